What follows belongs to an exercise in optimizing a design on an open flow for small area, a short achievable clock period and few clock cycles; a production flow would make more cautious choices. Only simulation tests tie the RTL to the original design; equivalence was not proved. Order is by start time. A run may have started before the one above it ended, and the first run may already hold edits. The series may have gaps, and a smaller design here may also do less where the tests do not look. Power figures rest on the tool's default switching activity, not on a simulated workload.

## design/flow/run.sh

```bash
#!/bin/bash
# synth_recipe.tcl (not shown) runs the flow's synth.tcl, then flattens the netlist and writes it again
# the make line also repeats each setting of config.mk as NAME=value (left out here)
make -C /OpenROAD-flow-scripts/flow DESIGN_CONFIG=/design/flow/config.mk WORK_HOME=/design/flow/orfs CLKGATE_MAP_FILE= SYNTH_SCRIPT=/design/flow/synth_recipe.tcl finish
```

## design/flow/config.mk

```make
export PLATFORM = sky130hd
export DESIGN_NAME = sam_pe
export DESIGN_NICKNAME = sam_pe
export VERILOG_FILES = /design/flow/design.v
export SDC_FILE = /design/flow/constraint.sdc
export NUM_CORES = 4
export LEC_CHECK = 0
export CAP_MARGIN = 20
export CORE_MARGIN = 2
export CORE_UTILIZATION = 30
export PLACE_DENSITY = 0.5
export SLEW_MARGIN = 20
```

## design/flow/constraint.sdc

```tcl
create_clock -name core_clock -period 10.0 [get_ports {clk}]
set_input_delay 2.0000 -clock core_clock [delete_from_list [all_inputs] [get_ports {clk}]]
set_output_delay 2.0000 -clock core_clock [all_outputs]
set_load 0.01 [all_outputs]
```

## design/flow/design.v

```verilog
module sam_pe (
    input             clk,
    input             rst,
    input             bus_valid,
    input             bus_write,
    input      [1:0]  bus_space,    
    input      [16:0] bus_addr,
    input      [31:0] bus_wdata,
    output            bus_ready,
    output reg        bus_rvalid,
    output reg [31:0] bus_rdata
);
    localparam S_IDLE  = 4'd0;
    localparam S_CWALK = 4'd1;    
    localparam S_ZWALK = 4'd2;    
    localparam S_ZFILL = 4'd3;    
    localparam S_CWA   = 4'd4;    
    localparam S_CWB   = 4'd5;    
    localparam S_PWAIT = 4'd6;    
    localparam S_DEC   = 4'd7;    
    localparam S_ENC   = 4'd8;    
    localparam S_CKU   = 4'd9;    
    localparam E_OK        = 4'd0;
    localparam E_MALFORMED = 4'd1;
    localparam E_TRUNC     = 4'd2;
    localparam E_CKSUM     = 4'd3;
    localparam E_OVERSIZE  = 4'd4;
    localparam E_SHORT     = 4'd5;
    localparam E_WIDTH     = 4'd6;
    localparam E_NOFRAME   = 4'd7;
    localparam E_BADCMD    = 4'd8;
    reg [3:0]  st;
    reg        busy;
    reg [3:0]  err;
    reg        rxok, match, navp;
    reg [16:0] maxlen;
    reg [16:0] txlen;
    reg [16:0] rxlen;
    reg [7:0]  txcls, txid;
    reg [15:0] txlenf;
    reg [7:0]  rxcls, rxid;
    reg [15:0] rxlenf;
    reg [31:0] fval;
    reg [4:0]  fmeta;
    reg [7:0]  cka, ckb;
    reg        ack_ack, ack_nak;
    reg [7:0]  ack_cls, ack_id;
    reg [15:0] nav_year;
    reg [7:0]  nav_month, nav_day, nav_hour, nav_minute, nav_second;
    reg [3:0]  nav_valid;
    reg [2:0]  nav_fixtype;
    reg [15:0] nav_fixflags;
    reg [7:0]  nav_numsv;
    reg [31:0] nav_lon, nav_lat, nav_height, nav_hmsl, nav_hacc, nav_vacc;
    reg [31:0] nav_veln, nav_vele, nav_veld, nav_gspeed, nav_headmot;
    reg [31:0] nav_sacc, nav_headacc, nav_headveh;
    reg [15:0] nav_magdec, nav_magacc;
    wire [1023:0] txbuf;
    wire [1023:0] rxbuf;
    reg [6:0]  tptr;        
    reg [15:0] tcnt;        
    reg [6:0]  dptr;        
    reg [1:0]  bleft;       
    reg [31:0] sh;          
    reg        dec_w, dec_s;
    reg [2:0]  dec_k;
    reg [7:0]  cku_b;
    reg        rxrd_q;
    reg [6:0]  rxrd_a;
    assign bus_ready = ~busy;
    wire acc      = bus_valid & ~busy;
    wire acc_wr   = acc & bus_write;
    wire acc_rd   = acc & ~bus_write;
    wire [7:0] rnum = bus_addr[7:0];
    wire reg_wr   = acc_wr & (bus_space == 2'd0);
    wire tx_hwr   = acc_wr & (bus_space == 2'd1);
    wire rx_hwr   = acc_wr & (bus_space == 2'd2);
    wire cmd_wr   = reg_wr & (rnum == 8'h00);
    function [7:0] rxb;
        input integer i;
        rxb = rxbuf[8*i +: 8];
    endfunction
    wire [31:0] c = bus_wdata;
    wire is_ckclr = (c == 32'h10000000);
    wire is_ckupd = (c[31:8] == 24'h110000);
    wire is_comp  = (c == 32'h20000000);
    wire is_compz = (c == 32'h21000000);
    wire is_parse = (c == 32'h30000000);
    wire is_match = ((c & 32'hFFFC0000) == 32'h31000000);
    wire is_dec   = ((c & 32'hFCF80000) == 32'h40000000);
    wire is_enc   = ((c & 32'hFDFF0000) == 32'h48000000);
    wire is_nav   = (c == 32'h50000000);
    wire is_ack   = (c == 32'h58000000);
    wire [15:0] c_off = c[15:0];
    wire        c_w4  = c[25];
    wire [16:0] c_end = {1'b0, c_off} + (c_w4 ? 17'd4 : 17'd2);
    wire [6:0]  c_pos = c_off[6:0] + 7'd6;
    wire [7:0] hA = txcls + txid + txlenf[7:0] + txlenf[15:8];
    wire [7:0] hB = {txcls[5:0], 2'b00} + {txid[6:0], 1'b0} + txid
                  + {txlenf[6:0], 1'b0} + txlenf[15:8];
    reg  [16:0] sptr;        
    reg         sinv;        
    wire [16:0] s_eff = sinv ? 17'd2 : sptr;
    wire        dec_act = (st == S_DEC);
    wire [6:0]  rx_pa = rxrd_q ? rxrd_a : (dec_act ? dptr : s_eff[6:0]);
    wire [7:0]  rx_pd = rxbuf[{rx_pa, 3'b000} +: 8];
    wire [6:0]  tx_pa = busy ? tptr : bus_addr[6:0];
    wire [7:0]  tx_pd = txbuf[{tx_pa, 3'b000} +: 8];
    reg         sv;          
    reg  [1:0]  scls;        
    reg  [7:0]  sq;
    reg  [7:0]  sA, sB, sRA, sRB;
    wire [15:0] rlen   = {rxb(5), rxb(4)};
    wire [16:0] r_cka  = {1'b0, rlen} + 17'd6;
    wire [16:0] r_end  = {1'b0, rlen} + 17'd8;
    wire        s_port = ~rxrd_q & ~dec_act;
    wire        s_rd   = s_port & (s_eff != r_end);
    wire        s_byp  = rx_hwr & (bus_addr[6:0] == s_eff[6:0]);
    wire        s_hit  = rx_hwr & ~sinv &
                         ((sptr > 17'd128) || (bus_addr[6:0] >= 7'd2 && {10'd0, bus_addr[6:0]} < sptr));
    wire        s_done = ~sinv & (sptr == r_end) & (~sv | (scls == 2'd2));
    wire [7:0]  s_rcb  = sv ? sq : sRB;
    wire        s_good = (sA == sRA) & (sB == s_rcb);
    always @(posedge clk) begin
        if (rst) begin
            sinv <= 1'b1;
            sv   <= 1'b0;
            sptr <= 17'd2;
        end else begin
            sinv <= s_hit;
            if (s_rd) begin
                sq   <= s_byp ? bus_wdata[7:0] : rx_pd;
                scls <= (s_eff < r_cka) ? 2'd0 : ((s_eff == r_cka) ? 2'd1 : 2'd2);
                sptr <= s_eff + 17'd1;
            end else begin
                sptr <= s_eff;
            end
            sv <= s_rd;
            if (sinv) begin
                sA <= 8'd0;
                sB <= 8'd0;
            end else if (sv) begin
                case (scls)
                    2'd0: begin sA <= sA + sq; sB <= sB + sA + sq; end
                    2'd1: sRA <= sq;
                    default: sRB <= sq;
                endcase
            end
        end
    end
    reg        eng_we;
    reg [7:0]  eng_wd;
    always @(*) begin
        eng_we = 1'b0;
        eng_wd = 8'h00;
        case (st)
            S_ZWALK, S_ZFILL: eng_we = 1'b1;
            S_CWA: begin eng_we = 1'b1; eng_wd = cka; end
            S_CWB: begin eng_we = 1'b1; eng_wd = ckb; end
            S_ENC: begin eng_we = 1'b1; eng_wd = sh[7:0]; end
            default: ;
        endcase
    end
    wire       tw_en = busy ? eng_we : tx_hwr;
    wire [7:0] tw_d  = busy ? eng_wd : bus_wdata[7:0];
    wire       hdr_we = (st == S_CWALK) || (st == S_ZWALK) || (st == S_CWA);
    wire [47:0] hdr = {txlenf[15:8], txlenf[7:0], txid, txcls, 8'h62, 8'hB5};
    genvar gi;
    generate
        for (gi = 0; gi < 128; gi = gi + 1) begin : g_buf
            reg [7:0] tq, rq;
            if (gi < 6) begin : g_hdr
                always @(posedge clk) begin
                    if (tw_en && tx_pa == gi)
                        tq <= tw_d;
                    else if (hdr_we)
                        tq <= hdr[8*gi +: 8];
                end
            end else begin : g_pl
                always @(posedge clk) begin
                    if (tw_en && tx_pa == gi)
                        tq <= tw_d;
                end
            end
            always @(posedge clk) begin
                if (rx_hwr && bus_addr[6:0] == gi)
                    rq <= bus_wdata[7:0];
            end
            assign txbuf[8*gi +: 8] = tq;
            assign rxbuf[8*gi +: 8] = rq;
        end
    endgenerate
    wire p_over  = rxlen > maxlen;
    wire p_sync  = (rxlen < 17'd2) || (rxb(0) != 8'hB5) || (rxb(1) != 8'h62);
    wire p_short = (rxlen < 17'd6) || (rxlen < r_end);
    wire [7:0] fixb = rxb(26);
    wire [2:0] fixcode = (fixb < 8'd6) ? fixb[2:0] : 3'd6;
    wire [7:0] w_a = cka + tx_pd;
    wire [7:0] w_b = ckb + cka + tx_pd;
    always @(posedge clk) begin
        if (rst) begin
            st       <= S_IDLE;
            busy     <= 1'b0;
            err      <= E_OK;
            rxok     <= 1'b0;
            match    <= 1'b0;
            navp     <= 1'b0;
            maxlen   <= 17'd1000;
            txlen    <= 17'd0;
            rxlen    <= 17'd0;
            txcls    <= 8'd0;
            txid     <= 8'd0;
            txlenf   <= 16'd0;
            rxcls    <= 8'd0;
            rxid     <= 8'd0;
            rxlenf   <= 16'd0;
            fval     <= 32'd0;
            fmeta    <= 5'd0;
            cka      <= 8'd0;
            ckb      <= 8'd0;
            ack_ack  <= 1'b0;
            ack_nak  <= 1'b0;
            ack_cls  <= 8'd0;
            ack_id   <= 8'd0;
        end else begin
            if (rx_hwr) rxok <= 1'b0;
            if (tx_hwr) txlen <= 17'd0;
            case (st)
            S_IDLE: begin
                if (reg_wr) begin
                    case (rnum)
                        8'h02: maxlen <= bus_wdata[16:0];
                        8'h04: begin rxlen <= bus_wdata[16:0]; rxok <= 1'b0; end
                        8'h08: begin txcls <= bus_wdata[7:0];  txlen <= 17'd0; end
                        8'h09: begin txid <= bus_wdata[7:0];   txlen <= 17'd0; end
                        8'h0A: begin txlenf <= bus_wdata[15:0]; txlen <= 17'd0; end
                        8'h0E: fval <= bus_wdata;
                        default: ;
                    endcase
                end
                if (cmd_wr) begin
                    if (is_ckclr) begin
                        cka <= 8'd0;
                        ckb <= 8'd0;
                        err <= E_OK;
                    end else if (is_ckupd) begin
                        cku_b <= c[7:0];
                        busy  <= 1'b1;
                        st    <= S_CKU;
                    end else if (is_comp || is_compz) begin
                        busy <= 1'b1;
                        tptr <= 7'd6;
                        tcnt <= txlenf;
                        if (txlenf == 16'd0) begin
                            cka <= hA;
                            ckb <= hB;
                            st  <= S_CWA;
                        end else if (is_comp) begin
                            cka <= hA;
                            ckb <= hB;
                            st  <= S_CWALK;
                        end else if (txlenf <= 16'd122) begin
                            cka <= hA;
                            ckb <= hB;
                            st  <= S_ZWALK;
                        end else begin
                            st  <= S_ZFILL;
                        end
                    end else if (is_parse) begin
                        if (p_over) begin
                            rxok <= 1'b0;
                            err  <= E_OVERSIZE;
                        end else if (p_sync) begin
                            rxok <= 1'b0;
                            err  <= E_MALFORMED;
                        end else if (p_short) begin
                            rxok <= 1'b0;
                            err  <= E_TRUNC;
                        end else if (s_done) begin
                            cka <= sA;
                            ckb <= sB;
                            if (s_good) begin
                                rxcls  <= rxb(2);
                                rxid   <= rxb(3);
                                rxlenf <= rlen;
                                rxok   <= 1'b1;
                                err    <= E_OK;
                            end else begin
                                rxok   <= 1'b0;
                                err    <= E_CKSUM;
                            end
                        end else begin
                            busy <= 1'b1;
                            st   <= S_PWAIT;
                        end
                    end else if (is_match) begin
                        if (!rxok) begin
                            err <= E_NOFRAME;
                        end else begin
                            match <= (!c[16] || rxcls == c[15:8]) && (!c[17] || rxid == c[7:0]);
                            err   <= E_OK;
                        end
                    end else if (is_dec) begin
                        if (!rxok) begin
                            err <= E_NOFRAME;
                        end else if (c_end > {1'b0, rxlenf}) begin
                            err <= E_WIDTH;
                        end else begin
                            dptr  <= c_pos;
                            bleft <= c_w4 ? 2'd3 : 2'd1;
                            dec_w <= c_w4;
                            dec_s <= c[24];
                            dec_k <= c[18:16];
                            busy  <= 1'b1;
                            st    <= S_DEC;
                        end
                    end else if (is_enc) begin
                        if (c_end > 17'd65535) begin
                            err <= E_WIDTH;
                        end else begin
                            tptr  <= c_pos;
                            bleft <= c_w4 ? 2'd3 : 2'd1;
                            sh    <= fval;
                            busy  <= 1'b1;
                            st    <= S_ENC;
                        end
                    end else if (is_nav) begin
                        if (!rxok) begin
                            err <= E_NOFRAME;
                        end else if (rxlenf < 16'd92) begin
                            err <= E_SHORT;
                        end else begin
                            navp <= 1'b1;
                            err  <= E_OK;
                        end
                    end else if (is_ack) begin
                        if (!rxok) begin
                            err <= E_NOFRAME;
                        end else if (rxlenf < 16'd2) begin
                            err <= E_SHORT;
                        end else begin
                            ack_ack <= (rxb(6) == 8'h01);
                            ack_nak <= (rxb(6) == 8'h00);
                            ack_cls <= rxb(6);
                            ack_id  <= rxb(7);
                            err     <= E_OK;
                        end
                    end else begin
                        err <= E_BADCMD;
                    end
                end
            end
            S_CKU: begin
                cka  <= cka + cku_b;
                ckb  <= ckb + cka + cku_b;
                err  <= E_OK;
                busy <= 1'b0;
                st   <= S_IDLE;
            end
            S_ZFILL: begin
                tptr <= tptr + 7'd1;
                tcnt <= tcnt - 16'd1;
                if (tcnt == 16'd1) begin
                    cka  <= hA;
                    ckb  <= hB;
                    tptr <= 7'd6;
                    tcnt <= txlenf;
                    st   <= S_CWALK;
                end
            end
            S_ZWALK: begin
                ckb  <= ckb + cka;
                tptr <= tptr + 7'd1;
                tcnt <= tcnt - 16'd1;
                if (tcnt == 16'd1) st <= S_CWA;
            end
            S_CWALK: begin
                cka  <= w_a;
                ckb  <= w_b;
                tptr <= tptr + 7'd1;
                tcnt <= tcnt - 16'd1;
                if (tcnt == 16'd1) st <= S_CWA;
            end
            S_CWA: begin
                tptr <= tptr + 7'd1;
                st   <= S_CWB;
            end
            S_CWB: begin
                txlen <= {1'b0, txlenf} + 17'd8;
                err   <= E_OK;
                busy  <= 1'b0;
                st    <= S_IDLE;
            end
            S_PWAIT: begin
                if (s_done) begin
                    cka <= sA;
                    ckb <= sB;
                    if (s_good) begin
                        rxcls  <= rxb(2);
                        rxid   <= rxb(3);
                        rxlenf <= rlen;
                        rxok   <= 1'b1;
                        err    <= E_OK;
                    end else begin
                        rxok   <= 1'b0;
                        err    <= E_CKSUM;
                    end
                    busy <= 1'b0;
                    st   <= S_IDLE;
                end
            end
            S_DEC: begin
                sh    <= {rx_pd, sh[31:8]};
                dptr  <= dptr + 7'd1;
                bleft <= bleft - 2'd1;
                if (bleft == 2'd0) begin
                    if (dec_w)
                        fval <= {rx_pd, sh[31:8]};
                    else if (dec_s)
                        fval <= {{16{rx_pd[7]}}, rx_pd, sh[31:24]};
                    else
                        fval <= {16'd0, rx_pd, sh[31:24]};
                    fmeta <= {dec_w, dec_s, dec_k};
                    err   <= E_OK;
                    busy  <= 1'b0;
                    st    <= S_IDLE;
                end
            end
            S_ENC: begin
                sh    <= {8'd0, sh[31:8]};
                tptr  <= tptr + 7'd1;
                bleft <= bleft - 2'd1;
                if (bleft == 2'd0) begin
                    txlen <= 17'd0;
                    err   <= E_OK;
                    busy  <= 1'b0;
                    st    <= S_IDLE;
                end
            end
            default: begin
                busy <= 1'b0;
                st   <= S_IDLE;
            end
            endcase
        end
    end
    wire nav_ld = cmd_wr & is_nav & rxok & (rxlenf >= 16'd92);
    always @(posedge clk) begin
        if (nav_ld) begin
            nav_year     <= {rxb(11), rxb(10)};
            nav_month    <= rxb(12);
            nav_day      <= rxb(13);
            nav_hour     <= rxb(14);
            nav_minute   <= rxb(15);
            nav_second   <= rxb(16);
            nav_valid    <= rxbuf[8*17 +: 4];
            nav_fixtype  <= fixcode;
            nav_fixflags <= {rxb(28), rxb(27)};
            nav_numsv    <= rxb(29);
            nav_lon      <= {rxb(33), rxb(32), rxb(31), rxb(30)};
            nav_lat      <= {rxb(37), rxb(36), rxb(35), rxb(34)};
            nav_height   <= {rxb(41), rxb(40), rxb(39), rxb(38)};
            nav_hmsl     <= {rxb(45), rxb(44), rxb(43), rxb(42)};
            nav_hacc     <= {rxb(49), rxb(48), rxb(47), rxb(46)};
            nav_vacc     <= {rxb(53), rxb(52), rxb(51), rxb(50)};
            nav_veln     <= {rxb(57), rxb(56), rxb(55), rxb(54)};
            nav_vele     <= {rxb(61), rxb(60), rxb(59), rxb(58)};
            nav_veld     <= {rxb(65), rxb(64), rxb(63), rxb(62)};
            nav_gspeed   <= {rxb(69), rxb(68), rxb(67), rxb(66)};
            nav_headmot  <= {rxb(73), rxb(72), rxb(71), rxb(70)};
            nav_sacc     <= {rxb(77), rxb(76), rxb(75), rxb(74)};
            nav_headacc  <= {rxb(81), rxb(80), rxb(79), rxb(78)};
            nav_headveh  <= {rxb(93), rxb(92), rxb(91), rxb(90)};
            nav_magdec   <= {rxb(95), rxb(94)};
            nav_magacc   <= {rxb(97), rxb(96)};
        end
    end
    reg [31:0] nav_rd;
    always @(*) begin
        case (rnum)
            8'h20: nav_rd = {16'd0, nav_year};
            8'h21: nav_rd = {24'd0, nav_month};
            8'h22: nav_rd = {24'd0, nav_day};
            8'h23: nav_rd = {24'd0, nav_hour};
            8'h24: nav_rd = {24'd0, nav_minute};
            8'h25: nav_rd = {24'd0, nav_second};
            8'h26: nav_rd = {28'd0, nav_valid};
            8'h27: nav_rd = {29'd0, nav_fixtype};
            8'h28: nav_rd = {16'd0, nav_fixflags};
            8'h29: nav_rd = {24'd0, nav_numsv};
            8'h2A: nav_rd = nav_lon;
            8'h2B: nav_rd = nav_lat;
            8'h2C: nav_rd = nav_height;
            8'h2D: nav_rd = nav_hmsl;
            8'h2E: nav_rd = nav_hacc;
            8'h2F: nav_rd = nav_vacc;
            8'h30: nav_rd = nav_veln;
            8'h31: nav_rd = nav_vele;
            8'h32: nav_rd = nav_veld;
            8'h33: nav_rd = nav_gspeed;
            8'h34: nav_rd = nav_headmot;
            8'h35: nav_rd = nav_sacc;
            8'h36: nav_rd = nav_headacc;
            8'h37: nav_rd = nav_headveh;
            8'h38: nav_rd = {{16{nav_magdec[15]}}, nav_magdec};
            8'h39: nav_rd = {16'd0, nav_magacc};
            default: nav_rd = 32'd0;
        endcase
    end
    reg [31:0] reg_rd;
    always @(*) begin
        case (rnum)
            8'h01: reg_rd = {25'd0, navp, match, rxok, err};
            8'h02: reg_rd = {15'd0, maxlen};
            8'h03: reg_rd = {15'd0, txlen};
            8'h04: reg_rd = {15'd0, rxlen};
            8'h08: reg_rd = {24'd0, txcls};
            8'h09: reg_rd = {24'd0, txid};
            8'h0A: reg_rd = {16'd0, txlenf};
            8'h0B: reg_rd = {24'd0, rxcls};
            8'h0C: reg_rd = {24'd0, rxid};
            8'h0D: reg_rd = {16'd0, rxlenf};
            8'h0E: reg_rd = fval;
            8'h0F: reg_rd = {27'd0, fmeta};
            8'h10: reg_rd = {24'd0, cka};
            8'h11: reg_rd = {24'd0, ckb};
            8'h12: reg_rd = {8'd0, ack_id, ack_cls, 6'd0, ack_nak, ack_ack};
            default: reg_rd = navp ? nav_rd : 32'd0;
        endcase
    end
    always @(posedge clk) begin
        if (rst) begin
            bus_rvalid <= 1'b0;
            rxrd_q     <= 1'b0;
        end else begin
            bus_rvalid <= (acc_rd & (bus_space != 2'd2)) | rxrd_q;
            rxrd_q     <= acc_rd & (bus_space == 2'd2);
        end
        rxrd_a <= bus_addr[6:0];
        if (rxrd_q)
            bus_rdata <= {24'd0, rx_pd};
        else
            case (bus_space)
                2'd0: bus_rdata <= reg_rd;
                2'd1: bus_rdata <= {24'd0, tx_pd};
                default: bus_rdata <= 32'd0;
            endcase
    end
endmodule
```

==> results of run 1 <==
-- logic make-up after synthesis --
kind of cell	share of synthesized area (%)
XOR/XNOR	1.52
AND/OR/NAND/NOR	9.88
buffers and inverters	2.42
adder cells (fa/ha/maj)	1.97
AO/OA/AOI/OAI	7.96
flip-flops	69.0
multiplexers	7.26
-- per-layer routing --
layer,share of wire [%],GRT usage (%)
met4,6.1,12.0
met3,11,5.20
met2,44,34.5
met5,0.0094,0
met1,39,30.6
-- per-stage QoR --
stage | hold WS [ns] | utilization [%] | power (mW) | TNS (ns) | worst slack [ns]
2_1_floorplan | 0.417 | - | 15.0 | -4541.70 | -8.00
3_3_place_gp | 0.428 | 32.1 | 15.9 | 0 | 0.865
3_5_place_dp | 0.431 | 32.1 | 15.9 | 0 | 0.998
4_1_cts | 0.432 | 34.5 | 27.6 | 0 | 1.91
5_1_grt | 0.444 | 34.5 | 28.1 | 0 | 1.64
6_report | 0.438 | 34.5 | 27.4 | 0 | 1.83
-- power by group --
part | internal [mW] | switching [mW] | leakage [nW]
clock network | 6.73 | 5.06 | 4.89
registers | 13.7 | 0.0335 | 26.7
logic | 0.570 | 1.35 | 15.9
-- cell type report --
class                           count  area share (%)
Clock inverter                    156            1.09
Inverter                          105           0.286
Antenna cell                       14          0.0242
Sequential cell                  2992            60.2
Timing Repair Buffer              398            2.41
Clock buffer                      402            5.87
Multi-Input combinational cell   5118            25.4
Tap cell                         5520            4.76
-- layout by cell type (no fill, tap or decap), types with 96 or more instances in the layout --
| master | count |
|---|---|
| a31oi_1 | 100 |
| nand2_1 | 1206 |
| nor3_1 | 99 |
| and3_1 | 142 |
| a22oi_1 | 243 |
| buf_4 | 291 |
| nand3_1 | 333 |
| mux2i_1 | 186 |
| edfxtp_1 | 2734 |
| xnor2_1 | 128 |
| o21ai_0 | 177 |
| a21oi_1 | 287 |
| ha_1 | 126 |
| mux4_2 | 313 |
| nand4_1 | 120 |
| a211oi_1 | 110 |
| clkbuf_16 | 325 |
| dfxtp_1 | 257 |
| nor2_1 | 557 |
| inv_1 | 96 |
-- worst register-to-register path, cell delays in order (launching register included) --
cell	delay (ns)
dfxtp_1	0.87
and4b_2	0.72
mux2_2	0.50
nand2_8	0.50
buf_4	0.87
a211oi_1	0.19
a311oi_1	0.26
a21oi_1	0.08
o21a_1	0.25
a31oi_1	0.77
nand4_1	1.11
o311a_1	0.70
nor3_1	0.12
-- worst min-delay path by stage --
stage	to	depth (start not counted)
2_1_floorplan	nav_gspeed[29]	0
3_3_place_gp	nav_veld[18]	0
3_5_place_dp	nav_hmsl[18]	0
4_1_cts	nav_day[2]	0
5_1_grt	nav_day[1]	0
6_report	nav_headacc[8]	0
==> flow_summary.yaml, run 1 <==
clocking:
  htree_levels: 5
  clock_latency_ns: 0.94
  post_cts_resize_count: 0
  clockBufferDepth: 4
  cts_tree: "done"
  cts_hold_buf: 0
  cts_buffers: 317
  ctsRootBufferMaster: "clkbuf_16"
  cts.sinks: 2992
  path_clk_slew_ns: 0.06
  postCtsSetupBuffers: 0
floorplanning:
  coreArea_um2: 420000
  die_h_um: 653
  dieArea_um2: 427000
  ios: 89
  num_rows: 238
  die_w_um: 653
  start_util_pct: 30.1
setup_path:
  critPathKind: "in2reg"
  crit_slowest_cell: "clkdlybuf4s50_1"
  crit_arrival_ns: 8.90
  crit_family: "compound AO/OA/AOI/OAI gates"
  crit_required_ns: 10.73
  critPathMaxStageDelay_ns: 1.13
  cp-start-kind: "input port"
  crit_path_cell_trace: "clkdlybuf4s50_1 > mux2_8 > mux4_2 > nand2_1 > and3_1 > a311oi_1 > a31oi_1 > a221oi_1 > a21o_1 > o221ai_1 > o21ai_0 > ha_1 > a21o_1 > a21oi_1 > nor2b_1 > o21a_1 > o41ai_1 > xnor2_1 > xnor2_1 > o221ai_1 > a211oi_1 > nor3_1"
  endpoint_kind: "flop"
  rrSetupSlack_ns: 3.02
  reg2reg_depth: 12
  r2r-start: "st[2]"
  worstSetupStartpoint: "bus_addr[1]"
  reg2reg_to: "fval[28]"
  critPathBufInv: 1
  cp_max_fo: 47
  worstSetupPathDepth: 22
  worstSetupEndpoint: "cka[7]"
synthesis:
  synth_most_common_cell: "edfxtp_1"
  synth_cell_type_count: 104
  synth_edf_count: 2734
  synthTopCellsByCount: "2,734 x edfxtp_1, 1,209 x nand2_1, 597 x nor2_1, 348 x clkbuf_1, 334 x nand3_1"
  synth_area_leaders: "edfxtp_1 65%, mux4_2 5.6%, dfxtp_1 4.1%"
  synth_cells: 8780
  ys_warn_count: 1
  ys_ff_latch: 2992
  avgSynthCellArea_um2: 14.4
  synthFlopType: "edfxtp_1"
  seq_area_frac_synth_pct: 69.0
  synth_area_leader_cell: "edfxtp_1"
  synthArstFlopShare_pct: 0
  synthesis.area_um2: 126000
  syn_nets: 9006
  yosysTopAreaCellShare_pct: 64.9
timing:
  layout_worst_path_cycle_share_pct: 81.7
  finalHoldViolCount: 0
  maxSlewHeadroom_pct: 13.0
  skew_ns: 0.0697
  tightest_slew_ns: 1.30
  final-setup-viol-count: 0
  fmaxAchievable_ghz: 0.122
  maxSlewViolCount: 0
  rsz0062_at_grt: "false"
  finalCriticalPeriod_ns: 8.17
placement:
  dp.cells: 14100
  port_buffers: 79
  finalWeightedCongestion: 0.982
  place_area_um2: 135000
  dpl.hpwl_um: 343000
global_routing:
  grt_max_degree: 129
  grt_overflow: 0
  antenna_found_initial: 32
  grt_pass1_vias: 81000
  grt_usage_pct: 22.8
  grt_pass1_wl_um: 681000
cells_and_area:
  seq_area_um2: 87300
  area_growth_pct: 14.6
  reg_top3: "g_buf.rq (1024), g_buf.tq (1024)"
  drive_gt1_share_pct: 13.8
  multi_input_area_um2: 36800
  fin_nets: 9158
  stdcell_count: 14700
  fin_area_um2: 145000
  fillers: 40400
detailed_routing:
  ant_nets: 0
  drcViolationCount: 0
  first_pass_iters: 9
  via_count: 84600
  routed_via_density: 5.75
  wl_per_cell_um: 34.1
  dr.first_iter.drc_count: 13300
  routed_wl_um: 502000
min_path:
  hold_path.class: "reg2reg"
  hp-start: "g_buf[79].rq[0]"
flow_run:
  maxCapViolations: 0
power:
  p_per_area_nw_per_um2: 189
  irDropWorstVdd_v: 0.000140
  p_leak_nw: 47.4
run_status:
  status: "finished clean"
Testbench counts, summed over its fixed seeds: cycles 32,487.
==> inputs of run 2 (changes only) <==
--- a/design/flow/design.v
+++ b/design/flow/design.v
@@ -12,14 +12,16 @@
 );
     localparam S_IDLE  = 4'd0;
     localparam S_CWALK = 4'd1;    
-    localparam S_ZWALK = 4'd2;    
-    localparam S_ZFILL = 4'd3;    
-    localparam S_CWA   = 4'd4;    
-    localparam S_CWB   = 4'd5;    
-    localparam S_PWAIT = 4'd6;    
-    localparam S_DEC   = 4'd7;    
-    localparam S_ENC   = 4'd8;    
-    localparam S_CKU   = 4'd9;    
+    localparam S_CLAST = 4'd2;    
+    localparam S_ZWALK = 4'd3;    
+    localparam S_ZFILL = 4'd4;    
+    localparam S_CWA   = 4'd5;    
+    localparam S_CWB   = 4'd6;    
+    localparam S_PWAIT = 4'd7;    
+    localparam S_DEC   = 4'd8;    
+    localparam S_ENC   = 4'd9;    
+    localparam S_CKU   = 4'd10;   
+    localparam S_NAV   = 4'd11;   
     localparam E_OK        = 4'd0;
     localparam E_MALFORMED = 4'd1;
     localparam E_TRUNC     = 4'd2;
@@ -30,7 +32,7 @@
     localparam E_NOFRAME   = 4'd7;
     localparam E_BADCMD    = 4'd8;
     reg [3:0]  st;
-    reg        busy;
+    reg        rdy;
     reg [3:0]  err;
     reg        rxok, match, navp;
     reg [16:0] maxlen;
@@ -59,16 +61,16 @@
     wire [1023:0] rxbuf;
     reg [6:0]  tptr;        
     reg [15:0] tcnt;        
-    reg [6:0]  dptr;        
-    reg [1:0]  bleft;       
-    reg [31:0] sh;          
+    reg        tv;          
+    reg [1:0]  bi;          
     reg        dec_w, dec_s;
     reg [2:0]  dec_k;
     reg [7:0]  cku_b;
     reg        rxrd_q;
-    reg [6:0]  rxrd_a;
-    assign bus_ready = ~busy;
-    wire acc      = bus_valid & ~busy;
+    reg        dec_act;     
+    reg [6:0]  rpa;         
+    assign bus_ready = rdy;
+    wire acc      = bus_valid & rdy;
     wire acc_wr   = acc & bus_write;
     wire acc_rd   = acc & ~bus_write;
     wire [7:0] rnum = bus_addr[7:0];
@@ -94,18 +96,17 @@
     wire [15:0] c_off = c[15:0];
     wire        c_w4  = c[25];
     wire [16:0] c_end = {1'b0, c_off} + (c_w4 ? 17'd4 : 17'd2);
+    wire        c_encbad = c_w4 ? (c_off > 16'd65531) : (c_off > 16'd65533);
     wire [6:0]  c_pos = c_off[6:0] + 7'd6;
     wire [7:0] hA = txcls + txid + txlenf[7:0] + txlenf[15:8];
     wire [7:0] hB = {txcls[5:0], 2'b00} + {txid[6:0], 1'b0} + txid
                   + {txlenf[6:0], 1'b0} + txlenf[15:8];
-    reg  [16:0] sptr;        
-    reg         sinv;        
-    wire [16:0] s_eff = sinv ? 17'd2 : sptr;
-    wire        dec_act = (st == S_DEC);
-    wire [6:0]  rx_pa = rxrd_q ? rxrd_a : (dec_act ? dptr : s_eff[6:0]);
-    wire [7:0]  rx_pd = rxbuf[{rx_pa, 3'b000} +: 8];
-    wire [6:0]  tx_pa = busy ? tptr : bus_addr[6:0];
+    wire       l_zero  = (txlenf == 16'd0);
+    wire       l_short = (txlenf <= 16'd121);
+    wire [7:0]  rx_pd = rxbuf[{rpa, 3'b000} +: 8];
+    wire [6:0]  tx_pa = rdy ? bus_addr[6:0] : tptr;
     wire [7:0]  tx_pd = txbuf[{tx_pa, 3'b000} +: 8];
+    reg  [16:0] sptr;        
     reg         sv;          
     reg  [1:0]  scls;        
     reg  [7:0]  sq;
@@ -113,30 +114,28 @@
     wire [15:0] rlen   = {rxb(5), rxb(4)};
     wire [16:0] r_cka  = {1'b0, rlen} + 17'd6;
     wire [16:0] r_end  = {1'b0, rlen} + 17'd8;
-    wire        s_port = ~rxrd_q & ~dec_act;
-    wire        s_rd   = s_port & (s_eff != r_end);
-    wire        s_byp  = rx_hwr & (bus_addr[6:0] == s_eff[6:0]);
-    wire        s_hit  = rx_hwr & ~sinv &
+    wire        s_rd   = ~rxrd_q & ~dec_act & (sptr != r_end);
+    wire        s_byp  = rx_hwr & (bus_addr[6:0] == sptr[6:0]);
+    wire        s_hit  = rx_hwr &
                          ((sptr > 17'd128) || (bus_addr[6:0] >= 7'd2 && {10'd0, bus_addr[6:0]} < sptr));
-    wire        s_done = ~sinv & (sptr == r_end) & (~sv | (scls == 2'd2));
+    wire [16:0] sptr_n = s_hit ? 17'd2 : (s_rd ? sptr + 17'd1 : sptr);
+    wire        s_done = (sptr == r_end) & (~sv | (scls == 2'd2));
     wire [7:0]  s_rcb  = sv ? sq : sRB;
     wire        s_good = (sA == sRA) & (sB == s_rcb);
     always @(posedge clk) begin
         if (rst) begin
-            sinv <= 1'b1;
             sv   <= 1'b0;
             sptr <= 17'd2;
+            sA   <= 8'd0;
+            sB   <= 8'd0;
         end else begin
-            sinv <= s_hit;
+            sptr <= sptr_n;
             if (s_rd) begin
                 sq   <= s_byp ? bus_wdata[7:0] : rx_pd;
-                scls <= (s_eff < r_cka) ? 2'd0 : ((s_eff == r_cka) ? 2'd1 : 2'd2);
-                sptr <= s_eff + 17'd1;
-            end else begin
-                sptr <= s_eff;
+                scls <= (sptr < r_cka) ? 2'd0 : ((sptr == r_cka) ? 2'd1 : 2'd2);
             end
-            sv <= s_rd;
-            if (sinv) begin
+            sv <= s_rd & ~s_hit;
+            if (s_hit) begin
                 sA <= 8'd0;
                 sB <= 8'd0;
             end else if (sv) begin
@@ -150,35 +149,51 @@
     end
     reg        eng_we;
     reg [7:0]  eng_wd;
+    reg [7:0]  fv_byte;
     always @(*) begin
+        case (bi)
+            2'd0: fv_byte = fval[7:0];
+            2'd1: fv_byte = fval[15:8];
+            2'd2: fv_byte = fval[23:16];
+            default: fv_byte = fval[31:24];
+        endcase
         eng_we = 1'b0;
         eng_wd = 8'h00;
         case (st)
             S_ZWALK, S_ZFILL: eng_we = 1'b1;
             S_CWA: begin eng_we = 1'b1; eng_wd = cka; end
             S_CWB: begin eng_we = 1'b1; eng_wd = ckb; end
-            S_ENC: begin eng_we = 1'b1; eng_wd = sh[7:0]; end
+            S_ENC: begin eng_we = 1'b1; eng_wd = fv_byte; end
             default: ;
         endcase
     end
-    wire       tw_en = busy ? eng_we : tx_hwr;
-    wire [7:0] tw_d  = busy ? eng_wd : bus_wdata[7:0];
-    wire       hdr_we = (st == S_CWALK) || (st == S_ZWALK) || (st == S_CWA);
-    wire [47:0] hdr = {txlenf[15:8], txlenf[7:0], txid, txcls, 8'h62, 8'hB5};
+    wire       tw_eng = ~rdy & eng_we;
+    wire [7:0] tw_d   = rdy ? bus_wdata[7:0] : eng_wd;
+    wire       cmp_go = cmd_wr & (is_comp | is_compz);
+    wire       hdr_we = (cmp_go & l_short) | ((st == S_CWALK) & ~tv);
+    wire       ck0_we = cmp_go & l_zero;
+    wire [63:0] hdr = {hB, hA, txlenf[15:8], txlenf[7:0], txid, txcls, 8'h62, 8'hB5};
     genvar gi;
     generate
         for (gi = 0; gi < 128; gi = gi + 1) begin : g_buf
             reg [7:0] tq, rq;
             if (gi < 6) begin : g_hdr
                 always @(posedge clk) begin
-                    if (tw_en && tx_pa == gi)
+                    if ((tx_hwr && bus_addr[6:0] == gi) || (tw_eng && tptr == gi))
                         tq <= tw_d;
                     else if (hdr_we)
                         tq <= hdr[8*gi +: 8];
                 end
+            end else if (gi < 8) begin : g_ck0
+                always @(posedge clk) begin
+                    if ((tx_hwr && bus_addr[6:0] == gi) || (tw_eng && tptr == gi))
+                        tq <= tw_d;
+                    else if (ck0_we)
+                        tq <= hdr[8*gi +: 8];
+                end
             end else begin : g_pl
                 always @(posedge clk) begin
-                    if (tw_en && tx_pa == gi)
+                    if ((tx_hwr && bus_addr[6:0] == gi) || (tw_eng && tptr == gi))
                         tq <= tw_d;
                 end
             end
@@ -195,12 +210,13 @@
     wire p_short = (rxlen < 17'd6) || (rxlen < r_end);
     wire [7:0] fixb = rxb(26);
     wire [2:0] fixcode = (fixb < 8'd6) ? fixb[2:0] : 3'd6;
-    wire [7:0] w_a = cka + tx_pd;
-    wire [7:0] w_b = ckb + cka + tx_pd;
+    wire [7:0] w_a = cka + bus_rdata[7:0];
+    wire [7:0] w_b = ckb + cka + bus_rdata[7:0];
     always @(posedge clk) begin
         if (rst) begin
             st       <= S_IDLE;
-            busy     <= 1'b0;
+            rdy      <= 1'b1;
+            tv       <= 1'b0;
             err      <= E_OK;
             rxok     <= 1'b0;
             match    <= 1'b0;
@@ -245,25 +261,29 @@
                         err <= E_OK;
                     end else if (is_ckupd) begin
                         cku_b <= c[7:0];
-                        busy  <= 1'b1;
+                        rdy   <= 1'b0;
                         st    <= S_CKU;
                     end else if (is_comp || is_compz) begin
-                        busy <= 1'b1;
                         tptr <= 7'd6;
                         tcnt <= txlenf;
-                        if (txlenf == 16'd0) begin
-                            cka <= hA;
-                            ckb <= hB;
-                            st  <= S_CWA;
+                        tv   <= 1'b0;
+                        if (l_zero) begin
+                            cka   <= hA;
+                            ckb   <= hB;
+                            txlen <= 17'd8;
+                            err   <= E_OK;
                         end else if (is_comp) begin
                             cka <= hA;
                             ckb <= hB;
+                            rdy <= 1'b0;
                             st  <= S_CWALK;
-                        end else if (txlenf <= 16'd122) begin
+                        end else if (l_short) begin
                             cka <= hA;
                             ckb <= hB;
+                            rdy <= 1'b0;
                             st  <= S_ZWALK;
                         end else begin
+                            rdy <= 1'b0;
                             st  <= S_ZFILL;
                         end
                     end else if (is_parse) begin
@@ -290,8 +310,8 @@
                                 err    <= E_CKSUM;
                             end
                         end else begin
-                            busy <= 1'b1;
-                            st   <= S_PWAIT;
+                            rdy <= 1'b0;
+                            st  <= S_PWAIT;
                         end
                     end else if (is_match) begin
                         if (!rxok) begin
@@ -306,22 +326,21 @@
                         end else if (c_end > {1'b0, rxlenf}) begin
                             err <= E_WIDTH;
                         end else begin
-                            dptr  <= c_pos;
-                            bleft <= c_w4 ? 2'd3 : 2'd1;
+                            bi    <= 2'd0;
                             dec_w <= c_w4;
                             dec_s <= c[24];
                             dec_k <= c[18:16];
-                            busy  <= 1'b1;
+                            rdy   <= 1'b0;
                             st    <= S_DEC;
                         end
                     end else if (is_enc) begin
-                        if (c_end > 17'd65535) begin
+                        if (c_encbad) begin
                             err <= E_WIDTH;
                         end else begin
                             tptr  <= c_pos;
-                            bleft <= c_w4 ? 2'd3 : 2'd1;
-                            sh    <= fval;
-                            busy  <= 1'b1;
+                            bi    <= 2'd0;
+                            dec_w <= c_w4;
+                            rdy   <= 1'b0;
                             st    <= S_ENC;
                         end
                     end else if (is_nav) begin
@@ -332,6 +351,8 @@
                         end else begin
                             navp <= 1'b1;
                             err  <= E_OK;
+                            rdy  <= 1'b0;
+                            st   <= S_NAV;
                         end
                     end else if (is_ack) begin
                         if (!rxok) begin
@@ -351,11 +372,15 @@
                 end
             end
             S_CKU: begin
-                cka  <= cka + cku_b;
-                ckb  <= ckb + cka + cku_b;
-                err  <= E_OK;
-                busy <= 1'b0;
-                st   <= S_IDLE;
+                cka <= cka + cku_b;
+                ckb <= ckb + cka + cku_b;
+                err <= E_OK;
+                rdy <= 1'b1;
+                st  <= S_IDLE;
+            end
+            S_NAV: begin
+                rdy <= 1'b1;
+                st  <= S_IDLE;
             end
             S_ZFILL: begin
                 tptr <= tptr + 7'd1;
@@ -375,11 +400,20 @@
                 if (tcnt == 16'd1) st <= S_CWA;
             end
             S_CWALK: begin
-                cka  <= w_a;
-                ckb  <= w_b;
+                if (tv) begin
+                    cka <= w_a;
+                    ckb <= w_b;
+                end
+                tv   <= 1'b1;
                 tptr <= tptr + 7'd1;
                 tcnt <= tcnt - 16'd1;
-                if (tcnt == 16'd1) st <= S_CWA;
+                if (tcnt == 16'd1) st <= S_CLAST;
+            end
+            S_CLAST: begin
+                cka <= w_a;
+                ckb <= w_b;
+                tv  <= 1'b0;
+                st  <= S_CWA;
             end
             S_CWA: begin
                 tptr <= tptr + 7'd1;
@@ -388,7 +422,7 @@
             S_CWB: begin
                 txlen <= {1'b0, txlenf} + 17'd8;
                 err   <= E_OK;
-                busy  <= 1'b0;
+                rdy   <= 1'b1;
                 st    <= S_IDLE;
             end
             S_PWAIT: begin
@@ -405,48 +439,46 @@
                         rxok   <= 1'b0;
                         err    <= E_CKSUM;
                     end
-                    busy <= 1'b0;
-                    st   <= S_IDLE;
+                    rdy <= 1'b1;
+                    st  <= S_IDLE;
                 end
             end
             S_DEC: begin
-                sh    <= {rx_pd, sh[31:8]};
-                dptr  <= dptr + 7'd1;
-                bleft <= bleft - 2'd1;
-                if (bleft == 2'd0) begin
-                    if (dec_w)
-                        fval <= {rx_pd, sh[31:8]};
-                    else if (dec_s)
-                        fval <= {{16{rx_pd[7]}}, rx_pd, sh[31:24]};
-                    else
-                        fval <= {16'd0, rx_pd, sh[31:24]};
+                case (bi)
+                    2'd0: fval[7:0]   <= rx_pd;
+                    2'd1: fval[15:8]  <= rx_pd;
+                    2'd2: fval[23:16] <= rx_pd;
+                    default: fval[31:24] <= rx_pd;
+                endcase
+                bi   <= bi + 2'd1;
+                if (bi == 2'd3 || (!dec_w && bi == 2'd1)) begin
+                    if (!dec_w)
+                        fval[31:16] <= dec_s ? {16{rx_pd[7]}} : 16'd0;
                     fmeta <= {dec_w, dec_s, dec_k};
                     err   <= E_OK;
-                    busy  <= 1'b0;
+                    rdy   <= 1'b1;
                     st    <= S_IDLE;
                 end
             end
             S_ENC: begin
-                sh    <= {8'd0, sh[31:8]};
-                tptr  <= tptr + 7'd1;
-                bleft <= bleft - 2'd1;
-                if (bleft == 2'd0) begin
+                tptr <= tptr + 7'd1;
+                bi   <= bi + 2'd1;
+                if (bi == 2'd3 || (!dec_w && bi == 2'd1)) begin
                     txlen <= 17'd0;
                     err   <= E_OK;
-                    busy  <= 1'b0;
+                    rdy   <= 1'b1;
                     st    <= S_IDLE;
                 end
             end
             default: begin
-                busy <= 1'b0;
-                st   <= S_IDLE;
+                rdy <= 1'b1;
+                st  <= S_IDLE;
             end
             endcase
         end
     end
-    wire nav_ld = cmd_wr & is_nav & rxok & (rxlenf >= 16'd92);
     always @(posedge clk) begin
-        if (nav_ld) begin
+        if (st == S_NAV) begin
             nav_year     <= {rxb(11), rxb(10)};
             nav_month    <= rxb(12);
             nav_day      <= rxb(13);
@@ -528,22 +560,40 @@
             default: reg_rd = navp ? nav_rd : 32'd0;
         endcase
     end
+    wire rx_rd_go = acc_rd & (bus_space == 2'd2);
     always @(posedge clk) begin
         if (rst) begin
             bus_rvalid <= 1'b0;
             rxrd_q     <= 1'b0;
         end else begin
             bus_rvalid <= (acc_rd & (bus_space != 2'd2)) | rxrd_q;
-            rxrd_q     <= acc_rd & (bus_space == 2'd2);
+            rxrd_q     <= rx_rd_go;
         end
-        rxrd_a <= bus_addr[6:0];
         if (rxrd_q)
             bus_rdata <= {24'd0, rx_pd};
+        else if (!rdy || bus_space == 2'd1)
+            bus_rdata <= {24'd0, tx_pd};
+        else if (bus_space == 2'd0)
+            bus_rdata <= reg_rd;
         else
-            case (bus_space)
-                2'd0: bus_rdata <= reg_rd;
-                2'd1: bus_rdata <= {24'd0, tx_pd};
-                default: bus_rdata <= 32'd0;
-            endcase
+            bus_rdata <= 32'd0;
+    end
+    wire dec_go   = cmd_wr & is_dec & rxok & ~(c_end > {1'b0, rxlenf});
+    wire dec_more = dec_act & ~(bi == 2'd3 || (!dec_w && bi == 2'd1));
+    always @(posedge clk) begin
+        if (rst)
+            dec_act <= 1'b0;
+        else
+            dec_act <= dec_go | dec_more;
+        if (rst)
+            rpa <= 7'd2;
+        else if (rx_rd_go)
+            rpa <= bus_addr[6:0];
+        else if (dec_go)
+            rpa <= c_pos;
+        else if (dec_more)
+            rpa <= rpa + 7'd1;
+        else
+            rpa <= sptr_n[6:0];
     end
 endmodule
--- a/design/flow/config.mk
+++ b/design/flow/config.mk
@@ -7,6 +7,7 @@
 export LEC_CHECK = 0
 export CAP_MARGIN = 20
 export CORE_MARGIN = 2
-export CORE_UTILIZATION = 30
-export PLACE_DENSITY = 0.5
+export CORE_UTILIZATION = 50
+export PLACE_DENSITY = 0.65
+export SETUP_SLACK_MARGIN = 5
 export SLEW_MARGIN = 20
==> run 2 against run 1 <==
Still clean. Power down 2.6%. Routed wire length down 11%. Via count down 4.6%. Setup slack better by 3.0 ns. Worst hold slack worse by 0.016 ns.
==> flow_summary.yaml, run 2 <==
min_path:
  whs_path_depth: 0
  hp-start: "g_buf[64].rq[6]"
  holdPathEnd: "nav_veld[22]"
  hold_path.class: "reg2reg"
cells_and_area:
  area_growth_pct: 12.5
  fin_area_um2: 141000
  layout_common_cells: "2,679 x edfxtp_1, 616 x nand2_1, 440 x nor2_1, 430 x mux4_2, 334 x clkbuf_16"
  stdcell_count: 11700
  reg_top3: "g_buf.rq (1024), g_buf.tq (1024)"
  final_common_cell: "edfxtp_1"
  fin_util_pct: 56.7
  fin_nets: 8346
  drive_gt1_share_pct: 17.5
placement:
  port_buffers: 79
  finalWeightedCongestion: 1.02
  place_area_um2: 130000
  dp_slack_ns: 3.02
  dpl.hpwl_um: 300000
  dp.cells: 11100
floorplanning:
  die_w_um: 505
  ios: 89
  start_util_pct: 50.4
  num_rows: 183
  die_h_um: 505
  coreArea_um2: 249000
  dieArea_um2: 255000
detailed_routing:
  drcViolationCount: 0
  dr.first_iter.drc_count: 13900
  wl_per_cell_um: 38.4
  routed_wl_um: 449000
  routed_via_density: 6.90
  first_pass_iters: 10
  ant_nets: 0
  via_count: 80700
synthesis:
  synthArstFlopShare_pct: 0
  synthMuxAreaShare_pct: 10.7
  synthesis.area_um2: 125000
  synthFlopType: "edfxtp_1"
  synth_cells: 7940
  ys_warn_count: 1
  synth-simple-area-share_pct: 6.66
  synth_most_common_cell: "edfxtp_1"
  synth_cell_type_count: 120
  synth_area_leader_cell: "edfxtp_1"
  synth-compound-area-share_pct: 8.16
  ys_ff_latch: 2954
  synth_edf_count: 2679
  synth_comb_area_leader: "multiplexers"
  synthXorXnorAreaFrac_pct: 1.28
  synth_area_leaders: "edfxtp_1 64%, mux4_2 7.7%, dfxtp_1 4.4%"
  seq_area_frac_synth_pct: 68.5
  avgSynthCellArea_um2: 15.8
  syn_nets: 8178
  synth_fa_ha_area_share_pct: 2.09
  synthTopCellsByCount: "2,679 x edfxtp_1, 621 x nand2_1, 528 x nor2_1, 430 x mux4_2, 322 x a21oi_1"
  yosysTopAreaCellShare_pct: 64.1
setup_path:
  crit_required_ns: 10.78
  r2r-start: "rpa[0]"
  rrSetupSlack_ns: 4.99
  cp-start-kind: "input port"
  crit_arrival_ns: 5.99
  reg2reg_to: "sq[6]"
  reg2reg_depth: 10
  cp_max_fo: 30
  critPathKind: "in2reg"
  endpoint_kind: "flop"
power:
  p_per_area_nw_per_um2: 189
  irDropWorstVdd_v: 0.000193
  power_mw: 26.7
  p_leak_nw: 45.9
clocking:
  cts_tree: "done"
  clock_latency_ns: 0.99
  cts_hold_buf: 0
  cts_buffers: 325
  ctsRootBufferMaster: "clkbuf_16"
  htree_levels: 5
  path_clk_slew_ns: 0.06
  clockBufferDepth: 4
  cts.sinks: 2954
global_routing:
  grt_overflow: 0
  busiest_layer: "met2"
  grt_max_degree: 161
  met1_usage_pct: 46.1
  grt_pass1_wl_um: 612000
  gr-usage-met2_pct: 50.1
  use_met3_pct: 10.9
  grt_pass1_vias: 76300
  grt_usage_pct: 34.5
  antenna_found_initial: 27
timing:
  final-setup-viol-count: 0
  fmaxAchievable_ghz: 0.192
  tightest_slew_ns: 1.29
  maxSlewHeadroom_pct: 12.8
  rsz0062_at_grt: "true"
  skew_ns: 0.119
  maxSlewViolCount: 0
  layout_worst_path_cycle_share_pct: 52.1
  finalCriticalPeriod_ns: 5.21
  fin_setup_tns_ns: 0
  holdWs_ns: 0.422
  layout_setup_ws_ns: 4.79
  finalHoldViolCount: 0
flow_run:
  maxCapViolations: 0
run_status:
  status: "finished clean"
## run 2: cell count changes after synthesis, sizes merged, moves of 70 or more
cell    change
and3       -82
mux4      +148
o22ai     +114
nand3     -149
nand2     -589
a211oi     -70
## run 2: area by class of cell
class | instances | area, um2
flip-flops and latches | 2954 | 86000
well taps | 3330 | 4170
fillers | 19500 | 108000
repair buffers | 349 | 3260
clock buffers | 411 | 8690
clock inverters | 156 | 1320
diodes | 15 | 37.5
inverters | 119 | 467
multi-input cells | 4359 | 37300
## run 2: repair_timing
item | 4_1_cts | 5_1_grt
endpoints found under the setup margin | 679 | 434
cloned | 1 | 1
resized for setup | 92 | 69
pin swaps | 6 | 8
setup buffers | 11 | 15
endpoints found under the hold margin | 0 | 0
## run 2: worst max path at each step
stage / endpoint / slack (ns) / startpoint / cells past startpoint
final: bus_rdata[0] / 4.79 / bus_addr[3] / 12
after global routing: g_buf[18].rq[3] / 4.89 / bus_space[0] / 6
after CTS: g_buf[47].rq[1] / 4.74 / bus_space[0] / 6
after detailed placement: bus_rdata[7] / 3.02 / bus_addr[4] / 10
after global placement: bus_rdata[7] / 3.10 / bus_addr[4] / 10
after floorplan: nav_day[0] / 0.64 / st[1] / 3
## run 2: kinds of logic after synthesis
group | Yosys count
adders and majority gates | 183
AOI/OAI and AO/OA | 1447
DFF | 2954
and+or+nand+nor | 1804
xor gates and xnor gates | 180
buffers and inverters | 627
muxes | 745
## run 2: routing by layer
| layer | wire [um] | part of all wire (%) |
|---|---|---|
| met4 | 31200 | 6.9 |
| met5 | 312 | 0.070 |
| met3 | 61300 | 14 |
| met2 | 194000 | 43 |
| met1 | 162000 | 36 |
## run 2: worst max-delay path, stage by stage
cell and delay, ns:
clkdlybuf4s50_1 0.47, buf_6 0.27, nand4bb_2 0.24, buf_12 0.30, nor2_2 0.05, buf_4 0.32
a22oi_2 0.40, o211ai_1 0.53, a211o_1 0.48, a211oi_1 0.29, o22ai_1 0.19, a311o_1 0.34
## run 2: report_power, final
part | leakage, nW | internal (mW) | switching (mW) | total (mW)
Sequential | 26.4 | 13.4 | 0.0618 | 13.5
Clock | 4.91 | 6.67 | 4.89 | 11.6
Combinational | 14.6 | 0.566 | 1.12 | 1.69
Testbench counts for the RTL of run 2, summed over its fixed seeds: cycles 32,373.
==> inputs of run 3 (changes only) <==
==> design/flow/flow/run.sh (new file) <==
#!/bin/bash
# Standard ORFS layout, with timing repair aimed at a setup margin of 6.5 ns
# (the clock and the constraints are the standard flow's own, unchanged).
set -o pipefail
bash standard.sh SETUP_SLACK_MARGIN=6.5 finish > make_finish.log 2>&1
rc=$?
tail -n 30 make_finish.log
exit $rc
==> design/flow/standard.sh (new file) <==
#!/bin/bash
# synth_recipe.tcl (not shown) runs the flow's synth.tcl, then flattens the netlist and writes it again
# the make line also repeats each setting of config.mk as NAME=value (left out here)
make -C /OpenROAD-flow-scripts/flow DESIGN_CONFIG=/design/flow/config.mk WORK_HOME=/design/flow/orfs CLKGATE_MAP_FILE= SYNTH_SCRIPT=/design/flow/synth_recipe.tcl "${@:-finish}"
--- a/design/flow/config.mk
+++ b/design/flow/config.mk
@@ -9,5 +9,4 @@
 export CORE_MARGIN = 2
 export CORE_UTILIZATION = 50
 export PLACE_DENSITY = 0.65
-export SETUP_SLACK_MARGIN = 5
 export SLEW_MARGIN = 20
removed: design/flow/run.sh
==> run 3 against run 2 <==
Largest cell class unchanged. Still clean. First-iteration DRC count increased by 17%. Via count increased by 8.4%. Highest routed layer unchanged. Critical path type unchanged. Core utilization increased by 6.1 points.
==> flow_summary.yaml, run 3 <==
run_status:
  status: "finished clean"
synthesis:
  synth_cells: 7940
  synth_cell_type_count: 120
  synthArstFlopShare_pct: 0
  synth_area_leaders: "edfxtp_1 64%, mux4_2 7.7%, dfxtp_1 4.4%"
  synth_area_leader_cell: "edfxtp_1"
  synth_edf_count: 2679
  avgSynthCellArea_um2: 15.8
  synthTopCellsByCount: "2,679 x edfxtp_1, 621 x nand2_1, 528 x nor2_1, 430 x mux4_2, 322 x a21oi_1"
  ys_warn_count: 1
  seq_area_frac_synth_pct: 68.5
  synth_most_common_cell: "edfxtp_1"
  syn_nets: 8178
  yosysTopAreaCellShare_pct: 64.1
  synthFlopType: "edfxtp_1"
  synthesis.area_um2: 125000
  ys_ff_latch: 2954
floorplanning:
  num_rows: 183
  die_h_um: 505
  ios: 89
  dieArea_um2: 255000
  start_util_pct: 50.4
  die_w_um: 505
  coreArea_um2: 249000
setup_path:
  critPathBufInv: 4
  cp_max_fo: 4
  crit_family: "compound AO/OA/AOI/OAI gates"
  r2r-start: "g_buf[4].rq[4]"
  reg2reg_depth: 16
  crit_required_ns: 10.89
  cp-start-kind: "input port"
  rrSetupSlack_ns: 6.02
  crit_path_cell_trace: "buf_6 > buf_12 > clkinv_8 > ha_4 > fa_2 > buf_4 > xor2_1 > ha_1 > a21oi_2 > a21boi_0 > o31a_1 > o31ai_4 > nand2_4 > or3_4 > mux2i_2 > nor2_1 > a211oi_2"
  worstSetupPathDepth: 17
  crit_slowest_cell: "fa_2"
  worstSetupStartpoint: "bus_wdata[25]"
  critPathKind: "in2reg"
  crit_arrival_ns: 5.47
  endpoint_kind: "flop"
  critPathMaxStageDelay_ns: 0.42
clocking:
  htree_levels: 5
  ctsRootBufferMaster: "clkbuf_16"
  clock_latency_ns: 1.01
  path_clk_slew_ns: 0.07
  cts_hold_buf: 0
  cts_buffers: 323
  cts_tree: "done"
  cts.sinks: 2954
  clockBufferDepth: 4
placement:
  place_area_um2: 130000
  dp.cells: 11100
  finalWeightedCongestion: 1.02
  dpl.hpwl_um: 297000
  port_buffers: 79
min_path:
  hp-start: "g_buf[55].rq[3]"
  whs_path_depth: 0
  hold_path.class: "reg2reg"
cells_and_area:
  drive_gt1_share_pct: 31.6
  layout_common_cells: "2,679 x edfxtp_1, 562 x nand2_1, 495 x buf_4, 436 x mux4_2, 348 x nor2_1"
  area_growth_pct: 24.7
  seq_area_um2: 86000
  fin_area_um2: 156000
  fillers: 17400
  reg_top3: "g_buf.rq (1024), g_buf.tq (1024)"
  multi_input_area_um2: 42500
  fin_util_pct: 62.8
  stdcell_count: 12400
  fin_nets: 9024
  final_common_cell: "edfxtp_1"
detailed_routing:
  routed_wl_um: 498000
  via_count: 87500
  routed_via_density: 7.07
  first_pass_iters: 8
  wl_per_cell_um: 40.3
  dr.first_iter.drc_count: 16200
  drcViolationCount: 0
  ant_nets: 0
timing:
  finalCriticalPeriod_ns: 4.58
  finalHoldViolCount: 0
  fmaxAchievable_ghz: 0.218
  maxSlewViolCount: 0
  maxSlewHeadroom_pct: 7.00
  fin_setup_tns_ns: 0
  rsz0062_at_grt: "true"
  layout_worst_path_cycle_share_pct: 45.8
  final-setup-viol-count: 0
  tightest_slew_ns: 1.39
  skew_ns: 0.0750
global_routing:
  grt_max_degree: 185
  antenna_found_initial: 43
  grt_usage_pct: 37.6
  gr-usage-met2_pct: 53.6
  grt_pass1_wl_um: 664000
  use_met3_pct: 14.8
  grt_pass1_vias: 81400
  met1_usage_pct: 47.8
  busiest_layer: "met2"
  grt_overflow: 0
flow_run:
  maxCapViolations: 0
power:
  power_frac_seq_pct: 48.8
  irDropWorstVdd_v: 0.000150
  combPwrFrac_pct: 8.4
  p_per_area_nw_per_um2: 177
  p_sw_mw: 6.45
  power_mw: 27.6
  power.share.clock_pct: 42.8
  power.internal_mw: 21.2
  p_leak_nw: 52.1
  swShare_pct: 23.4
run 3: stage by stage:
stage	worst slack, ns	hold slack [ns]
global route	5.35	0.432
finish	5.42	0.419
detailed placement	2.89	0.428
CTS	5.50	0.418
floorplan	0.643	0.417
global placement	2.89	0.421
run 3: what timing repair did:
action                     in CTS  in global routing
setup buffers                 439                190
pin swaps                     318                212
cloned                         63                 14
setup endpoints to repair    3448               2238
gates resized for setup      1524                435
run 3: logic make-up (layout without fill, tap and decap cells):
group | count (synthesis) | count (layout) | share of synthesized area, %
fa+ha+maj | 183 | 183 | 2.09
flops | 2954 | 2954 | 68.5
buf+inv | 627 | 1707 | 2.65
xor+xnor | 180 | 180 | 1.28
other cells | 0 | 19 | 0
mux | 745 | 745 | 10.7
simple gates | 1804 | 1809 | 6.66
compound gates | 1447 | 1447 | 8.16
run 3: metal layers:
metal,vias to the layer above,wire [um]
met4,44,42800
met1,43800,167000
met5,-,307
li1,33500,-
met3,2129,79000
met2,7955,209000
run 3: final cells by class:
cell class	instances	area share, %
clock buffer	390	5.42
multi-input combinational	4364	27.2
sequential	2954	55.0
inverter	119	0.320
antenna	19	0.0304
timing repair buffer	1024	8.31
clock inverter	174	1.08
tap	3330	2.66
run 3: path summary, 6_finish.rpt:
| check | end |
|---|---|
| setup / recovery | rpa[5] |
| hold reg to reg | nav_veln[11] |
| setup reg to reg | st[2] |
| hold / removal | nav_veln[11] |
run 3: power groups by stage:
stage,sequential [mW],clock (mW),combinational [mW]
final,13.5,11.8,2.31
after floorplan,13.7,0,0.977
after CTS,13.5,11.8,2.06
after global placement,13.8,0,1.60
after detailed placement,13.8,0,1.62
after global routing,13.5,12.3,2.32
==> inputs of run 4 (changes only) <==
==> design/flow/design.v (replaced) <==
module sam_pe (
    input             clk,
    input             rst,
    input             bus_valid,
    input             bus_write,
    input      [1:0]  bus_space,    
    input      [16:0] bus_addr,
    input      [31:0] bus_wdata,
    output            bus_ready,
    output reg        bus_rvalid,
    output     [31:0] bus_rdata
);
    localparam S_IDLE  = 4'd0;
    localparam S_EXEC  = 4'd1;    
    localparam S_CWALK = 4'd2;    
    localparam S_CLAST = 4'd3;    
    localparam S_ZWALK = 4'd4;    
    localparam S_ZFILL = 4'd5;    
    localparam S_CWA   = 4'd6;    
    localparam S_CWB   = 4'd7;    
    localparam S_PWAIT = 4'd8;    
    localparam S_DEC   = 4'd9;    
    localparam S_ENC   = 4'd10;   
    localparam E_OK        = 4'd0;
    localparam E_MALFORMED = 4'd1;
    localparam E_TRUNC     = 4'd2;
    localparam E_CKSUM     = 4'd3;
    localparam E_OVERSIZE  = 4'd4;
    localparam E_SHORT     = 4'd5;
    localparam E_WIDTH     = 4'd6;
    localparam E_NOFRAME   = 4'd7;
    localparam E_BADCMD    = 4'd8;
    reg [3:0]  st;
    reg        rdy;          
    reg        rdy_o;        
    reg [31:0] cq;           
    reg        dw, ds;       
    reg [2:0]  dk;           
    reg [3:0]  err;
    reg        rxok, match, navp;
    reg [16:0] maxlen;
    reg [16:0] txlen;
    reg [16:0] rxlen;
    reg [7:0]  txcls, txid;
    reg [15:0] txlenf;
    reg [7:0]  rxcls, rxid;
    reg [15:0] rxlenf;
    reg [31:0] fval;
    reg [4:0]  fmeta;
    reg [7:0]  cka, ckb;
    reg        ack_ack, ack_nak;
    reg [7:0]  ack_cls, ack_id;
    reg [15:0] nav_year;
    reg [7:0]  nav_month, nav_day, nav_hour, nav_minute, nav_second;
    reg [3:0]  nav_valid;
    reg [2:0]  nav_fixtype;
    reg [15:0] nav_fixflags;
    reg [7:0]  nav_numsv;
    reg [31:0] nav_lon, nav_lat, nav_height, nav_hmsl, nav_hacc, nav_vacc;
    reg [31:0] nav_veln, nav_vele, nav_veld, nav_gspeed, nav_headmot;
    reg [31:0] nav_sacc, nav_headacc, nav_headveh;
    reg [15:0] nav_magdec, nav_magacc;
    wire [1023:0] txbuf;
    wire [1023:0] rxbuf;
    reg [6:0]  tptr;        
    reg [15:0] tcnt;        
    reg        tv;          
    reg [1:0]  bi;          
    reg        own_host;    
    reg        own_dec;     
    reg [5:0]  rpe, rpo;    
    reg        rsw;         
    assign bus_ready = rdy_o;
    wire acc      = bus_valid & rdy & rdy_o;
    wire acc_wr   = acc & bus_write;
    wire acc_rd   = acc & ~bus_write;
    wire [7:0] rnum = bus_addr[7:0];
    wire reg_wr   = acc_wr & (bus_space == 2'd0);
    wire tx_hwr   = acc_wr & (bus_space == 2'd1);
    wire rx_hwr   = acc_wr & (bus_space == 2'd2);
    wire cmd_wr   = reg_wr & (rnum == 8'h00);
    wire rx_rd_go = acc_rd & (bus_space == 2'd2);
    function [7:0] rxb;
        input integer i;
        rxb = rxbuf[8*i +: 8];
    endfunction
    wire [7:0] op     = bus_wdata[31:24];
    wire       a_cmp  = (bus_wdata == 32'h20000000) || (bus_wdata == 32'h21000000);
    wire       a_cmpt = (op == 8'h20) || (op == 8'h21);
    wire       a_dec  = (op[7:2] == 6'b010000);
    wire       a_enc  = (op == 8'h48) || (op == 8'h4A);
    wire       a_nav  = (op == 8'h50);
    wire       a_par  = (op == 8'h30);
    wire [6:0] a_pos  = bus_wdata[6:0] + 7'd6;
    wire q_ckclr = (cq == 32'h10000000);
    wire q_ckupd = (cq[31:8] == 24'h110000);
    wire q_comp  = (cq == 32'h20000000);
    wire q_compz = (cq == 32'h21000000);
    wire q_parse = (cq == 32'h30000000);
    wire q_match = ((cq & 32'hFFFC0000) == 32'h31000000);
    wire q_dec   = ((cq & 32'hFCF80000) == 32'h40000000);
    wire q_enc   = ((cq & 32'hFDFF0000) == 32'h48000000);
    wire q_nav   = (cq == 32'h50000000);
    wire q_ack   = (cq == 32'h58000000);
    wire [15:0] q_off = cq[15:0];
    wire        q_w4  = cq[25];
    wire [16:0] q_end = {1'b0, q_off} + (q_w4 ? 17'd4 : 17'd2);
    wire        q_encbad = q_w4 ? (q_off > 16'd65531) : (q_off > 16'd65533);
    wire [7:0] hA = txcls + txid + txlenf[7:0] + txlenf[15:8];
    wire [7:0] hB = {txcls[5:0], 2'b00} + {txid[6:0], 1'b0} + txid
                  + {txlenf[6:0], 1'b0} + txlenf[15:8];
    wire       l_zero  = (txlenf == 16'd0);
    wire       l_one   = (txlenf == 16'd1);
    wire       l_short = (txlenf <= 16'd121);
    wire [7:0]  rx_ev = rxbuf[{rpe, 4'b0000} +: 8];
    wire [7:0]  rx_od = rxbuf[{rpo, 4'b1000} +: 8];
    wire [7:0]  rx_pd = rsw ? rx_od : rx_ev;     
    wire [7:0]  rx_p1 = rsw ? rx_ev : rx_od;     
    wire [6:0]  tx_pa = rdy ? bus_addr[6:0] : tptr;
    wire [31:0] tx_wd = txbuf[{tx_pa[6:2], 5'b00000} +: 32];
    reg  [31:0] rq;          
    reg  [1:0]  rb;          
    reg         rwide;       
    assign bus_rdata = {rq[31:8] & {24{rwide}}, rq[{rb, 3'b000} +: 8]};
    reg  [16:0] sptr;        
    reg         sv;          
    reg  [1:0]  scls;        
    reg  [7:0]  sq;
    reg  [7:0]  sA, sB, sRA, sRB;
    wire [15:0] rlen   = {rxb(5), rxb(4)};
    wire [16:0] r_cka  = {1'b0, rlen} + 17'd6;
    wire [16:0] r_end  = {1'b0, rlen} + 17'd8;
    wire        s_rd   = ~own_host & ~own_dec & (sptr != r_end);
    wire        s_byp  = rx_hwr & (bus_addr[6:0] == sptr[6:0]);
    wire        s_hit  = rx_hwr &
                         ((sptr > 17'd128) || (bus_addr[6:0] >= 7'd2 && {10'd0, bus_addr[6:0]} < sptr));
    wire [16:0] sptr_n = s_hit ? 17'd2 : (s_rd ? sptr + 17'd1 : sptr);
    wire        s_done = (sptr == r_end) & (~sv | (scls == 2'd2));
    wire [7:0]  s_rcb  = sv ? sq : sRB;
    wire        s_good = (sA == sRA) & (sB == s_rcb);
    always @(posedge clk) begin
        if (rst) begin
            sv   <= 1'b0;
            sptr <= 17'd2;
            sA   <= 8'd0;
            sB   <= 8'd0;
        end else begin
            sptr <= sptr_n;
            if (s_rd) begin
                sq   <= s_byp ? bus_wdata[7:0] : rx_pd;
                scls <= (sptr < r_cka) ? 2'd0 : ((sptr == r_cka) ? 2'd1 : 2'd2);
            end
            sv <= s_rd & ~s_hit;
            if (s_hit) begin
                sA <= 8'd0;
                sB <= 8'd0;
            end else if (sv) begin
                case (scls)
                    2'd0: begin sA <= sA + sq; sB <= sB + sA + sq; end
                    2'd1: sRA <= sq;
                    default: sRB <= sq;
                endcase
            end
        end
    end
    wire p_over  = rxlen > maxlen;
    wire p_sync  = (rxlen < 17'd2) || (rxb(0) != 8'hB5) || (rxb(1) != 8'h62);
    wire p_short = (rxlen < 17'd6) || (rxlen < r_end);
    wire [7:0] fixb = rxb(26);
    wire [2:0] fixcode = (fixb < 8'd6) ? fixb[2:0] : 3'd6;
    wire [7:0] w_a = cka + bus_rdata[7:0];
    wire [7:0] w_b = ckb + cka + bus_rdata[7:0];
    reg [7:0] fv_byte;
    always @(*) begin
        case (bi)
            2'd0: fv_byte = fval[7:0];
            2'd1: fv_byte = fval[15:8];
            2'd2: fv_byte = fval[23:16];
            default: fv_byte = fval[31:24];
        endcase
    end
    reg [3:0]  st_n;
    reg        rdy_n;
    reg [3:0]  err_n;
    reg        rxok_n, match_n, navp_n;
    reg [16:0] maxlen_n, txlen_n, rxlen_n;
    reg [7:0]  txcls_n, txid_n;
    reg [15:0] txlenf_n;
    reg [7:0]  rxcls_n, rxid_n;
    reg [15:0] rxlenf_n;
    reg [31:0] fval_n;
    reg [4:0]  fmeta_n;
    reg [7:0]  cka_n, ckb_n;
    reg        ack_ack_n, ack_nak_n;
    reg [7:0]  ack_cls_n, ack_id_n;
    reg [6:0]  tptr_n;
    reg [15:0] tcnt_n;
    reg        tv_n;
    reg [1:0]  bi_n;
    reg        dec_more;    
    reg        nav_ld;      
    reg        eng_we;      
    reg [7:0]  eng_wd;
    reg        hdr_late;    
    always @(*) begin
        st_n      = st;
        rdy_n     = rdy;
        err_n     = err;
        rxok_n    = rxok;
        match_n   = match;
        navp_n    = navp;
        maxlen_n  = maxlen;
        txlen_n   = txlen;
        rxlen_n   = rxlen;
        txcls_n   = txcls;
        txid_n    = txid;
        txlenf_n  = txlenf;
        rxcls_n   = rxcls;
        rxid_n    = rxid;
        rxlenf_n  = rxlenf;
        fval_n    = fval;
        fmeta_n   = fmeta;
        cka_n     = cka;
        ckb_n     = ckb;
        ack_ack_n = ack_ack;
        ack_nak_n = ack_nak;
        ack_cls_n = ack_cls;
        ack_id_n  = ack_id;
        tptr_n    = tptr;
        tcnt_n    = tcnt;
        tv_n      = tv;
        bi_n      = bi;
        dec_more  = 1'b0;
        nav_ld    = 1'b0;
        eng_we    = 1'b0;
        eng_wd    = 8'h00;
        hdr_late  = 1'b0;
        case (st)
        S_EXEC: begin
            st_n  = S_IDLE;
            rdy_n = 1'b1;
            if (q_ckclr) begin
                cka_n = 8'd0;
                ckb_n = 8'd0;
                err_n = E_OK;
            end else if (q_ckupd) begin
                cka_n = cka + cq[7:0];
                ckb_n = ckb + cka + cq[7:0];
                err_n = E_OK;
            end else if (q_comp || q_compz) begin
                cka_n  = hA;
                ckb_n  = hB;
                tcnt_n = txlenf - 16'd1;
                tptr_n = tptr + 7'd1;
                if (l_zero) begin
                    txlen_n = 17'd8;
                    err_n   = E_OK;
                end else if (q_comp) begin
                    hdr_late = ~l_short;
                    tv_n  = 1'b1;       
                    rdy_n = 1'b0;
                    st_n  = l_one ? S_CLAST : S_CWALK;
                end else if (l_short) begin
                    eng_we = 1'b1;      
                    ckb_n  = hB + hA;
                    rdy_n  = 1'b0;
                    st_n   = l_one ? S_CWA : S_ZWALK;
                end else begin
                    eng_we = 1'b1;      
                    tv_n   = 1'b0;
                    rdy_n  = 1'b0;
                    st_n   = S_ZFILL;
                end
            end else if (q_parse) begin
                if (p_over) begin
                    rxok_n = 1'b0;
                    err_n  = E_OVERSIZE;
                end else if (p_sync) begin
                    rxok_n = 1'b0;
                    err_n  = E_MALFORMED;
                end else if (p_short) begin
                    rxok_n = 1'b0;
                    err_n  = E_TRUNC;
                end else if (s_done) begin
                    cka_n = sA;
                    ckb_n = sB;
                    if (s_good) begin
                        rxcls_n  = rxb(2);
                        rxid_n   = rxb(3);
                        rxlenf_n = rlen;
                        rxok_n   = 1'b1;
                        err_n    = E_OK;
                    end else begin
                        rxok_n   = 1'b0;
                        err_n    = E_CKSUM;
                    end
                end else begin
                    rdy_n = 1'b0;
                    st_n  = S_PWAIT;
                end
            end else if (q_match) begin
                if (!rxok) begin
                    err_n = E_NOFRAME;
                end else begin
                    match_n = (!cq[16] || rxcls == cq[15:8]) && (!cq[17] || rxid == cq[7:0]);
                    err_n   = E_OK;
                end
            end else if (q_dec) begin
                if (!rxok) begin
                    err_n = E_NOFRAME;
                end else if (q_end > {1'b0, rxlenf}) begin
                    err_n = E_WIDTH;
                end else begin
                    fval_n[15:0] = {rx_p1, rx_pd};
                    if (q_w4) begin
                        dec_more = 1'b1;
                        rdy_n    = 1'b0;
                        st_n     = S_DEC;
                    end else begin
                        fval_n[31:16] = cq[24] ? {16{rx_p1[7]}} : 16'd0;
                        fmeta_n = {cq[25], cq[24], cq[18:16]};
                        err_n   = E_OK;
                    end
                end
            end else if (q_enc) begin
                if (q_encbad) begin
                    err_n = E_WIDTH;
                end else begin
                    eng_we = 1'b1;
                    eng_wd = fval[7:0];
                    tptr_n = tptr + 7'd1;
                    bi_n   = 2'd1;
                    rdy_n  = 1'b0;
                    st_n   = S_ENC;
                end
            end else if (q_nav) begin
                if (!rxok) begin
                    err_n = E_NOFRAME;
                end else if (rxlenf < 16'd92) begin
                    err_n = E_SHORT;
                end else begin
                    nav_ld = 1'b1;
                    navp_n = 1'b1;
                    err_n  = E_OK;
                end
            end else if (q_ack) begin
                if (!rxok) begin
                    err_n = E_NOFRAME;
                end else if (rxlenf < 16'd2) begin
                    err_n = E_SHORT;
                end else begin
                    ack_ack_n = (rxb(6) == 8'h01);
                    ack_nak_n = (rxb(6) == 8'h00);
                    ack_cls_n = rxb(6);
                    ack_id_n  = rxb(7);
                    err_n     = E_OK;
                end
            end else begin
                err_n = E_BADCMD;
            end
        end
        S_ZFILL: begin
            eng_we = 1'b1;
            tptr_n = tptr + 7'd1;
            tcnt_n = tcnt - 16'd1;
            if (tcnt == 16'd1) begin
                cka_n  = hA;
                ckb_n  = hB;
                tptr_n = 7'd6;
                tcnt_n = txlenf;
                st_n   = S_CWALK;
            end
        end
        S_ZWALK: begin
            eng_we = 1'b1;
            ckb_n  = ckb + cka;
            tptr_n = tptr + 7'd1;
            tcnt_n = tcnt - 16'd1;
            if (tcnt == 16'd1) st_n = S_CWA;
        end
        S_CWALK: begin
            if (tv) begin
                cka_n = w_a;
                ckb_n = w_b;
            end
            tv_n   = 1'b1;
            tptr_n = tptr + 7'd1;
            tcnt_n = tcnt - 16'd1;
            if (tcnt == 16'd1) st_n = S_CLAST;
        end
        S_CLAST: begin
            cka_n = w_a;
            ckb_n = w_b;
            tv_n  = 1'b0;
            st_n  = S_CWA;
        end
        S_CWA: begin
            eng_we = 1'b1;
            eng_wd = cka;
            tptr_n = tptr + 7'd1;
            st_n   = S_CWB;
        end
        S_CWB: begin
            eng_we  = 1'b1;
            eng_wd  = ckb;
            txlen_n = {1'b0, txlenf} + 17'd8;
            err_n   = E_OK;
            rdy_n   = 1'b1;
            st_n    = S_IDLE;
        end
        S_PWAIT: begin
            if (s_done) begin
                cka_n = sA;
                ckb_n = sB;
                if (s_good) begin
                    rxcls_n  = rxb(2);
                    rxid_n   = rxb(3);
                    rxlenf_n = rlen;
                    rxok_n   = 1'b1;
                    err_n    = E_OK;
                end else begin
                    rxok_n   = 1'b0;
                    err_n    = E_CKSUM;
                end
                rdy_n = 1'b1;
                st_n  = S_IDLE;
            end
        end
        S_DEC: begin
            fval_n[31:16] = {rx_p1, rx_pd};
            fmeta_n = {dw, ds, dk};
            err_n   = E_OK;
            rdy_n   = 1'b1;
            st_n    = S_IDLE;
        end
        S_ENC: begin
            eng_we = 1'b1;
            eng_wd = fv_byte;
            tptr_n = tptr + 7'd1;
            bi_n   = bi + 2'd1;
            if (bi == 2'd3 || (!dw && bi == 2'd1)) begin
                txlen_n = 17'd0;
                err_n   = E_OK;
                rdy_n   = 1'b1;
                st_n    = S_IDLE;
            end
        end
        default: begin
            st_n  = S_IDLE;
            rdy_n = 1'b1;
        end
        endcase
        if (reg_wr) begin
            case (rnum)
                8'h02: maxlen_n = bus_wdata[16:0];
                8'h04: begin rxlen_n = bus_wdata[16:0]; rxok_n = 1'b0; end
                8'h08: begin txcls_n = bus_wdata[7:0];  txlen_n = 17'd0; end
                8'h09: begin txid_n = bus_wdata[7:0];   txlen_n = 17'd0; end
                8'h0A: begin txlenf_n = bus_wdata[15:0]; txlen_n = 17'd0; end
                8'h0E: fval_n = bus_wdata;
                default: ;
            endcase
        end
        if (rx_hwr) rxok_n = 1'b0;
        if (tx_hwr) txlen_n = 17'd0;
        if (cmd_wr) begin
            st_n  = S_EXEC;
            rdy_n = ~((a_cmpt & ~l_zero) | a_dec | a_enc | a_nav | (a_par & ~s_done));
            if (a_cmpt)
                tptr_n = 7'd6;
            else if (a_enc)
                tptr_n = a_pos;
        end
    end
    always @(posedge clk) begin
        if (rst) begin
            st       <= S_IDLE;
            rdy      <= 1'b1;
            rdy_o    <= 1'b0;
            tv       <= 1'b0;
            err      <= E_OK;
            rxok     <= 1'b0;
            match    <= 1'b0;
            navp     <= 1'b0;
            maxlen   <= 17'd1000;
            txlen    <= 17'd0;
            rxlen    <= 17'd0;
            txcls    <= 8'd0;
            txid     <= 8'd0;
            txlenf   <= 16'd0;
            rxcls    <= 8'd0;
            rxid     <= 8'd0;
            rxlenf   <= 16'd0;
            fval     <= 32'd0;
            fmeta    <= 5'd0;
            cka      <= 8'd0;
            ckb      <= 8'd0;
            ack_ack  <= 1'b0;
            ack_nak  <= 1'b0;
            ack_cls  <= 8'd0;
            ack_id   <= 8'd0;
        end else begin
            st       <= st_n;
            rdy      <= rdy_n;
            rdy_o    <= rdy_n;
            tv       <= tv_n;
            err      <= err_n;
            rxok     <= rxok_n;
            match    <= match_n;
            navp     <= navp_n;
            maxlen   <= maxlen_n;
            txlen    <= txlen_n;
            rxlen    <= rxlen_n;
            txcls    <= txcls_n;
            txid     <= txid_n;
            txlenf   <= txlenf_n;
            rxcls    <= rxcls_n;
            rxid     <= rxid_n;
            rxlenf   <= rxlenf_n;
            fval     <= fval_n;
            fmeta    <= fmeta_n;
            cka      <= cka_n;
            ckb      <= ckb_n;
            ack_ack  <= ack_ack_n;
            ack_nak  <= ack_nak_n;
            ack_cls  <= ack_cls_n;
            ack_id   <= ack_id_n;
        end
        tptr <= tptr_n;
        tcnt <= tcnt_n;
        bi   <= bi_n;
        cq <= bus_wdata;
        if (st == S_EXEC) begin
            dw <= cq[25];
            ds <= cq[24];
            dk <= cq[18:16];
        end
    end
    wire       tw_eng = ~rdy & eng_we;
    wire [7:0] tw_d   = rdy ? bus_wdata[7:0] : eng_wd;
    wire       cmp_go = cmd_wr & a_cmp;
    wire       hdr_we = (cmp_go & l_short) | hdr_late | ((st == S_CWALK) & ~tv);
    wire       ck0_we = cmp_go & l_zero;
    wire [63:0] hdr = {hB, hA, txlenf[15:8], txlenf[7:0], txid, txcls, 8'h62, 8'hB5};
    genvar gi;
    generate
        for (gi = 0; gi < 128; gi = gi + 1) begin : g_buf
            reg [7:0] tq, rq;
            wire twe = (tx_hwr && bus_addr[6:0] == gi) || (tw_eng && tptr == gi);
            if (gi < 6) begin : g_hdr
                always @(posedge clk) begin
                    if (twe)
                        tq <= tw_d;
                    else if (hdr_we)
                        tq <= hdr[8*gi +: 8];
                end
            end else if (gi < 8) begin : g_ck0
                always @(posedge clk) begin
                    if (twe)
                        tq <= tw_d;
                    else if (ck0_we)
                        tq <= hdr[8*gi +: 8];
                end
            end else begin : g_pl
                always @(posedge clk) begin
                    if (twe)
                        tq <= tw_d;
                end
            end
            always @(posedge clk) begin
                if (rx_hwr && bus_addr[6:0] == gi)
                    rq <= bus_wdata[7:0];
            end
            assign txbuf[8*gi +: 8] = tq;
            assign rxbuf[8*gi +: 8] = rq;
        end
    endgenerate
    always @(posedge clk) begin
        if (nav_ld) begin
            nav_year     <= {rxb(11), rxb(10)};
            nav_month    <= rxb(12);
            nav_day      <= rxb(13);
            nav_hour     <= rxb(14);
            nav_minute   <= rxb(15);
            nav_second   <= rxb(16);
            nav_valid    <= rxbuf[8*17 +: 4];
            nav_fixtype  <= fixcode;
            nav_fixflags <= {rxb(28), rxb(27)};
            nav_numsv    <= rxb(29);
            nav_lon      <= {rxb(33), rxb(32), rxb(31), rxb(30)};
            nav_lat      <= {rxb(37), rxb(36), rxb(35), rxb(34)};
            nav_height   <= {rxb(41), rxb(40), rxb(39), rxb(38)};
            nav_hmsl     <= {rxb(45), rxb(44), rxb(43), rxb(42)};
            nav_hacc     <= {rxb(49), rxb(48), rxb(47), rxb(46)};
            nav_vacc     <= {rxb(53), rxb(52), rxb(51), rxb(50)};
            nav_veln     <= {rxb(57), rxb(56), rxb(55), rxb(54)};
            nav_vele     <= {rxb(61), rxb(60), rxb(59), rxb(58)};
            nav_veld     <= {rxb(65), rxb(64), rxb(63), rxb(62)};
            nav_gspeed   <= {rxb(69), rxb(68), rxb(67), rxb(66)};
            nav_headmot  <= {rxb(73), rxb(72), rxb(71), rxb(70)};
            nav_sacc     <= {rxb(77), rxb(76), rxb(75), rxb(74)};
            nav_headacc  <= {rxb(81), rxb(80), rxb(79), rxb(78)};
            nav_headveh  <= {rxb(93), rxb(92), rxb(91), rxb(90)};
            nav_magdec   <= {rxb(95), rxb(94)};
            nav_magacc   <= {rxb(97), rxb(96)};
        end
    end
    reg [31:0] nav_rd;
    always @(*) begin
        case (rnum)
            8'h20: nav_rd = {16'd0, nav_year};
            8'h21: nav_rd = {24'd0, nav_month};
            8'h22: nav_rd = {24'd0, nav_day};
            8'h23: nav_rd = {24'd0, nav_hour};
            8'h24: nav_rd = {24'd0, nav_minute};
            8'h25: nav_rd = {24'd0, nav_second};
            8'h26: nav_rd = {28'd0, nav_valid};
            8'h27: nav_rd = {29'd0, nav_fixtype};
            8'h28: nav_rd = {16'd0, nav_fixflags};
            8'h29: nav_rd = {24'd0, nav_numsv};
            8'h2A: nav_rd = nav_lon;
            8'h2B: nav_rd = nav_lat;
            8'h2C: nav_rd = nav_height;
            8'h2D: nav_rd = nav_hmsl;
            8'h2E: nav_rd = nav_hacc;
            8'h2F: nav_rd = nav_vacc;
            8'h30: nav_rd = nav_veln;
            8'h31: nav_rd = nav_vele;
            8'h32: nav_rd = nav_veld;
            8'h33: nav_rd = nav_gspeed;
            8'h34: nav_rd = nav_headmot;
            8'h35: nav_rd = nav_sacc;
            8'h36: nav_rd = nav_headacc;
            8'h37: nav_rd = nav_headveh;
            8'h38: nav_rd = {{16{nav_magdec[15]}}, nav_magdec};
            8'h39: nav_rd = {16'd0, nav_magacc};
            default: nav_rd = 32'd0;
        endcase
    end
    reg [31:0] reg_rd;
    always @(*) begin
        case (rnum)
            8'h01: reg_rd = {25'd0, navp, match_n, rxok_n, err_n};
            8'h02: reg_rd = {15'd0, maxlen};
            8'h03: reg_rd = {15'd0, txlen_n};
            8'h04: reg_rd = {15'd0, rxlen};
            8'h08: reg_rd = {24'd0, txcls};
            8'h09: reg_rd = {24'd0, txid};
            8'h0A: reg_rd = {16'd0, txlenf};
            8'h0B: reg_rd = {24'd0, rxcls_n};
            8'h0C: reg_rd = {24'd0, rxid_n};
            8'h0D: reg_rd = {16'd0, rxlenf_n};
            8'h0E: reg_rd = fval;
            8'h0F: reg_rd = {27'd0, fmeta};
            8'h10: reg_rd = {24'd0, cka_n};
            8'h11: reg_rd = {24'd0, ckb_n};
            8'h12: reg_rd = {8'd0, ack_id_n, ack_cls_n, 6'd0, ack_nak_n, ack_ack_n};
            default: reg_rd = navp ? nav_rd : 32'd0;
        endcase
    end
    always @(posedge clk) begin
        if (rst) begin
            bus_rvalid <= 1'b0;
            own_host   <= 1'b0;
        end else begin
            bus_rvalid <= (acc_rd & (bus_space != 2'd2)) | own_host;
            own_host   <= rx_rd_go;
        end
        if (own_host) begin
            rq    <= {24'd0, rx_pd};
            rb    <= 2'd0;
            rwide <= 1'b0;
        end else if (!rdy || bus_space == 2'd1) begin
            rq    <= tx_wd;
            rb    <= tx_pa[1:0];
            rwide <= 1'b0;
        end else begin
            rq    <= (bus_space == 2'd0) ? reg_rd : 32'd0;
            rb    <= 2'd0;
            rwide <= 1'b1;
        end
    end
    wire dec_pre = cmd_wr & a_dec;
    reg  [6:0] rpi_n;       
    reg  [6:0] rpi_n1;
    always @(*) begin
        if (rx_rd_go) begin
            rpi_n  = bus_addr[6:0];
            rpi_n1 = bus_addr[6:0] + 7'd1;
        end else if (dec_pre) begin
            rpi_n  = bus_wdata[6:0] + 7'd6;
            rpi_n1 = bus_wdata[6:0] + 7'd7;
        end else begin
            rpi_n  = sptr_n[6:0];
            rpi_n1 = sptr_n[6:0] + 7'd1;
        end
    end
    always @(posedge clk) begin
        if (rst) begin
            own_dec <= 1'b0;
            rpe     <= 6'd1;
            rpo     <= 6'd1;
            rsw     <= 1'b0;
        end else begin
            own_dec <= dec_pre | dec_more;
            if (dec_more) begin
                rpe <= rpe + 6'd1;
                rpo <= rpo + 6'd1;
            end else begin
                rpe <= rpi_n1[6:1];
                rpo <= rpi_n[6:1];
                rsw <= rpi_n[0];
            end
        end
    end
endmodule
==> design/flow/flow/run.sh (replaced) <==
#!/bin/bash
# Standard ORFS layout (standard.sh, unchanged synthesis), with the
# timing repair aimed at a larger setup margin and limited to the worst 10%
# of endpoints. The clock period and all constraints are the standard flow's own.
set -o pipefail
bash standard.sh SETUP_SLACK_MARGIN=6.4 TNS_END_PERCENT=10 finish > make_finish.log 2>&1
rc=$?
tail -n 30 make_finish.log
exit $rc
==> run 4 against run 3 <==
Critical endpoint is now rq[5]. Flip-flop and latch count up 34. Sequential share of layout area up 1.5 points. Cell count up 0.40%. Sequential power up 5%. Non-clock buffer count down 327. Area after synthesis up 2.2%. Still clean on timing, DRC and antenna. Setup slack worse by 0.056 ns.
==> flow_summary.yaml, run 4 <==
global_routing:
  grt_max_degree: 160
  grt_overflow: 0
  antenna_found_initial: 31
  grt_usage_pct: 35.5
  grt_pass1_vias: 82400
  grt_pass1_wl_um: 643000
detailed_routing:
  ant_nets: 0
  wl_per_cell_um: 37.5
  routed_via_density: 6.88
  dr.first_iter.drc_count: 14000
  via_count: 85500
  first_pass_iters: 11
  drcViolationCount: 0
  routed_wl_um: 466000
synthesis:
  synth_cell_type_count: 106
  synthesis.area_um2: 128000
  synthTopCellsByCount: "2,664 x edfxtp_1, 682 x nand2_1, 572 x mux4_2, 540 x nor2_1, 379 x a21oi_1"
  synth_area_leaders: "edfxtp_1 62%, mux4_2 10%, dfxtp_1 5.1%"
  yosysTopAreaCellShare_pct: 62.4
  synth_edf_count: 2664
  synth_area_leader_cell: "edfxtp_1"
  synthFlopType: "edfxtp_1"
  synth_most_common_cell: "edfxtp_1"
  avgSynthCellArea_um2: 15.5
  synthArstFlopShare_pct: 0
  seq_area_frac_synth_pct: 67.4
  synth_cells: 8282
  ys_ff_latch: 2988
  syn_nets: 8555
  ys_warn_count: 1
power:
  power.share.clock_pct: 38.2
  power.internal_mw: 22.9
  swShare_pct: 26.6
  p_sw_mw: 8.29
  power_mw: 31.2
  p_leak_nw: 49.8
  power_frac_seq_pct: 45.5
  p_per_area_nw_per_um2: 203
  irDropWorstVdd_v: 0.000199
  combPwrFrac_pct: 16.3
timing:
  maxSlewHeadroom_pct: 19.6
  finalHoldViolCount: 0
  layout_worst_path_cycle_share_pct: 46.4
  finalCriticalPeriod_ns: 4.64
  holdWs_ns: 0.401
  rsz0062_at_grt: "true"
  fmaxAchievable_ghz: 0.216
  fin_setup_tns_ns: 0
  layout_setup_ws_ns: 5.36
  tightest_slew_ns: 1.20
  maxSlewViolCount: 0
  final-setup-viol-count: 0
  skew_ns: 0.0939
cells_and_area:
  drive_gt1_share_pct: 27.1
  stdcell_count: 12400
  reg_top3: "g_buf.rq (1024), g_buf.tq (1024)"
  fin_nets: 9073
  area_growth_pct: 19.6
  fin_area_um2: 153000
  final_common_cell: "edfxtp_1"
  fin_util_pct: 60.2
  layout_common_cells: "2,664 x edfxtp_1, 644 x nand2_1, 572 x mux4_2, 453 x nor2_1, 413 x buf_4"
setup_path:
  endpoint_kind: "flop"
  crit_path_cell_trace: "inv_4 > fa_1 > inv_1 > fa_1 > inv_1 > fa_1 > inv_2 > fa_2 > ha_4 > o21a_1 > nor2_1 > xor2_1 > a21oi_2 > o221ai_2 > a21boi_4 > a2111oi_4 > o21ai_1"
  critPathKind: "reg2reg"
  critPathMaxStageDelay_ns: 0.65
  cp_max_fo: 2
  crit_family: "adder cells"
  crit_arrival_ns: 5.42
  crit_required_ns: 10.79
  crit_top_cell: "fa_1"
  critPathBufInv: 4
  cp-start-kind: "flop"
  crit_slowest_cell: "fa_2"
run_status:
  status: "finished clean"
min_path:
  hold_path.class: "reg2reg"
placement:
  dp_slack_ns: 2.38
  finalWeightedCongestion: 1.05
  dp.cells: 11500
  dpl.hpwl_um: 303000
  port_buffers: 79
  place_area_um2: 133000
floorplanning:
  num_rows: 185
  dieArea_um2: 261000
  die_h_um: 510
  coreArea_um2: 255000
  ios: 89
  die_w_um: 510
  start_util_pct: 50.4
clocking:
  path_clk_slew_ns: 0.06
  cts_buffers: 324
  clockBufferDepth: 4
  cts_hold_buf: 0
  cts_tree: "done"
  ctsRootBufferMaster: "clkbuf_16"
  cts.sinks: 2988
  clock_latency_ns: 0.99
  htree_levels: 5
flow_run:
  maxCapViolations: 0
run 4: cell types whose count changed in the layout (fill, tap and decap cells not counted), sizes merged, moves of 49 or more:
cell	previous run	this run
a21oi	324	380
mux2i	257	117
dfxtp	275	324
inv	128	182
a22oi	240	150
mux4	461	572
nand2	622	684
buf	968	636
run 4: cell families after synthesis:
| family | count (synthesis) | synth area share (%) |
|---|---|---|
| flops | 2988 | 67.4 |
| compound gates | 1502 | 8.02 |
| buf+inv | 684 | 2.26 |
| fa+ha+maj | 218 | 2.41 |
| simple gates | 1943 | 7.01 |
| mux | 734 | 11.4 |
| xor+xnor | 213 | 1.50 |
run 4: worst paths after layout:
check                                startpoint             to  slack [ns]  cells after the start
worst max-delay path                   txcls[2]          rq[5]        5.36                     17
worst min-delay path            g_buf[66].rq[5]  nav_gspeed[5]        0.40                      0
worst max register to register         txcls[2]          rq[5]        5.36                     17
worst min register to register  g_buf[66].rq[5]  nav_gspeed[5]        0.40                      0
run 4: layer usage:
layer | GRT usage, % | part of all wire (%)
met4 | 23.5 | 8.2
met3 | 10.1 | 13
met2 | 51.9 | 44
met5 | 0 | 0.029
met1 | 46.4 | 35
run 4: layout make-up:
cell class	instances	area (um2)
clock buffers	385	8560
fillers	18500	101000
diodes	22	55.1
clock inverters	176	1810
inverters	177	702
multi-input cells	4612	43500
flip-flops and latches	2988	86600
well taps	3366	4210
repair buffers	697	7870
run 4: power by group through the flow:
stage	clock (mW)	sequential (mW)	combinational, mW
6_report	11.9	14.2	5.09
4_1_cts	11.9	14.2	4.89
5_1_grt	12.5	14.2	5.28
2_1_floorplan	0	14.2	2.76
3_3_place_gp	0	14.5	4.17
3_5_place_dp	0	14.5	4.22
run 4: worst register-to-register path, stage by stage, from the launching register on:
cell       delay [ns]
dfxtp_4          0.37
inv_4            0.04
fa_1             0.54
inv_1            0.05
fa_1             0.48
inv_1            0.05
fa_1             0.50
inv_2            0.07
fa_2             0.65
ha_4             0.23
o21a_1           0.12
nor2_1           0.12
xor2_1           0.26
a21oi_2          0.13
o221ai_2         0.30
a21boi_4         0.13
a2111oi_4        0.31
o21ai_1          0.14
run 4: repair_timing:
item | in CTS | in global routing
setup buffers | 311 | 28
resized for setup | 1092 | 211
gates cloned | 35 | 5
pin swaps | 172 | 35
setup endpoints to repair | 3853 | 3731
Testbench counts for the RTL of run 4, summed over its fixed seeds: cycles 32,222.
==> inputs of run 5 (changes only) <==
--- a/design/flow/design.v
+++ b/design/flow/design.v
@@ -179,6 +179,106 @@
             default: fv_byte = fval[31:24];
         endcase
     end
+    wire       q_dbad = (q_end > {1'b0, rxlenf});
+    reg [3:0]  x_err;
+    reg        x_rxok, x_match;
+    reg [7:0]  x_rxcls, x_rxid;
+    reg [15:0] x_rxlenf;
+    reg [16:0] x_txlen;
+    reg [7:0]  x_cka, x_ckb;
+    reg        x_ack_ack, x_ack_nak;
+    reg [7:0]  x_ack_cls, x_ack_id;
+    always @(*) begin
+        x_err     = err;
+        x_rxok    = rxok;
+        x_match   = match;
+        x_rxcls   = rxcls;
+        x_rxid    = rxid;
+        x_rxlenf  = rxlenf;
+        x_txlen   = txlen;
+        x_cka     = cka;
+        x_ckb     = ckb;
+        x_ack_ack = ack_ack;
+        x_ack_nak = ack_nak;
+        x_ack_cls = ack_cls;
+        x_ack_id  = ack_id;
+        if (q_ckclr) begin
+            x_cka = 8'd0;
+            x_ckb = 8'd0;
+            x_err = E_OK;
+        end else if (q_ckupd) begin
+            x_cka = cka + cq[7:0];
+            x_ckb = ckb + cka + cq[7:0];
+            x_err = E_OK;
+        end else if (q_comp || q_compz) begin
+            x_cka = hA;
+            x_ckb = hB;
+            if (l_zero) begin
+                x_txlen = 17'd8;
+                x_err   = E_OK;
+            end
+        end else if (q_parse) begin
+            if (p_over) begin
+                x_rxok = 1'b0;
+                x_err  = E_OVERSIZE;
+            end else if (p_sync) begin
+                x_rxok = 1'b0;
+                x_err  = E_MALFORMED;
+            end else if (p_short) begin
+                x_rxok = 1'b0;
+                x_err  = E_TRUNC;
+            end else if (s_done) begin
+                x_cka = sA;
+                x_ckb = sB;
+                if (s_good) begin
+                    x_rxcls  = rxb(2);
+                    x_rxid   = rxb(3);
+                    x_rxlenf = rlen;
+                    x_rxok   = 1'b1;
+                    x_err    = E_OK;
+                end else begin
+                    x_rxok   = 1'b0;
+                    x_err    = E_CKSUM;
+                end
+            end
+        end else if (q_match) begin
+            if (!rxok) begin
+                x_err = E_NOFRAME;
+            end else begin
+                x_match = (!cq[16] || rxcls == cq[15:8]) && (!cq[17] || rxid == cq[7:0]);
+                x_err   = E_OK;
+            end
+        end else if (q_dec) begin
+            if (!rxok)
+                x_err = E_NOFRAME;
+            else if (q_dbad)
+                x_err = E_WIDTH;
+        end else if (q_enc) begin
+            if (q_encbad)
+                x_err = E_WIDTH;
+        end else if (q_nav) begin
+            if (!rxok)
+                x_err = E_NOFRAME;
+            else if (rxlenf < 16'd92)
+                x_err = E_SHORT;
+            else
+                x_err = E_OK;
+        end else if (q_ack) begin
+            if (!rxok) begin
+                x_err = E_NOFRAME;
+            end else if (rxlenf < 16'd2) begin
+                x_err = E_SHORT;
+            end else begin
+                x_ack_ack = (rxb(6) == 8'h01);
+                x_ack_nak = (rxb(6) == 8'h00);
+                x_ack_cls = rxb(6);
+                x_ack_id  = rxb(7);
+                x_err     = E_OK;
+            end
+        end else begin
+            x_err = E_BADCMD;
+        end
+    end
     reg [3:0]  st_n;
     reg        rdy_n;
     reg [3:0]  err_n;
@@ -237,80 +337,45 @@
         hdr_late  = 1'b0;
         case (st)
         S_EXEC: begin
-            st_n  = S_IDLE;
-            rdy_n = 1'b1;
-            if (q_ckclr) begin
-                cka_n = 8'd0;
-                ckb_n = 8'd0;
-                err_n = E_OK;
-            end else if (q_ckupd) begin
-                cka_n = cka + cq[7:0];
-                ckb_n = ckb + cka + cq[7:0];
-                err_n = E_OK;
-            end else if (q_comp || q_compz) begin
-                cka_n  = hA;
-                ckb_n  = hB;
+            st_n      = S_IDLE;
+            rdy_n     = 1'b1;
+            err_n     = x_err;
+            rxok_n    = x_rxok;
+            match_n   = x_match;
+            rxcls_n   = x_rxcls;
+            rxid_n    = x_rxid;
+            rxlenf_n  = x_rxlenf;
+            txlen_n   = x_txlen;
+            cka_n     = x_cka;
+            ckb_n     = x_ckb;
+            ack_ack_n = x_ack_ack;
+            ack_nak_n = x_ack_nak;
+            ack_cls_n = x_ack_cls;
+            ack_id_n  = x_ack_id;
+            if ((q_comp || q_compz) && !l_zero) begin
                 tcnt_n = txlenf - 16'd1;
                 tptr_n = tptr + 7'd1;
-                if (l_zero) begin
-                    txlen_n = 17'd8;
-                    err_n   = E_OK;
-                end else if (q_comp) begin
+                rdy_n  = 1'b0;
+                if (q_comp) begin
                     hdr_late = ~l_short;
                     tv_n  = 1'b1;       
-                    rdy_n = 1'b0;
                     st_n  = l_one ? S_CLAST : S_CWALK;
                 end else if (l_short) begin
                     eng_we = 1'b1;      
                     ckb_n  = hB + hA;
-                    rdy_n  = 1'b0;
                     st_n   = l_one ? S_CWA : S_ZWALK;
                 end else begin
                     eng_we = 1'b1;      
                     tv_n   = 1'b0;
-                    rdy_n  = 1'b0;
                     st_n   = S_ZFILL;
                 end
             end else if (q_parse) begin
-                if (p_over) begin
-                    rxok_n = 1'b0;
-                    err_n  = E_OVERSIZE;
-                end else if (p_sync) begin
-                    rxok_n = 1'b0;
-                    err_n  = E_MALFORMED;
-                end else if (p_short) begin
-                    rxok_n = 1'b0;
-                    err_n  = E_TRUNC;
-                end else if (s_done) begin
-                    cka_n = sA;
-                    ckb_n = sB;
-                    if (s_good) begin
-                        rxcls_n  = rxb(2);
-                        rxid_n   = rxb(3);
-                        rxlenf_n = rlen;
-                        rxok_n   = 1'b1;
-                        err_n    = E_OK;
-                    end else begin
-                        rxok_n   = 1'b0;
-                        err_n    = E_CKSUM;
-                    end
-                end else begin
+                if (!p_over && !p_sync && !p_short && !s_done) begin
                     rdy_n = 1'b0;
                     st_n  = S_PWAIT;
                 end
-            end else if (q_match) begin
-                if (!rxok) begin
-                    err_n = E_NOFRAME;
-                end else begin
-                    match_n = (!cq[16] || rxcls == cq[15:8]) && (!cq[17] || rxid == cq[7:0]);
-                    err_n   = E_OK;
-                end
             end else if (q_dec) begin
-                if (!rxok) begin
-                    err_n = E_NOFRAME;
-                end else if (q_end > {1'b0, rxlenf}) begin
-                    err_n = E_WIDTH;
-                end else begin
+                if (rxok && !q_dbad) begin
                     fval_n[15:0] = {rx_p1, rx_pd};
                     if (q_w4) begin
                         dec_more = 1'b1;
@@ -323,9 +388,7 @@
                     end
                 end
             end else if (q_enc) begin
-                if (q_encbad) begin
-                    err_n = E_WIDTH;
-                end else begin
+                if (!q_encbad) begin
                     eng_we = 1'b1;
                     eng_wd = fval[7:0];
                     tptr_n = tptr + 7'd1;
@@ -334,29 +397,10 @@
                     st_n   = S_ENC;
                 end
             end else if (q_nav) begin
-                if (!rxok) begin
-                    err_n = E_NOFRAME;
-                end else if (rxlenf < 16'd92) begin
-                    err_n = E_SHORT;
-                end else begin
+                if (rxok && !(rxlenf < 16'd92)) begin
                     nav_ld = 1'b1;
                     navp_n = 1'b1;
-                    err_n  = E_OK;
                 end
-            end else if (q_ack) begin
-                if (!rxok) begin
-                    err_n = E_NOFRAME;
-                end else if (rxlenf < 16'd2) begin
-                    err_n = E_SHORT;
-                end else begin
-                    ack_ack_n = (rxb(6) == 8'h01);
-                    ack_nak_n = (rxb(6) == 8'h00);
-                    ack_cls_n = rxb(6);
-                    ack_id_n  = rxb(7);
-                    err_n     = E_OK;
-                end
-            end else begin
-                err_n = E_BADCMD;
             end
         end
         S_ZFILL: begin
@@ -637,24 +681,38 @@
             default: nav_rd = 32'd0;
         endcase
     end
+    wire        fx       = (st == S_EXEC);
+    wire [3:0]  f_err    = fx ? x_err : err;
+    wire        f_rxok   = fx ? x_rxok : rxok;
+    wire        f_match  = fx ? x_match : match;
+    wire [7:0]  f_rxcls  = fx ? x_rxcls : rxcls;
+    wire [7:0]  f_rxid   = fx ? x_rxid : rxid;
+    wire [15:0] f_rxlenf = fx ? x_rxlenf : rxlenf;
+    wire [16:0] f_txlen  = fx ? x_txlen : txlen;
+    wire [7:0]  f_cka    = fx ? x_cka : cka;
+    wire [7:0]  f_ckb    = fx ? x_ckb : ckb;
+    wire        f_ack_ack = fx ? x_ack_ack : ack_ack;
+    wire        f_ack_nak = fx ? x_ack_nak : ack_nak;
+    wire [7:0]  f_ack_cls = fx ? x_ack_cls : ack_cls;
+    wire [7:0]  f_ack_id  = fx ? x_ack_id : ack_id;
     reg [31:0] reg_rd;
     always @(*) begin
         case (rnum)
-            8'h01: reg_rd = {25'd0, navp, match_n, rxok_n, err_n};
+            8'h01: reg_rd = {25'd0, navp, f_match, f_rxok, f_err};
             8'h02: reg_rd = {15'd0, maxlen};
-            8'h03: reg_rd = {15'd0, txlen_n};
+            8'h03: reg_rd = {15'd0, f_txlen};
             8'h04: reg_rd = {15'd0, rxlen};
             8'h08: reg_rd = {24'd0, txcls};
             8'h09: reg_rd = {24'd0, txid};
             8'h0A: reg_rd = {16'd0, txlenf};
-            8'h0B: reg_rd = {24'd0, rxcls_n};
-            8'h0C: reg_rd = {24'd0, rxid_n};
-            8'h0D: reg_rd = {16'd0, rxlenf_n};
+            8'h0B: reg_rd = {24'd0, f_rxcls};
+            8'h0C: reg_rd = {24'd0, f_rxid};
+            8'h0D: reg_rd = {16'd0, f_rxlenf};
             8'h0E: reg_rd = fval;
             8'h0F: reg_rd = {27'd0, fmeta};
-            8'h10: reg_rd = {24'd0, cka_n};
-            8'h11: reg_rd = {24'd0, ckb_n};
-            8'h12: reg_rd = {8'd0, ack_id_n, ack_cls_n, 6'd0, ack_nak_n, ack_ack_n};
+            8'h10: reg_rd = {24'd0, f_cka};
+            8'h11: reg_rd = {24'd0, f_ckb};
+            8'h12: reg_rd = {8'd0, f_ack_id, f_ack_cls, 6'd0, f_ack_nak, f_ack_ack};
             default: reg_rd = navp ? nav_rd : 32'd0;
         endcase
     end
==> run 5 against run 4 <==
Critical path depth stayed put. Non-clock buffer count is 112 higher. Count of clock-buffer cells in the layout is 27 higher.
==> flow_summary.yaml, run 5 <==
floorplanning:
  dieArea_um2: 262000
  ios: 89
  start_util_pct: 50.2
  die_h_um: 511
  coreArea_um2: 256000
  die_w_um: 511
  num_rows: 186
setup_path:
  critPathKind: "in2reg"
  cp_max_fo: 26
  cp-start-kind: "input port"
  critPathBufInv: 7
  crit_required_ns: 10.77
  crit_slowest_cell: "a2111o_1"
  crit_path_cell_trace: "buf_8 > buf_12 > clkinvlp_4 > buf_6 > ha_4 > buf_4 > nand3_2 > buf_12 > nor2_4 > buf_4 > nand2_1 > o211ai_1 > a2111o_1 > a311oi_1 > nand4_1 > a221oi_4 > o21ai_2"
  endpoint_kind: "flop"
  critPathMaxStageDelay_ns: 0.42
  crit_family: "compound AO/OA/AOI/OAI gates"
  crit_arrival_ns: 5.14
detailed_routing:
  dr.first_iter.drc_count: 14500
  drcViolationCount: 0
  highest_layer: "met5"
  ant_nets: 0
  wl_met2_um: 215000
  routed_via_density: 6.93
  wl_met3_um: 62400
  routed_wl_um: 487000
  first_pass_iters: 10
  wl_met1_um: 173000
  wl_per_cell_um: 38.5
  via_count: 87700
placement:
  dpl.hpwl_um: 315000
  finalWeightedCongestion: 1.02
  port_buffers: 79
cells_and_area:
  fin_nets: 9294
  layout_common_cells: "2,664 x edfxtp_1, 675 x nand2_1, 546 x mux4_2, 455 x buf_4, 409 x nor2_1"
  drive_gt1_share_pct: 28.5
  reg_top3: "g_buf.rq (1024), g_buf.tq (1024)"
  seq_area_um2: 86600
  multi_input_area_um2: 45400
  fin_util_pct: 60.9
  area_growth_pct: 21.3
  fillers: 18600
  final_common_cell: "edfxtp_1"
synthesis:
  synthesis.area_um2: 129000
  synth_area_leaders: "edfxtp_1 62%, mux4_2 9.6%, dfxtp_1 5.0%"
  yosysTopAreaCellShare_pct: 62.1
  synth_area_leader_cell: "edfxtp_1"
  synthArstFlopShare_pct: 0
  avgSynthCellArea_um2: 15.3
  synth_cells: 8394
  synth_most_common_cell: "edfxtp_1"
  seq_area_frac_synth_pct: 67.2
  ys_ff_latch: 2988
  synth_edf_count: 2664
  synth_cell_type_count: 106
  syn_nets: 8667
  ys_warn_count: 1
  synthTopCellsByCount: "2,664 x edfxtp_1, 717 x nand2_1, 564 x nor2_1, 546 x mux4_2, 362 x clkbuf_1"
  synthFlopType: "edfxtp_1"
global_routing:
  grt_pass1_vias: 83700
  grt_usage_pct: 36.5
  antenna_found_initial: 27
  grt_pass1_wl_um: 666000
  grt_overflow: 0
  grt_max_degree: 116
timing:
  finalHoldViolCount: 0
  final-setup-viol-count: 0
  layout_worst_path_cycle_share_pct: 43.7
  holdWs_ns: 0.422
  maxSlewViolCount: 0
  fmaxAchievable_ghz: 0.229
  maxSlewHeadroom_pct: 14.2
  rsz0062_at_grt: "true"
  skew_ns: 0.0894
  finalCriticalPeriod_ns: 4.37
  tightest_slew_ns: 1.28
  fin_setup_tns_ns: 0
run_status:
  status: "finished clean"
power:
  p_per_area_nw_per_um2: 182
  irDropWorstVdd_v: 0.000193
  power.internal_mw: 21.5
  power.share.clock_pct: 40.9
  swShare_pct: 24.2
  p_leak_nw: 51.1
  power_mw: 28.4
  power_frac_seq_pct: 48.4
  combPwrFrac_pct: 10.6
  p_sw_mw: 6.88
clocking:
  clockBufferDepth: 4
  clock_latency_ns: 0.98
  cts.sinks: 2988
  htree_levels: 5
  cts_tree: "done"
  ctsRootBufferMaster: "clkbuf_16"
  cts_buffers: 325
  path_clk_slew_ns: 0.06
min_path:
  hold_path.class: "reg2reg"
flow_run:
  maxCapViolations: 0
==> run 5: cell count changes after synthesis, sizes merged, moves of 25 or more <==
cell,before,now
a22oi,150,203
nor3,107,135
mux2i,117,159
nor2,541,566
nand3,182,208
a21oi,380,330
nand2,683,718
mux4,572,546
inv,176,127
clkbuf,337,362
==> run 5: worst reg2reg max path, stage by stage (launching register included) <==
cell and delay, ns:
dfxtp_4 0.39, clkinvlp_4 0.12, ha_4 0.17, fa_2 0.38, nand2_2 0.12, nor2_4 0.05
nand4_1 0.11, xnor2_1 0.08, ha_1 0.29, nand4_1 0.14, or3_4 0.42, a311o_1 0.28
a31o_2 0.29, nand4_1 0.12, buf_6 0.13, buf_6 0.11, nor2_4 0.04, o211ai_1 0.21
buf_6 0.21, buf_12 0.17, a21oi_4 0.07, a21oi_2 0.13, nor2_1 0.06
==> run 5: logic make-up (layout without fill, tap and decap cells) <==
logic type,Yosys count,after routing,share of synthesized area [%]
flip-flops,2988,2988,67.2
AND/OR/NAND/NOR,2075,2076,7.51
AO/OA/AOI/OAI,1477,1483,7.93
multiplexers,772,772,11.4
buffers and inverters,646,1509,2.10
adder cells (fa/ha/maj),218,218,2.40
XOR/XNOR,218,218,1.51
other,0,9,0
==> run 5: area by class of cell <==
cell class                 count  area share (%)
sequential                  2988            55.4
multi-input combinational   4767            29.1
timing repair buffer         809            6.00
clock buffer                 412            5.62
tap                         3384            2.71
clock inverter               158           0.846
inverter                     130           0.326
antenna                        9          0.0144
==> run 5: path summary, 6_finish.rpt <==
path	slack, ns	startpoint	cells after the start	end
worst max-delay path	5.63	bus_addr[0]	17	rq[2]
worst min-delay path	0.42	g_buf[93].rq[2]	0	nav_headveh[26]
worst max register to register	5.70	cq[25]	22	fmeta[3]
worst min register to register	0.42	g_buf[93].rq[2]	0	nav_headveh[26]
==> run 5: what timing repair did <==
action	CTS	global route
resized for setup	1134	336
hold buffers	0	0
pin swaps	196	169
setup buffers	291	139
gates cloned	47	2
endpoints found under the setup margin	3994	3031
==> run 5: power groups by stage <==
stage / combinational (mW) / clock [mW] / sequential, mW
2_1_floorplan: 1.61 / 0 / 13.9
3_3_place_gp: 2.43 / 0 / 14.0
3_5_place_dp: 2.46 / 0 / 14.0
4_1_cts: 2.88 / 11.6 / 13.8
5_1_grt: 3.11 / 12.1 / 13.7
6_report: 3.02 / 11.6 / 13.7
==> run 5: per-layer routing <==
| layer | GRT usage [%] | up-vias |
|---|---|---|
| met2 | 54.5 | 6847 |
| met5 | 0 | - |
| met1 | 47.9 | 44600 |
| met3 | 9.76 | 1608 |
| li1 | - | 34700 |
| met4 | 22.0 | 16 |
==> run 5: stage by stage <==
step | cells | cell area [um2] | setup slack (ns)
after detailed placement | 11600 | 134000 | 2.16
after CTS | 12500 | 153000 | 5.73
final | 12700 | 156000 | 5.63
after global placement | 11600 | 134000 | 2.37
after global routing | 12700 | 156000 | 5.59
after floorplan | 8394 | 129000 | -5.33
Testbench counts for the RTL of run 5, summed over its fixed seeds: cycles 32,222.
==> inputs of run 6 (changes only) <==
--- a/design/flow/design.v
+++ b/design/flow/design.v
@@ -31,6 +31,7 @@
     localparam E_NOFRAME   = 4'd7;
     localparam E_BADCMD    = 4'd8;
     reg [3:0]  st;
+    wire       fx = (st == S_EXEC);    
     reg        rdy;          
     reg        rdy_o;        
     reg [31:0] cq;           
@@ -89,8 +90,9 @@
     wire       a_cmpt = (op == 8'h20) || (op == 8'h21);
     wire       a_dec  = (op[7:2] == 6'b010000);
     wire       a_enc  = (op == 8'h48) || (op == 8'h4A);
-    wire       a_nav  = (op == 8'h50);
+    wire       a_nav  = (bus_wdata == 32'h50000000);
     wire       a_par  = (op == 8'h30);
+    wire       a_cku  = (op == 8'h11);
     wire [6:0] a_pos  = bus_wdata[6:0] + 7'd6;
     wire q_ckclr = (cq == 32'h10000000);
     wire q_ckupd = (cq[31:8] == 24'h110000);
@@ -107,6 +109,7 @@
     wire [16:0] q_end = {1'b0, q_off} + (q_w4 ? 17'd4 : 17'd2);
     wire        q_encbad = q_w4 ? (q_off > 16'd65531) : (q_off > 16'd65533);
     wire [7:0] hA = txcls + txid + txlenf[7:0] + txlenf[15:8];
+    reg  [7:0] hA_q, hB_q;
     wire [7:0] hB = {txcls[5:0], 2'b00} + {txid[6:0], 1'b0} + txid
                   + {txlenf[6:0], 1'b0} + txlenf[15:8];
     wire       l_zero  = (txlenf == 16'd0);
@@ -166,6 +169,14 @@
     wire p_over  = rxlen > maxlen;
     wire p_sync  = (rxlen < 17'd2) || (rxb(0) != 8'hB5) || (rxb(1) != 8'h62);
     wire p_short = (rxlen < 17'd6) || (rxlen < r_end);
+    reg pc_over, pc_sync, pc_short, pc_done, pc_good;
+    always @(posedge clk) begin
+        pc_over  <= p_over;
+        pc_sync  <= p_sync;
+        pc_short <= p_short;
+        pc_done  <= s_done;
+        pc_good  <= s_good;
+    end
     wire [7:0] fixb = rxb(26);
     wire [2:0] fixcode = (fixb < 8'd6) ? fixb[2:0] : 3'd6;
     wire [7:0] w_a = cka + bus_rdata[7:0];
@@ -207,30 +218,28 @@
             x_ckb = 8'd0;
             x_err = E_OK;
         end else if (q_ckupd) begin
-            x_cka = cka + cq[7:0];
-            x_ckb = ckb + cka + cq[7:0];
             x_err = E_OK;
         end else if (q_comp || q_compz) begin
-            x_cka = hA;
-            x_ckb = hB;
+            x_cka = hA_q;
+            x_ckb = hB_q;
             if (l_zero) begin
                 x_txlen = 17'd8;
                 x_err   = E_OK;
             end
         end else if (q_parse) begin
-            if (p_over) begin
+            if (pc_over) begin
                 x_rxok = 1'b0;
                 x_err  = E_OVERSIZE;
-            end else if (p_sync) begin
+            end else if (pc_sync) begin
                 x_rxok = 1'b0;
                 x_err  = E_MALFORMED;
-            end else if (p_short) begin
+            end else if (pc_short) begin
                 x_rxok = 1'b0;
                 x_err  = E_TRUNC;
-            end else if (s_done) begin
+            end else if (pc_done) begin
                 x_cka = sA;
                 x_ckb = sB;
-                if (s_good) begin
+                if (pc_good) begin
                     x_rxcls  = rxb(2);
                     x_rxid   = rxb(3);
                     x_rxlenf = rlen;
@@ -299,6 +308,7 @@
     reg [1:0]  bi_n;
     reg        dec_more;    
     reg        nav_ld;      
+    reg        nav_late;    
     reg        eng_we;      
     reg [7:0]  eng_wd;
     reg        hdr_late;    
@@ -352,6 +362,10 @@
             ack_nak_n = x_ack_nak;
             ack_cls_n = x_ack_cls;
             ack_id_n  = x_ack_id;
+            if (q_ckupd) begin
+                cka_n = cka + cq[7:0];
+                ckb_n = ckb + cka + cq[7:0];
+            end
             if ((q_comp || q_compz) && !l_zero) begin
                 tcnt_n = txlenf - 16'd1;
                 tptr_n = tptr + 7'd1;
@@ -362,7 +376,7 @@
                     st_n  = l_one ? S_CLAST : S_CWALK;
                 end else if (l_short) begin
                     eng_we = 1'b1;      
-                    ckb_n  = hB + hA;
+                    ckb_n  = hB_q + hA_q;
                     st_n   = l_one ? S_CWA : S_ZWALK;
                 end else begin
                     eng_we = 1'b1;      
@@ -370,7 +384,7 @@
                     st_n   = S_ZFILL;
                 end
             end else if (q_parse) begin
-                if (!p_over && !p_sync && !p_short && !s_done) begin
+                if (!pc_over && !pc_sync && !pc_short && !pc_done) begin
                     rdy_n = 1'b0;
                     st_n  = S_PWAIT;
                 end
@@ -397,7 +411,7 @@
                     st_n   = S_ENC;
                 end
             end else if (q_nav) begin
-                if (rxok && !(rxlenf < 16'd92)) begin
+                if (nav_late && rxok && !(rxlenf < 16'd92)) begin
                     nav_ld = 1'b1;
                     navp_n = 1'b1;
                 end
@@ -507,9 +521,13 @@
         end
         if (rx_hwr) rxok_n = 1'b0;
         if (tx_hwr) txlen_n = 17'd0;
+        if (cmd_wr & a_nav & ~fx & rxok & ~(rxlenf < 16'd92)) begin
+            nav_ld = 1'b1;
+            navp_n = 1'b1;
+        end
         if (cmd_wr) begin
             st_n  = S_EXEC;
-            rdy_n = ~((a_cmpt & ~l_zero) | a_dec | a_enc | a_nav | (a_par & ~s_done));
+            rdy_n = ~((a_cmpt & ~l_zero) | a_dec | a_enc | a_cku | (a_nav & fx) | (a_par & ~s_done));
             if (a_cmpt)
                 tptr_n = 7'd6;
             else if (a_enc)
@@ -572,6 +590,9 @@
         end
         tptr <= tptr_n;
         tcnt <= tcnt_n;
+        hA_q <= hA;
+        hB_q <= hB;
+        nav_late <= fx;
         bi   <= bi_n;
         cq <= bus_wdata;
         if (st == S_EXEC) begin
@@ -681,7 +702,6 @@
             default: nav_rd = 32'd0;
         endcase
     end
-    wire        fx       = (st == S_EXEC);
     wire [3:0]  f_err    = fx ? x_err : err;
     wire        f_rxok   = fx ? x_rxok : rxok;
     wire        f_match  = fx ? x_match : match;
==> design/flow/flow/run.sh (replaced) <==
#!/bin/bash
# Standard ORFS layout (standard.sh, unchanged synthesis), with the
# timing repair aimed at a larger setup margin and limited to the worst 10%
# of endpoints, and clkbuf_8 for the clock tree. The clock period and all
# constraints are the standard flow's own.
set -o pipefail
bash standard.sh SETUP_SLACK_MARGIN=6.4 TNS_END_PERCENT=10 CTS_BUF_LIST=sky130_fd_sc_hd__clkbuf_8 finish > make_finish.log 2>&1
rc=$?
tail -n 30 make_finish.log
exit $rc
==> run 6 against run 5 <==
Setup slack got worse by 0.016 ns. Clock skew up 0.025 ns. Final area shrank 0.48%. Worst hold slack worse by 0.029 ns. Power fell by 7.7%. Die area decreased by 0.33%. Sequential power about the same. Via count decreased by 0.81%.
==> flow_summary.yaml, run 6 <==
run_status:
  status: "finished clean"
placement:
  dp.cells: 11300
  port_buffers: 79
  dpl.hpwl_um: 311000
  dp_slack_ns: 2.20
  finalWeightedCongestion: 1.04
synthesis:
  avgSynthCellArea_um2: 15.7
  ys_warn_count: 1
  synthFlopType: "edfxtp_1"
  syn_nets: 8436
  synth_area_leaders: "edfxtp_1 62%, mux4_2 11%, dfxtp_1 5.4%"
  seq_area_frac_synth_pct: 67.7
  synth_cell_type_count: 107
  yosysTopAreaCellShare_pct: 62.3
  synth_area_leader_cell: "edfxtp_1"
  synthArstFlopShare_pct: 0
  ys_ff_latch: 3010
  synthTopCellsByCount: "2,664 x edfxtp_1, 687 x nand2_1, 600 x mux4_2, 518 x nor2_1, 346 x dfxtp_1"
  synth_edf_count: 2664
  synth_cells: 8162
  synthesis.area_um2: 128000
  synth_most_common_cell: "edfxtp_1"
floorplanning:
  dieArea_um2: 261000
  ios: 89
  start_util_pct: 50.4
  die_h_um: 511
  coreArea_um2: 255000
  num_rows: 185
  die_w_um: 511
setup_path:
  rrSetupSlack_ns: 5.87
  worstSetupStartpoint: "rb[0]"
  crit_family: "multiplexers"
  critPathBufInv: 4
  crit_path_cell_trace: "buf_6 > buf_6 > mux4_2 > buf_12 > buf_6"
  endpoint_kind: "primary output"
  cp_max_fo: 3
  critPathMaxStageDelay_ns: 0.53
  r2r-start: "g_buf[4].rq[5]"
  crit_slowest_cell: "mux4_2"
  crit_required_ns: 8.00
  critPathKind: "reg2out"
  crit_arrival_ns: 2.39
  cp-start-kind: "flop"
  crit_top_cell: "buf_6"
power:
  swShare_pct: 25.3
  p_per_area_nw_per_um2: 169
  irDropWorstVdd_v: 0.000121
  power_frac_seq_pct: 52.5
  power.share.clock_pct: 37.7
  p_leak_nw: 51.3
  power.internal_mw: 19.6
  combPwrFrac_pct: 9.8
  p_sw_mw: 6.62
clocking:
  path_clk_slew_ns: 0.07
  clock_latency_ns: 1.09
  ctsRootBufferMaster: "clkbuf_8"
  cts_tree: "done"
  cts.sinks: 3010
  cts_buffers: 478
  cts_hold_buf: 0
  htree_levels: 5
  clockBufferDepth: 4
cells_and_area:
  seq_area_um2: 87000
  final_common_cell: "edfxtp_1"
  fillers: 18600
  area_growth_pct: 21.2
  layout_common_cells: "2,664 x edfxtp_1, 641 x nand2_1, 600 x mux4_2, 495 x clkbuf_8, 479 x buf_4"
  fin_nets: 9292
  stdcell_count: 12800
  drive_gt1_share_pct: 30.3
  fin_util_pct: 61.1
  multi_input_area_um2: 44100
  reg_top3: "g_buf.rq (1024), g_buf.tq (1024)"
global_routing:
  grt_overflow: 0
  grt_pass1_vias: 83200
  antenna_found_initial: 31
  grt_max_degree: 125
  grt_pass1_wl_um: 657000
  grt_usage_pct: 36.1
min_path:
  hp-start: "g_buf[31].rq[5]"
  hold_path.class: "reg2reg"
timing:
  finalHoldViolCount: 0
  tightest_slew_ns: 1.46
  fmaxAchievable_ghz: 0.228
  fin_setup_tns_ns: 0
  maxSlewHeadroom_pct: 2.17
  layout_setup_ws_ns: 5.61
  final-setup-viol-count: 0
  layout_worst_path_cycle_share_pct: 43.9
  maxSlewViolCount: 0
  finalCriticalPeriod_ns: 4.39
  rsz0062_at_grt: "true"
  skew_ns: 0.115
flow_run:
  maxCapViolations: 0
detailed_routing:
  drcViolationCount: 0
  ant_nets: 0
  first_pass_iters: 10
  via_count: 87000
  routed_wl_um: 487000
  routed_via_density: 6.80
  dr.first_iter.drc_count: 13800
  wl_per_cell_um: 38.1
## run 6: changes by cell type after synthesis, moves of 21 or more
cell     previous run  this run
buf_2              80        59
mux2_2             65        27
dfxtp_1           324       346
nor4_1             63        40
nor3_1            130       102
nor2_1            564       518
nand2_1           717       687
a22oi_1           203       160
mux4_2            546       600
a31oi_1            79        53
buf_1              44        77
nand3_1           208       171
mux2i_1           158       124
## run 6: cell families after synthesis
family                     after synthesis  share of synthesized area (%)
DFF                                   3010                           67.7
muxes                                  752                           11.7
xor gates and xnor gates               216                           1.49
buffers and inverters                  644                           2.06
adders and majority gates              219                           2.42
and+or+nand+nor                       1887                           6.79
AOI/OAI and AO/OA                     1434                           7.77
## run 6: worst paths after layout
| kind | end | cells past startpoint |
|---|---|---|
| max reg2reg | rxlenf[15] | 11 |
| max | bus_rdata[2] | 5 |
| min | nav_lon[13] | 0 |
| min reg2reg | nav_lon[13] | 0 |
## run 6: final cells by class
| type | instances | share of cell area, % |
|---|---|---|
| inverter | 137 | 0.387 |
| antenna | 16 | 0.0258 |
| multi-input combinational | 4510 | 28.3 |
| tap | 3366 | 2.71 |
| sequential | 3010 | 56.0 |
| clock inverter | 369 | 1.24 |
| timing repair inverter | 3 | 0.0169 |
| clock buffer | 495 | 4.38 |
| timing repair buffer | 878 | 6.91 |
## run 6: metrics by stage
| stage | hold slack, ns | area (um2) | power (mW) |
|---|---|---|---|
| 2_1_floorplan | 0.406 | 128000 | 15.2 |
| 3_3_place_gp | 0.423 | 133000 | 16.0 |
| 3_5_place_dp | 0.427 | 133000 | 16.0 |
| 4_1_cts | 0.380 | 153000 | 26.0 |
| 5_1_grt | 0.387 | 155000 | 26.8 |
| 6_report | 0.393 | 155000 | 26.2 |
## run 6: worst register-to-register path, cell delays in order, from the launching register on
cell and delay [ns]:
edfxtp_1 0.51, buf_4 0.20, xnor2_1 0.42, xnor2_1 0.14
a2111o_1 0.46, or2_1 0.33, nor4b_2 0.29, buf_4 0.25
nand3_1 0.12, nand2_2 0.85, mux2i_1 0.31, nor2_1 0.06
## run 6: repair_timing
action	4_1_cts	5_1_grt
resized for setup	1274	315
pin swaps	183	115
setup endpoints to repair	3996	3761
gates cloned	58	13
setup buffers	353	148
## run 6: layer usage
metal / wire (um) / global-route usage, % / share of wire, %
met1: 171000 / 46.5 / 35
met2: 216000 / 54.3 / 44
met3: 60500 / 9.63 / 12
met4: 39200 / 23.4 / 8.1
met5: 78 / 0 / 0.016
## run 6: power groups by stage
stage / Sequential [mW] / Clock [mW] / Combinational, mW
final: 13.8 / 9.88 / 2.56
after global routing: 13.8 / 10.4 / 2.60
after CTS: 13.8 / 9.91 / 2.35
after detailed placement: 14.1 / 0 / 1.95
after global placement: 14.1 / 0 / 1.93
after floorplan: 14.0 / 0 / 1.18
Testbench counts for the RTL of run 6, summed over its fixed seeds: cycles 32,096.
==> inputs of run 7 (changes only) <==
==> design/flow/flow/run.sh (replaced) <==
#!/bin/bash
# Standard ORFS layout (standard.sh, unchanged synthesis), with the
# timing repair aimed at a larger setup margin and limited to the worst 10%
# of endpoints. The clock period and all constraints are the standard flow's own.
set -o pipefail
bash standard.sh SETUP_SLACK_MARGIN=6.4 TNS_END_PERCENT=10 finish > make_finish.log 2>&1
rc=$?
tail -n 30 make_finish.log
exit $rc
--- a/design/flow/config.mk
+++ b/design/flow/config.mk
@@ -5,8 +5,8 @@
 export SDC_FILE = /design/flow/constraint.sdc
 export NUM_CORES = 4
 export LEC_CHECK = 0
-export CAP_MARGIN = 20
+export CAP_MARGIN = 25
 export CORE_MARGIN = 2
 export CORE_UTILIZATION = 50
 export PLACE_DENSITY = 0.65
-export SLEW_MARGIN = 20
+export SLEW_MARGIN = 25
==> run 7 against run 6 <==
Cell count decreased by 2.1%. Combinational power about the same. Count of clock-buffer cells in the layout shrank 106. Critical endpoint is now rq[4].
==> flow_summary.yaml, run 7 <==
synthesis:
  syn_nets: 8436
  synth_cell_type_count: 107
  synth_area_leader_cell: "edfxtp_1"
  synthArstFlopShare_pct: 0
  synth_most_common_cell: "edfxtp_1"
  synthesis.area_um2: 128000
  avgSynthCellArea_um2: 15.7
  synth_edf_count: 2664
  ys_ff_latch: 3010
  synthFlopType: "edfxtp_1"
  synthTopCellsByCount: "2,664 x edfxtp_1, 687 x nand2_1, 600 x mux4_2, 518 x nor2_1, 346 x dfxtp_1"
  synth_cells: 8162
  ys_warn_count: 1
  seq_area_frac_synth_pct: 67.7
  yosysTopAreaCellShare_pct: 62.3
  synth_area_leaders: "edfxtp_1 62%, mux4_2 11%, dfxtp_1 5.4%"
setup_path:
  critPathKind: "in2reg"
  crit_required_ns: 10.77
  cp-start-kind: "input port"
  worstSetupStartpoint: "bus_addr[0]"
  endpoint_kind: "flop"
  r2r-start: "cq[21]"
  crit_arrival_ns: 5.17
  cp_max_fo: 16
placement:
  place_area_um2: 134000
  dp_slack_ns: 2.21
  port_buffers: 79
  dp.cells: 11300
  finalWeightedCongestion: 1.04
  dpl.hpwl_um: 311000
detailed_routing:
  first_pass_iters: 8
  drcViolationCount: 0
  wl_per_cell_um: 39.0
  dr.first_iter.drc_count: 14600
  ant_nets: 0
  routed_wl_um: 489000
  via_count: 86400
  routed_via_density: 6.90
floorplanning:
  start_util_pct: 50.4
  die_w_um: 511
  dieArea_um2: 261000
  coreArea_um2: 255000
  num_rows: 185
  die_h_um: 511
  ios: 89
global_routing:
  grt_pass1_vias: 82600
  grt_usage_pct: 36.3
  antenna_found_initial: 32
  grt_overflow: 0
  grt_max_degree: 125
  grt_pass1_wl_um: 659000
timing:
  maxSlewHeadroom_pct: 10.7
  layout_worst_path_cycle_share_pct: 44.0
  holdWs_ns: 0.422
  fmaxAchievable_ghz: 0.227
  finalHoldViolCount: 0
  skew_ns: 0.102
  final-setup-viol-count: 0
  tightest_slew_ns: 1.34
  layout_setup_ws_ns: 5.60
  maxSlewViolCount: 0
  finalCriticalPeriod_ns: 4.40
  fin_setup_tns_ns: 0
  rsz0062_at_grt: "true"
clocking:
  htree_levels: 5
  clockBufferDepth: 4
  clock_latency_ns: 0.99
  cts_hold_buf: 0
  path_clk_slew_ns: 0.06
  ctsRootBufferMaster: "clkbuf_16"
  cts_buffers: 325
  cts.sinks: 3010
  cts_tree: "done"
cells_and_area:
  final_common_cell: "edfxtp_1"
  fin_area_um2: 158000
  stdcell_count: 12500
  layout_common_cells: "2,664 x edfxtp_1, 634 x nand2_1, 600 x mux4_2, 473 x buf_4, 361 x nor2_1"
  fillers: 18100
  reg_top3: "g_buf.rq (1024), g_buf.tq (1024)"
  drive_gt1_share_pct: 30.1
  fin_nets: 9156
  fin_util_pct: 62.1
  area_growth_pct: 23.2
power:
  p_per_area_nw_per_um2: 179
  irDropWorstVdd_v: 0.000214
  p_leak_nw: 51.5
  power_mw: 28.3
min_path:
  hp-start: "g_buf[63].rq[7]"
  hold_path.class: "reg2reg"
run_status:
  status: "finished clean"
flow_run:
  maxCapViolations: 0
==> run 7: path summary, 6_finish.rpt <==
| kind | endpoint | slack (ns) | cells past startpoint |
|---|---|---|---|
| setup / recovery | rq[4] | 5.60 | 15 |
| hold / removal | nav_veld[15] | 0.42 | 0 |
| setup reg to reg | g_buf[15].tq[0] | 5.80 | 14 |
| hold reg to reg | nav_veld[15] | 0.42 | 0 |
==> run 7: kinds of logic after synthesis <==
family                     Yosys count  synth area share, %
DFF                               3010                 67.7
and+or+nand+nor                   1887                 6.79
AOI/OAI and AO/OA                 1434                 7.77
muxes                              752                 11.7
buffers and inverters              644                 2.06
adders and majority gates          219                 2.42
xor gates and xnor gates           216                 1.49
==> run 7: timing repair <==
action | 4_1_cts | 5_1_grt
resized for setup | 1375 | 248
setup buffers | 336 | 175
pin swaps | 205 | 114
setup endpoints to repair | 3997 | 3844
gates cloned | 59 | 17
==> run 7: layout make-up <==
type | count | area (um2) | area share [%]
antenna | 21 | 52.6 | 0.0332
multi-input combinational | 4514 | 44700 | 28.3
clock inverter | 183 | 1790 | 1.13
sequential | 3010 | 87000 | 55.0
timing repair buffer | 893 | 11200 | 7.07
inverter | 137 | 593 | 0.375
clock buffer | 389 | 8560 | 5.42
timing repair inverter | 1 | 8.76 | 0.00554
tap | 3366 | 4210 | 2.66
==> run 7: critical path, stage by stage <==
cell        delay [ns]
buf_8             0.08
buf_12            0.11
clkinvlp_4        0.24
buf_6             0.21
ha_4              0.23
nand2_8           0.18
nor2_4            0.10
buf_12            0.19
a22o_4            0.29
a221oi_2          0.20
nand4_1           0.42
a21oi_4           0.45
nor2_4            0.10
o211ai_1          0.18
o221ai_1          0.14
==> run 7: where the power goes <==
group | switching (mW) | internal, mW
Clock | 5.00 | 6.95
Combinational | 1.54 | 1.02
Sequential | 0.103 | 13.7
==> run 7: layer usage <==
metal  up-vias  routed length, um  global-route usage [%]
li1      34100                  -                       -
met1     43900             170000                    46.5
met2      6592             216000                    54.6
met3      1711              60700                    10.0
met4        24              41500                    23.9
met5         -                180                       0
==> inputs of run 8 (changes only) <==
==> design/flow/run.sh (new file) <==
#!/bin/bash
# synth_recipe.tcl (not shown) runs the flow's synth.tcl, then flattens the netlist and writes it again
# the make line also repeats each setting of config.mk as NAME=value (left out here)
make -C /OpenROAD-flow-scripts/flow DESIGN_CONFIG=/design/flow/config.mk WORK_HOME=/design/flow/orfs CLKGATE_MAP_FILE= SYNTH_SCRIPT=/design/flow/synth_recipe.tcl finish
--- a/design/flow/config.mk
+++ b/design/flow/config.mk
@@ -9,4 +9,6 @@
 export CORE_MARGIN = 2
 export CORE_UTILIZATION = 50
 export PLACE_DENSITY = 0.65
+export SETUP_SLACK_MARGIN = 5
 export SLEW_MARGIN = 25
+export TNS_END_PERCENT = 10
removed: design/flow/flow/run.sh
removed: design/flow/standard.sh
==> run 8 against run 7 <==
Clock skew down 0.011 ns. Power down 2.0%. Die area unchanged. Maximum frequency down 18%. Largest power group unchanged. Final area down 8.1%. Critical path depth down 6. Sequential share of layout area up 4.8 points.
==> flow_summary.yaml, run 8 <==
run_status:
  status: "finished clean"
global_routing:
  grt_overflow: 0
  grt_usage_pct: 33.8
  antenna_found_initial: 42
  grt_max_degree: 143
  grt_pass1_wl_um: 617000
  grt_pass1_vias: 78600
power:
  power_mw: 27.7
  combPwrFrac_pct: 7.3
  power_frac_seq_pct: 49.8
  swShare_pct: 22.9
  p_sw_mw: 6.35
  irDropWorstVdd_v: 0.000213
  p_leak_nw: 46.5
  p_per_area_nw_per_um2: 191
  power.internal_mw: 21.4
  power.share.clock_pct: 42.9
cells_and_area:
  area_growth_pct: 13.3
  drive_gt1_share_pct: 19.2
  fin_area_um2: 145000
  layout_common_cells: "2,664 x edfxtp_1, 675 x nand2_1, 600 x mux4_2, 474 x nor2_1, 340 x a21oi_1"
  final_common_cell: "edfxtp_1"
  fin_util_pct: 57.1
  fin_nets: 8596
  reg_top3: "g_buf.rq (1024), g_buf.tq (1024)"
  fillers: 19600
synthesis:
  synth_edf_count: 2664
  synthTopCellsByCount: "2,664 x edfxtp_1, 687 x nand2_1, 600 x mux4_2, 518 x nor2_1, 346 x dfxtp_1"
  synthMuxAreaShare_pct: 11.7
  ys_ff_latch: 3010
  synth_comb_area_leader: "multiplexers"
  synth_most_common_cell: "edfxtp_1"
  synth_area_leaders: "edfxtp_1 62%, mux4_2 11%, dfxtp_1 5.4%"
  synth-compound-area-share_pct: 7.77
  synth_cells: 8162
  yosysTopAreaCellShare_pct: 62.3
  ys_warn_count: 1
  synth_area_leader_cell: "edfxtp_1"
  synthXorXnorAreaFrac_pct: 1.49
  synthArstFlopShare_pct: 0
  seq_area_frac_synth_pct: 67.7
  syn_nets: 8436
  synthesis.area_um2: 128000
  synth-simple-area-share_pct: 6.79
  synth_cell_type_count: 107
  avgSynthCellArea_um2: 15.7
  synthFlopType: "edfxtp_1"
  synth_fa_ha_area_share_pct: 2.42
timing:
  fin_setup_tns_ns: 0
  fmaxAchievable_ghz: 0.186
  final-setup-viol-count: 0
  finalHoldViolCount: 0
  layout_worst_path_cycle_share_pct: 53.8
  layout_setup_ws_ns: 4.62
  tightest_slew_ns: 1.25
  rsz0062_at_grt: "true"
  maxSlewHeadroom_pct: 16.3
  finalCriticalPeriod_ns: 5.38
  maxSlewViolCount: 0
  skew_ns: 0.0915
setup_path:
  crit_slowest_cell: "or3_2"
  crit_top_cell: "nand2_1"
  reg2reg_depth: 9
  endpoint_kind: "flop"
  crit_path_cell_trace: "clkdlybuf4s50_1 > nand4_1 > or3_2 > nor3_4 > buf_4 > nand2_1 > nor2_1 > nand2_1 > o221ai_1"
  worstSetupPathDepth: 9
  cp_max_fo: 8
  worstSetupStartpoint: "bus_write"
  critPathKind: "in2reg"
  critPathBufInv: 2
  critPathMaxStageDelay_ns: 0.82
  r2r-start: "cq[21]"
  crit_family: "simple AND/OR/NAND/NOR gates"
  crit_required_ns: 10.50
  crit_arrival_ns: 5.88
  cp-start-kind: "input port"
clocking:
  cts_buffers: 325
  clock_latency_ns: 0.97
  ctsRootBufferMaster: "clkbuf_16"
  cts_tree: "done"
  path_clk_slew_ns: 0.06
  cts_hold_buf: 0
  clockBufferDepth: 4
  cts.sinks: 3010
  htree_levels: 5
min_path:
  hp-start: "g_buf[44].rq[1]"
  hold_path.class: "reg2reg"
  whs_path_depth: 0
detailed_routing:
  first_pass_iters: 9
  dr.first_iter.drc_count: 13100
  drcViolationCount: 0
  via_count: 81400
  routed_wl_um: 448000
  ant_nets: 0
  wl_per_cell_um: 37.5
  routed_via_density: 6.82
floorplanning:
  coreArea_um2: 255000
  die_w_um: 511
  die_h_um: 511
  start_util_pct: 50.4
  num_rows: 185
  ios: 89
  dieArea_um2: 261000
placement:
  dpl.hpwl_um: 311000
  dp_slack_ns: 2.21
  place_area_um2: 134000
  port_buffers: 79
  finalWeightedCongestion: 1.04
flow_run:
  maxCapViolations: 0
[run 8: cell count changes in the layout (fill, tap and decap cells not counted), moves of 41 or more]
cell,delta
buf_4,-260
buf_12,-138
nor2_1,+113
o22ai_4,-102
nor2_4,-87
buf_6,-64
buf_16,-57
o22ai_1,+57
o22ai_2,+45
nand2_1,+41
[run 8: layout make-up]
class	instances	area (um2)	area share, %
repair buffers	340	3230	2.22
flip-flops and latches	3010	86900	59.8
clock buffers	389	8560	5.89
inverters	137	543	0.374
diodes	15	37.5	0.0258
multi-input cells	4508	40000	27.5
well taps	3366	4210	2.90
clock inverters	183	1790	1.23
[run 8: worst paths after layout]
| kind | end | slack, ns |
|---|---|---|
| hold reg to reg | nav_hmsl[17] | 0.42 |
| setup reg to reg | g_buf[66].tq[6] | 4.72 |
| setup / recovery | g_buf[7].tq[0] | 4.62 |
| hold / removal | nav_hmsl[17] | 0.42 |
[run 8: stage by stage]
step / cells / hold WS, ns
6_report: 11900 / 0.421
5_1_grt: 11900 / 0.426
4_1_cts: 11900 / 0.413
3_5_place_dp: 11300 / 0.427
3_3_place_gp: 11300 / 0.423
2_1_floorplan: 8162 / 0.406
[run 8: power groups by stage]
stage                     Sequential [mW]  Clock, mW  Combinational [mW]
after global placement               14.1          0                1.93
final                                13.8       11.9                2.03
after detailed placement             14.1          0                1.95
after CTS                            13.8       12.0                1.98
after floorplan                      14.0          0                1.18
after global routing                 13.8       12.4                2.09
[run 8: what timing repair did]
item	CTS	global route
resized for setup	144	76
setup buffers	19	0
endpoints found under the hold margin	0	0
cloned	2	1
setup endpoints to repair	1991	1469
pin swaps	14	3
[run 8: routing by layer]
metal / up-vias / track usage (%) / wire, um
li1: 32800 / - / -
met1: 41800 / 44.8 / 164000
met2: 5557 / 51.2 / 202000
met3: 1252 / 7.88 / 50200
met4: 28 / 20.2 / 32300
met5: - / 0 / 184
[run 8: logic make-up (layout without fill, tap and decap cells)]
group                    after synthesis  in the layout
adder cells (fa/ha/maj)              219            219
AO/OA/AOI/OAI                       1434           1434
multiplexers                         752            752
other                                  0             15
buffers and inverters                644           1049
XOR/XNOR                             216            216
flip-flops                          3010           3010
AND/OR/NAND/NOR                     1887           1887

-- static timing again, ports no longer ideal --
Ports are ideal in the flow. The routed layouts listed here were re-timed in OpenROAD.
Step 1: set_driving_cell puts a clkbuf_16 on clk and a buf_2 on each other input, an assumption about the parent block.
Step 2, shift: input delay + t, output delay - t, t = (earliest + latest rising clock arrival at the registers) / 2. This alone moves slack from input paths to output paths.
a / b / c = ideal / step 1 / step 2; a / b = the first two.
run | t, ns | slack for setup (ns) | worst setup path at the end
run 1 | 0.995 | 1.830 / 1.909 / 0.913 | input to register
run 2 | 1.024 | 4.786 / 4.820 / 3.797 | input to register
run 3 | 1.050 | 5.418 / 5.223 / 4.173 | input to register
run 4 | 1.034 | 5.363 / 5.363 / 4.438 | input to register
run 5 | 1.046 | 5.625 / 5.656 / 4.629 | input to register
run 6 | 1.141 | 5.609 / 5.498 / 4.658 | input to register
run 7 | 1.047 | 5.600 / 5.587 / 4.616 | input to register
run 8 | 1.019 | 4.620 / 4.689 / 3.670 | input to register
After both steps setup and hold are still met in every run listed. For run 3, which loses most, drivers alone change the setup slack by -0.195 ns; drivers and shift together by -1.245 ns.
